Context: an optimization exercise on an open-source flow, tuned for small area. The choices shown serve that exercise and are no tape-out recipe.
RTL that was checked went through simulation tests only; none was proved equivalent to the original.
Order is by start time. A run may have started before the one above it ended, and the first run may already hold edits.
The series may have gaps, and a smaller design here may also do less where the tests do not look.
No functional check of the RTL was part of runs 2 to 5.
No driver is modelled on the clock port, so clocking that relies on it looks cheaper here than on a real chip.
Power is estimated from default activity; no workload was simulated.

### flow/config.mk
export PLATFORM = sky130hd
export DESIGN_NAME = sport_frame_decoder
export DESIGN_NICKNAME = sport_frame_decoder
export VERILOG_FILES = /design/flow/design.v
export SDC_FILE = /design/flow/constraint.sdc
export NUM_CORES = 4
export LEC_CHECK = 0
export CAP_MARGIN = 20
export CORE_MARGIN = 2
export CORE_UTILIZATION = 40
export SLEW_MARGIN = 20
### flow/constraint.sdc
create_clock -name core_clock -period 10.0 [get_ports {clk}]
set_input_delay 2.0000 -clock core_clock [delete_from_list [all_inputs] [get_ports {clk}]]
set_output_delay 2.0000 -clock core_clock [all_outputs]
set_load 0.01 [all_outputs]
### flow/design.v
module sport_frame_decoder (
    input  wire        clk,
    input  wire        rst,         
    input  wire        in_valid,
    input  wire [7:0]  in_data,
    output wire        frame_valid,
    output wire [71:0] frame_data,
    output wire        evt_valid,
    output wire [3:0]  evt_kind,
    output wire [31:0] evt_value
);
    localparam [7:0] START     = 8'h7E;
    localparam [7:0] ESC       = 8'h7D;
    localparam [7:0] ESC_XOR   = 8'h20;
    localparam [7:0] DEVICE_ID = 8'h1B;
    localparam [7:0] FRAME_TYPE= 8'h10;
    localparam [1:0] ST_IDLE    = 2'd0;
    localparam [1:0] ST_PAYLOAD = 2'd1;
    localparam [1:0] ST_ESCAPE  = 2'd2;
    reg [1:0] st;
    reg [3:0] cur;
    reg [7:0] buf_q [0:8];
    wire step = in_valid && !rst;
    reg       do_write;
    reg [7:0] wdata;
    always @(*) begin
        do_write = 1'b0;
        wdata    = in_data;
        if (step) begin
            case (st)
                ST_PAYLOAD: begin
                    if (in_data != ESC) begin
                        do_write = 1'b1;
                        wdata    = in_data;
                    end
                end
                ST_ESCAPE: begin
                    do_write = 1'b1;
                    wdata    = in_data ^ ESC_XOR;
                end
                default: ;
            endcase
        end
    end
    wire [3:0] cur_next = cur + 4'd1;
    wire       complete = do_write && (cur_next == 4'd9);
    always @(posedge clk) begin
        if (rst) begin
            st  <= ST_IDLE;
            cur <= 4'd0;
        end else if (in_valid) begin
            case (st)
                ST_IDLE: begin
                    if (in_data == START) begin
                        st  <= ST_PAYLOAD;
                        cur <= 4'd0;
                    end
                end
                ST_PAYLOAD: begin
                    if (in_data == ESC) begin
                        st <= ST_ESCAPE;
                    end else begin
                        cur <= cur_next;
                        st  <= (cur_next == 4'd9) ? ST_IDLE : ST_PAYLOAD;
                    end
                end
                ST_ESCAPE: begin
                    cur <= cur_next;
                    st  <= (cur_next == 4'd9) ? ST_IDLE : ST_PAYLOAD;
                end
                default: ;
            endcase
        end
    end
    always @(posedge clk) begin
        if (do_write)
            buf_q[cur] <= wdata;
    end
    reg [71:0] frame_now;
    integer i;
    always @(*) begin
        for (i = 0; i < 9; i = i + 1)
            frame_now[8*i +: 8] = (do_write && cur == i) ? wdata : buf_q[i];
    end
    assign frame_valid = complete;
    assign frame_data  = complete ? frame_now : 72'd0;
    wire [7:0]  device_id    = frame_now[7:0];
    wire [7:0]  frame_type   = frame_now[15:8];
    wire [15:0] data_type_id = frame_now[31:16];
    wire [31:0] value        = frame_now[63:32];
    reg       known;
    reg [3:0] kind;
    always @(*) begin
        known = 1'b1;
        kind  = 4'd0;
        case (data_type_id)
            16'h0600: kind = 4'd0;    
            16'h0800: kind = 4'd1;    
            16'h0210: kind = 4'd2;    
            16'h0910: kind = 4'd3;    
            16'h0200: kind = 4'd4;    
            16'h0840: kind = 4'd5;    
            16'hF101: kind = 4'd6;    
            16'h0400: kind = 4'd7;    
            16'h0410: kind = 4'd8;    
            16'h0100: kind = 4'd9;    
            16'h0820: kind = 4'd10;   
            16'h0420: kind = 4'd11;   
            16'h0830: kind = 4'd12;   
            16'h0430: kind = 4'd13;   
            16'h0440: kind = 4'd14;   
            16'h0110: kind = 4'd15;   
            default:  known = 1'b0;
        endcase
    end
    wire accept = (device_id == DEVICE_ID) && (frame_type == FRAME_TYPE) && known;
    assign evt_valid = complete && accept;
    assign evt_kind  = evt_valid ? kind  : 4'd0;
    assign evt_value = evt_valid ? value : 32'd0;
endmodule
### flow/run.sh
#!/bin/bash
# synth_recipe.tcl (not shown) runs the flow's synth.tcl, then flattens the netlist and writes it again
# the make line also repeats each setting of config.mk as NAME=value (left out here)
make -C /OpenROAD-flow-scripts/flow DESIGN_CONFIG=/design/flow/config.mk WORK_HOME=/design/flow/orfs CLKGATE_MAP_FILE= SYNTH_SCRIPT=/design/flow/synth_recipe.tcl finish
==> results of run 1 <==
## placed cells by master (no fill, tap or decap), types with 8 or more instances in the layout
cell	instances
nor2_1	87
clkdlybuf4s50_1	120
mux2i_1	68
edfxtp_1	72
nor4_1	8
clkbuf_16	9
a211oi_1	8
a211oi_2	29
nor3_1	10
buf_4	12
nand3_1	10
inv_1	9
a21oi_1	20
nand2_1	27
ha_1	9
nand3b_1	11
## registers in the layout (all words and copies together), names as in the netlist
name / cells
buf_q: 72
cur: 4
st: 2
## report_power, final
part / switching, mW / internal (mW) / total, mW
combinational: 0.0212 / 0.00882 / 0.0300
clock: 0.132 / 0.192 / 0.325
sequential: 0.0000317 / 0.356 / 0.356
total: 0.153 / 0.557 / 0.710
## worst max-delay path, cell delays in order
cell and delay [ps]:
clkdlybuf4s50_1 450, buf_4 290, and4b_1 280, a21bo_2 250, a21oi_1 280, and3_1 780
nand4_1 170, a221o_2 750, a211oi_1 320, clkdlybuf4s50_1 580
## final timing paths
check                                start             to  cells past startpoint
worst min register to register      cur[2]         cur[2]                      2
worst max register to register       st[0]    buf_q[5][7]                      6
worst min-delay path                cur[2]         cur[2]                      2
worst max-delay path            in_data[1]  evt_value[31]                     10
## cells by family after synthesis
| kind of cell | count (synthesis) | synth area share, % |
|---|---|---|
| simple gates | 199 | 18.9 |
| compound gates | 92 | 16.1 |
| flops | 78 | 43.1 |
| mux | 72 | 14.0 |
| buf+inv | 61 | 5.29 |
| fa+ha+maj | 9 | 2.13 |
| xor+xnor | 3 | 0.496 |
## cell type report
cell class / instances / area (um^2) / share of cell area [%]
clock buffers: 10 / 229 / 3.32
clock inverters: 6 / 62.6 / 0.907
inverters: 16 / 62.6 / 0.907
multi-input cells: 375 / 2750 / 39.9
flip-flops and latches: 78 / 2280 / 33.1
well taps: 176 / 220 / 3.19
repair buffers: 132 / 1290 / 18.7
## per-layer routing
metal / share of wire [%] / global-route usage [%] / wire [um]
met1: 48 / 29.1 / 7140
met4: 1.2 / 5.95 / 182
met2: 45 / 32.2 / 6700
met3: 6.0 / 4.74 / 902
met5: 0 / 0 / 0
==> flow_summary.toml, run 1 <==
[run_status]
status = "complete, no violations"

[clock_network]
ctsLongestPathBuffers = 2
clock_latency_ps = 350
clkTransAtPathRegs_ps = 60
post_cts_buffers = 0
cts_tree = "done"
cts-hold-fix-buffers = 0
clock_sink_count = 78
cts_resized = 0
cts_root_buf = "clkbuf_16"
cts_buffers = 9
htreeDepth = 3

[grt]
grt_pass1_vias = 4082
grt_max_degree = 74
overflow = 0
grt_first_pass_wirelength_um = 22900
track_usage_pct = 20.8
antenna_found_initial = 0

[critical_path]
cp_max_fo = 37
crit_type = "in2out"
rrSetupSlack_ps = 7440
cp-end-kind = "primary output"
startpoint_type = "primary input"
cp.arrival_ps = 6190
crit_required_ps = 8000

[placement]
pre_cts_slack_ps = 1790
placed_area_mm2 = 0.00661
dp.cells = 777
io_buffer_count = 120
place_congestion = 0.827
dp.final_hpwl_um = 9940

[finish]
fillers = 1171
design_area_mm2 = 0.00690
antennaDiodeCount = 0
area_growth_pct = 30.2
drive_above_1_share_pct = 12.6
utilization_pct = 52.7
fin_nets = 632
fin_cells = 793

[power_and_ir_drop]
design_power_total_uw = 710
ir_drop_mv = 0.115
leakagePower_nw = 2.28
power_density_mw_per_mm2 = 103

[sta]
final.setup.worst_slack_ps = 1810
fin_hold_ws_ps = 556
setup_viol = 0
rsz0062_at_grt = "false"
fin_setup_tns_ps = 0
drv_slew = 0
layout_min_cycle_time_ps = 8190
fin_worst_skew_ps = 5.33
tightest_slew_ps = 1040
slew_headroom_pct = 30.8
fin_crit_sh_pct = 81.9
fmax_mhz = 122
hold_violations = 0

[logic_synthesis]
synth_area_leaders = "edfxtp_1, mux2i_1, a211oi_2"
ys.flop_type = "edfxtp_1"
synth-seq-cells = 78
synth-edff-count = 72
synth_cell_types = 67
synthCells = 514
synth_warnings = 1
synth.most_common_cell = "nor2_1"
synthTopCellsByCount = "nor2_1, edfxtp_1, mux2i_1, a211oi_2, nand2_1"
synth.top_cell.area_share_pct = 40.8
async_flop_share_pct = 0
yosysSeqAreaShare_pct = 43.1
avgSynthCellArea_um2 = 10.3
synth_top_cell_by_area = "edfxtp_1"
synth_nets = 534
syn_area_mm2 = 0.00530

[flow_run]
cap_violations = 0

[die]
die_w_um = 119
start_util_pct = 40.5
boundaryPins = 121
coreArea_mm2 = 0.0131
die_h_um = 119
dieArea_mm2 = 0.0142
rows = 42

[drt]
avgViaCountPerCell = 5.49
drc = 0
dr.pass1.iters = 4
postRouteAntennaNets = 0
drtIter0Drc = 299
wl_per_cell_um = 18.8
num_vias = 4353
wirelength_um = 14900

[min_path]
min_path_type = "reg2reg"
==> run 2, diff against run 1 <==
==> flow/design.v (replaced) <==
module sport_frame_decoder (
    input  wire        clk,
    input  wire        rst,         
    input  wire        in_valid,
    input  wire [7:0]  in_data,
    output wire        frame_valid,
    output wire [71:0] frame_data,
    output wire        evt_valid,
    output wire [3:0]  evt_kind,
    output wire [31:0] evt_value
);
    localparam [7:0] START     = 8'h7E;
    localparam [7:0] ESC       = 8'h7D;
    localparam [7:0] DEVICE_ID = 8'h1B;
    localparam [7:0] FRAME_TYPE= 8'h10;
    reg        esc;          
    reg [3:0]  cur;          
    reg [63:0] sr_n;         
    wire idle   = cur[3] & cur[0];
    wire is_esc = (in_data == ESC);
    wire is_sof = (in_data == START);
    wire data_byte = esc | ~is_esc;
    wire [7:0] wdata = {in_data[7:6], in_data[5] ^ esc, in_data[4:0]};
    wire complete = in_valid & ~rst & cur[3] & ~cur[0] & data_byte;
    always @(posedge clk) begin
        if (rst) begin
            esc <= 1'b0;
            cur <= 4'd9;
        end else if (in_valid) begin
            if (idle) begin
                if (is_sof)
                    cur <= 4'd0;
            end else if (data_byte) begin
                cur <= cur + 4'd1;
                esc <= 1'b0;
            end else begin
                esc <= 1'b1;
            end
        end
    end
    always @(posedge clk) begin
        if (in_valid & data_byte)
            sr_n <= {~wdata, sr_n[63:8]};
    end
    wire [71:0] frame_now = {wdata, ~sr_n};
    assign frame_valid = complete;
    assign frame_data  = complete ? frame_now : 72'd0;
    wire [7:0]  device_id    = frame_now[7:0];
    wire [7:0]  frame_type   = frame_now[15:8];
    wire [15:0] data_type_id = frame_now[31:16];
    wire [31:0] value        = frame_now[63:32];
    reg       known;
    reg [3:0] kind;
    always @(*) begin
        known = 1'b1;
        kind  = 4'd0;
        case (data_type_id)
            16'h0600: kind = 4'd0;    
            16'h0800: kind = 4'd1;    
            16'h0210: kind = 4'd2;    
            16'h0910: kind = 4'd3;    
            16'h0200: kind = 4'd4;    
            16'h0840: kind = 4'd5;    
            16'hF101: kind = 4'd6;    
            16'h0400: kind = 4'd7;    
            16'h0410: kind = 4'd8;    
            16'h0100: kind = 4'd9;    
            16'h0820: kind = 4'd10;   
            16'h0420: kind = 4'd11;   
            16'h0830: kind = 4'd12;   
            16'h0430: kind = 4'd13;   
            16'h0440: kind = 4'd14;   
            16'h0110: kind = 4'd15;   
            default:  known = 1'b0;
        endcase
    end
    wire accept = (device_id == DEVICE_ID) && (frame_type == FRAME_TYPE) && known;
    assign evt_valid = complete && accept;
    assign evt_kind  = evt_valid ? kind  : 4'd0;
    assign evt_value = evt_valid ? value : 32'd0;
endmodule
==> flow/flow/run.sh (new file) <==
#!/bin/bash
cp standard.sh flow/standard.sh.copy 2>/dev/null
bash standard.sh > standard.log 2>&1
==> flow/flow/standard.sh.copy (new file) <==
#!/bin/bash
# The standard flow's own layout of this design, on the ORFS make targets given (by default finish). After
# finish it leaves the final layout's DEF at /design/flow/out/final.def.
set -euo pipefail
make -C /OpenROAD-flow-scripts/flow DESIGN_CONFIG=/design/flow/config.mk WORK_HOME=/design/flow/orfs CLKGATE_MAP_FILE= SYNTH_SCRIPT=/design/flow/synth_recipe.tcl ABC_AREA=1 CAP_MARGIN=20 CORE_MARGIN=2 CORE_UTILIZATION=40 SLEW_MARGIN=20 "${@:-finish}"
if [[ -f /design/flow/orfs/results/sky130hd/sport_frame_decoder/base/6_final.odb ]]; then
  : # left out here: write the final layout as DEF
fi
==> flow/standard.sh (new file) <==
#!/bin/bash
# synth_recipe.tcl (not shown) runs the flow's synth.tcl, then flattens the netlist and writes it again
# the make line also repeats each setting of config.mk as NAME=value (left out here)
make -C /OpenROAD-flow-scripts/flow DESIGN_CONFIG=/design/flow/config.mk WORK_HOME=/design/flow/orfs CLKGATE_MAP_FILE= SYNTH_SCRIPT=/design/flow/synth_recipe.tcl "${@:-finish}"
--- a/flow/config.mk
+++ b/flow/config.mk
@@ -5,6 +5,7 @@
 export SDC_FILE = /design/flow/constraint.sdc
 export NUM_CORES = 4
 export LEC_CHECK = 0
+export ABC_AREA = 1
 export CAP_MARGIN = 20
 export CORE_MARGIN = 2
 export CORE_UTILIZATION = 40
removed: flow/run.sh
==> flow_summary.toml, run 2 <==
[clock_network]
clock_sink_count = 69
cts_resized = 0
clock_latency_ps = 340
htreeDepth = 3
cts_root_buf = "clkbuf_8"
cts_tree = "done"
clkTransAtPathRegs_ps = 70
cts_buffers = 9
post_cts_buffers = 0
cts-hold-fix-buffers = 0
ctsLongestPathBuffers = 2

[drt]
wl_met1_um = 3560
wl_per_cell_um = 13.8
dr.pass1.iters = 5
met3_length_um = 591
drtIter0Drc = 71
met2_wirelength_um = 3880
postRouteAntennaNets = 0
avgViaCountPerCell = 4.58
drc = 0
highest_layer = "met4"
num_vias = 2674
wirelength_um = 8090

[finish]
largest_reg_flops = 64
layout.cells.most_common = "clkdlybuf4s50_1"
antennaDiodeCount = 0
regMostFlops = "sr_n"
fin_nets = 483
area_growth_pct = 42.2
design_area_mm2 = 0.00499
drive_above_1_share_pct = 16.6
top_regs = "sr_n x64, cur x4, esc x1"
layout_common_cells = "clkdlybuf4s50_1, nor2_1, edfxtp_1, nand2_1, inv_1"
fillers = 759

[logic_synthesis]
avgSynthCellArea_um2 = 10.1
synth_cell_types = 27
synthCells = 349
synth_top_cell_by_area = "edfxtp_1"
async_flop_share_pct = 0
ys.flop_type = "edfxtp_1"
synth-edff-count = 64
synth.most_common_cell = "nor2_1"
synthTopCellsByCount = "nor2_1, edfxtp_1, nand2_1, inv_1, nor2_4"
yosysSeqAreaShare_pct = 57.6
synth.top_cell.area_share_pct = 54.8
syn_area_mm2 = 0.00351
synth_nets = 361
synth_warnings = 1
synth_area_leaders = "edfxtp_1, nor2_1, nor2_4"
synth-seq-cells = 69

[power_and_ir_drop]
seq_power_share_pct = 54.7
p_int_uw = 499
leakagePower_nw = 1.93
p_comb_share_pct = 6.9
p_sw_uw = 154
p_clk_share_pct = 38.4
ir_drop_mv = 0.0760
switching_share_pct = 23.6
power_density_mw_per_mm2 = 131

[critical_path]
cpMostUsedCell = "clkdlybuf4s50_1"
path_buf_inv = 5
rrSetupSlack_ps = 7810
critPathMaxStageDelay_ps = 710
cp-end-kind = "primary output"
cp_top_family = "buffers and inverters"
cp.arrival_ps = 4580
crit_required_ps = 8000
crit-reg2reg-launch = "esc"
startpoint_type = "primary input"
worstRegToRegCells = 5
crit_type = "in2out"
cp_max_fo = 71
startpoint = "in_data[0]"
slowest_stage = "clkinv_2"
worstPathCellList = "clkdlybuf4s50_1 -> clkinv_1 -> nor3_1 -> nand3_1 -> inv_2 -> nor2_2 -> clkinv_2 -> nor2_1 -> clkdlybuf4s50_1"
r2r-end = "sr_n[32]"

[die]
die_w_um = 97.7
die_h_um = 97.7
dieArea_mm2 = 0.00954
start_util_pct = 40.8
rows = 34
boundaryPins = 121
coreArea_mm2 = 0.00859

[sta]
fin_worst_skew_ps = 8.50
layout_min_cycle_time_ps = 6580
setup_viol = 0
slew_headroom_pct = 40.1
rsz0062_at_grt = "false"
fin_setup_tns_ps = 0
drv_slew = 0
fin_hold_ws_ps = 487
fmax_mhz = 152
fin_crit_sh_pct = 65.8
hold_violations = 0
tightest_slew_ps = 897

[min_path]
min_from = "sr_n[11]"
min_path_type = "reg2reg"
hold_depth = 0
min_to = "sr_n[3]"

[grt]
grt_first_pass_wirelength_um = 13200
antenna_found_initial = 0
track_usage_pct = 17.5
grt_max_degree = 72
grt_pass1_vias = 2706
overflow = 0

[run_status]
status = "complete, no violations"

[placement]
place_congestion = 0.801
dp.final_hpwl_um = 5990
io_buffer_count = 120
placed_area_mm2 = 0.00476

[flow_run]
cap_violations = 0
## run 2: cell count changes after synthesis, sizes merged, moves of 7 or more
| cell | delta |
|---|---|
| edfxtp | -8 |
| nor2 | +64 |
| nand2 | +30 |
| ha | -8 |
| mux2i | -71 |
| nor4 | -7 |
| inv | +19 |
| clkbuf | -22 |
| a211oi | -37 |
| nand3b | -11 |
| buf | -13 |
| a21oi | -19 |
## run 2: how the worst max path moves through the flow
stage               cells after the start  slack (ps)              to
global route                            9        3110  frame_data[43]
floorplan                               5        4580         sr_n[0]
CTS                                     9        3260  frame_data[43]
detailed placement                      9        3270  frame_data[23]
finish                                  9        3420  frame_data[23]
global placement                        9        3320  frame_data[20]
## run 2: power by group through the flow
stage	registers [mW]	clock network, mW	logic [mW]
6_report	0.357	0.250	0.0453
5_1_grt	0.360	0.270	0.0506
4_1_cts	0.358	0.256	0.0460
3_5_place_dp	0.364	0	0.0457
3_3_place_gp	0.364	0	0.0451
2_1_floorplan	0.359	0	0.0259
## run 2: final cells by class
cell class	count	area [um^2]	share of cell area, %
Tap cell	108	135	2.71
Multi-Input combinational cell	235	1270	25.4
Timing Repair Buffer	121	1210	24.2
Inverter	35	133	2.66
Sequential cell	69	2020	40.5
Clock buffer	9	124	2.48
Clock inverter	7	97.6	1.96
## run 2: routing by layer
| layer | vias up | global-route usage [%] |
|---|---|---|
| met4 | 0 | 4.81 |
| li1 | 1352 | - |
| met5 | - | 0 |
| met3 | 4 | 5.68 |
| met1 | 1222 | 21.0 |
| met2 | 96 | 30.0 |
## run 2: kinds of logic after synthesis
kind of cell | after synthesis | share of synthesized area [%]
buffers and inverters | 45 | 6.45
AO/OA/AOI/OAI | 7 | 1.07
XOR/XNOR | 2 | 0.499
adder cells (fa/ha/maj) | 1 | 0.357
flip-flops | 69 | 57.6
AND/OR/NAND/NOR | 225 | 34.0
## run 2: stage by stage
step,utilization (%),std cells,worst slack (ps),power (mW)
floorplan,-,349,4580,0.385
CTS,58.0,584,3260,0.660
global placement,55.4,568,3320,0.409
global route,58.0,584,3110,0.681
detailed placement,55.4,568,3270,0.410
finish,58.0,584,3420,0.653
==> run 3, diff against run 2 <==
==> flow/flow/run.sh (replaced) <==
#!/bin/bash
# Standard layout, with two changes: combinational cells are swapped to
# their smallest size after floorplan (repair_design sizes up what needs it),
# and port buffers use buf_1.
set -e
export POST_FLOORPLAN_TCL=$PWD/flow/downsize.tcl
export BUFFER_PORTS_ARGS="-buffer_cell sky130_fd_sc_hd__buf_1"
bash standard.sh > standard.log 2>&1
==> flow/flow/downsize.tcl (new file) <==
# Swap every combinational cell to the smallest cell of its family
# (same function, same pins); repair_design later upsizes or buffers where
# slew or capacitance needs it. Registers are left as synthesis made them.
set db [ord::get_db]
set block [ord::get_db_block]
set pats [expr {[info exists ::env(DONT_USE_CELLS)] ? $::env(DONT_USE_CELLS) : {}}]
proc ds_dont_use { name pats } {
  foreach p $pats { if { [string match $p $name] } { return 1 } }
  return 0
}
array set best {}
foreach lib [$db getLibs] {
  foreach m [$lib getMasters] {
    set n [$m getName]
    if { ![regexp {^(sky130_fd_sc_hd__[a-z0-9]+)_([0-9]+)$} $n -> base drv] } { continue }
    if { [ds_dont_use $n $pats] } { continue }
    set a [expr { [$m getWidth] * [$m getHeight] }]
    if { ![info exists best($base)] } {
      set best($base) [list $m $a $drv]
    } else {
      lassign $best($base) bm ba bd
      if { $a < $ba || ($a == $ba && $drv > $bd) } { set best($base) [list $m $a $drv] }
    }
  }
}
set nswap 0
foreach inst [$block getInsts] {
  set m [$inst getMaster]
  set n [$m getName]
  if { ![regexp {^(sky130_fd_sc_hd__[a-z0-9]+)_([0-9]+)$} $n -> base drv] } { continue }
  if { [regexp {^sky130_fd_sc_hd__(s?e?df|dl|tap|fill|decap|conb)} $n] } { continue }
  if { ![info exists best($base)] } { continue }
  set bm [lindex $best($base) 0]
  if { [$bm getName] ne $n } {
    if { [$inst swapMaster $bm] } { incr nswap }
  }
}
puts "downsize: swapped $nswap cells"
removed: flow/flow/standard.sh.copy
==> flow_summary.toml, run 3 <==
[run_status]
status = "complete, no violations"

[logic_synthesis]
avgSynthCellArea_um2 = 10.1
synth-edff-count = 64
syn_area_mm2 = 0.00351
synth_area_leaders = "edfxtp_1, nor2_1, nor2_4"
ys.flop_type = "edfxtp_1"
synthTopCellsByCount = "nor2_1, edfxtp_1, nand2_1, inv_1, nor2_4"
synth-seq-cells = 69
synth.top_cell.area_share_pct = 54.8
synth_top_cell_by_area = "edfxtp_1"
synth_nets = 361
synthCells = 349
synth.most_common_cell = "nor2_1"
synth_cell_types = 27
synth_warnings = 1
yosysSeqAreaShare_pct = 57.6
async_flop_share_pct = 0

[placement]
pre_cts_slack_ps = 3780
io_buffer_count = 120
dp.final_hpwl_um = 5170
dp.cells = 568
place_congestion = 0.927

[drt]
num_vias = 2674
wirelength_um = 7200
drtIter0Drc = 117
avgViaCountPerCell = 4.58
dr.pass1.iters = 4
postRouteAntennaNets = 0
drc = 0
wl_per_cell_um = 12.3

[critical_path]
rrSetupSlack_ps = 7830
cp-end-kind = "primary output"
cp_top_family = "buffers and inverters"
crit_required_ps = 8000
cp.arrival_ps = 3940
crit_type = "in2out"
cp_max_fo = 71
r2r-end = "sr_n[19]"
path_buf_inv = 5
worstPathCellList = "buf_1 -> nand2_1 -> inv_2 -> nand3_1 -> inv_2 -> nor2_1 -> clkinv_2 -> nor2_1 -> buf_1"
startpoint_type = "primary input"
worstRegToRegCells = 5
path_depth = 9
slowest_stage = "clkinv_2"
critPathMaxStageDelay_ps = 730
crit-reg2reg-launch = "esc"

[sta]
setup_viol = 0
hold_violations = 0
fin_crit_sh_pct = 59.4
layout_min_cycle_time_ps = 5940
fin_hold_ws_ps = 484
drv_slew = 0
tightest_slew_ps = 869
fin_setup_tns_ps = 0
rsz0062_at_grt = "false"
slew_headroom_pct = 42.0
fin_worst_skew_ps = 10.0
fmax_mhz = 168
final.setup.worst_slack_ps = 4060

[clock_network]
cts_root_buf = "clkbuf_8"
post_cts_buffers = 0
cts_buffers = 9
cts-hold-fix-buffers = 0
clkTransAtPathRegs_ps = 70
htreeDepth = 3
cts_resized = 0
ctsLongestPathBuffers = 2
clock_latency_ps = 350
clock_sink_count = 69
cts_tree = "done"

[die]
boundaryPins = 121
start_util_pct = 40.8
rows = 34
die_w_um = 97.7
coreArea_mm2 = 0.00859
dieArea_mm2 = 0.00954
die_h_um = 97.7

[finish]
antennaDiodeCount = 0
area_growth_pct = 11.3
layout.cells.most_common = "nor2_1"
regArea_mm2 = 0.00202
fin_nets = 483
fillers = 861
multi_input_area_um2 = 950
largest_reg_flops = 64
regMostFlops = "sr_n"
layout_common_cells = "nor2_1, buf_1, edfxtp_1, nand2_1, inv_2"
top_regs = "sr_n x64, cur x4, esc x1"
fin_cells = 584
drive_above_1_share_pct = 10.5

[grt]
overflow = 0
antenna_found_initial = 0
grt_pass1_vias = 2408
grt_max_degree = 72
grt_first_pass_wirelength_um = 11300
track_usage_pct = 15.3

[min_path]
min_path_type = "reg2reg"
min_from = "sr_n[41]"
hold_depth = 0
min_to = "sr_n[33]"

[power_and_ir_drop]
ir_drop_mv = 0.0655
design_power_total_uw = 629
power_density_mw_per_mm2 = 161
leakagePower_nw = 1.54

[flow_run]
cap_violations = 0
## run 3: cell counts after synthesis
Identical to the previous run, type by type.
## run 3: cell families (layout without fill, tap and decap cells)
family | count (synthesis) | count (layout) | share of synthesized area, %
fa+ha+maj | 1 | 1 | 0.357
buf+inv | 45 | 172 | 6.45
flops | 69 | 69 | 57.6
simple gates | 225 | 225 | 34.0
compound gates | 7 | 7 | 1.07
xor+xnor | 2 | 2 | 0.499
## run 3: power breakdown
part           internal, mW  switching, mW  leakage (nW)
clock network         0.140          0.100         0.102
registers             0.338         0.0162         0.667
logic                0.0103         0.0243         0.767
## run 3: layout make-up
| cell class | count | area share (%) |
|---|---|---|
| clock inverter | 4 | 1.86 |
| sequential | 69 | 51.8 |
| clock buffer | 12 | 3.46 |
| tap | 108 | 3.46 |
| inverter | 35 | 3.40 |
| timing repair buffer | 121 | 11.7 |
| multi-input combinational | 235 | 24.3 |
## run 3: worst reg2reg max path: stages, from the launching register on
cell and delay (ps):
dfxtp_1 400, nor3_1 80, nand3_1 120, inv_2 70, nor2_4 590, buf_4 540
## run 3: routing by layer
layer	track usage, %	vias up	share of wire, %
li1	-	1355	-
met5	0	-	0
met2	23.5	111	46
met3	4.96	12	7.6
met1	19.5	1196	45
met4	7.37	0	1.9
## run 3: per-stage QoR
stage | cell area [um^2] | utilization (%)
after detailed placement | 3690 | 43.0
after global placement | 3690 | 43.0
after floorplan | 3510 | -
after CTS | 3900 | 45.4
final | 3910 | 45.4
after global routing | 3910 | 45.4
## run 3: worst max-delay path by stage
stage,to,slack [ps],startpoint
after detailed placement,evt_kind[1],3780,in_data[3]
after global placement,evt_kind[1],3920,in_data[4]
after floorplan,sr_n[0],4580,in_data[3]
after CTS,evt_kind[1],3770,in_data[3]
after global routing,frame_data[43],3800,in_data[3]
final,frame_data[43],4060,in_data[3]
==> run 4, diff against run 3 <==
--- a/flow/flow/run.sh
+++ b/flow/flow/run.sh
@@ -5,4 +5,5 @@
 set -e
 export POST_FLOORPLAN_TCL=$PWD/flow/downsize.tcl
 export BUFFER_PORTS_ARGS="-buffer_cell sky130_fd_sc_hd__buf_1"
+export CTS_ARGS="-sink_clustering_enable -repair_clock_nets -dont_use_dummy_load -buf_list sky130_fd_sc_hd__clkbuf_4 -root_buf sky130_fd_sc_hd__clkbuf_4 -sink_clustering_size 20"
 bash standard.sh > standard.log 2>&1
==> flow_summary.toml, run 4 <==
[die]
dieArea_mm2 = 0.00954
start_util_pct = 40.8
die_w_um = 97.7
boundaryPins = 121
coreArea_mm2 = 0.00859
die_h_um = 97.7
rows = 34

[logic_synthesis]
synth_warnings = 1
async_flop_share_pct = 0
yosysSeqAreaShare_pct = 57.6
synth_cell_types = 27
synth-seq-cells = 69
avgSynthCellArea_um2 = 10.1
synth-edff-count = 64
synth_nets = 361
synth_top_cell_by_area = "edfxtp_1"
synthCells = 349
syn_area_mm2 = 0.00351
ys.flop_type = "edfxtp_1"
synth_area_leaders = "edfxtp_1, nor2_1, nor2_4"
synthTopCellsByCount = "nor2_1, edfxtp_1, nand2_1, inv_1, nor2_4"
synth.most_common_cell = "nor2_1"
synth.top_cell.area_share_pct = 54.8

[power_and_ir_drop]
leakagePower_nw = 1.48
ir_drop_mv = 0.0551
power_density_mw_per_mm2 = 136

[critical_path]
cp_top_family = "buffers and inverters"
crit_required_ps = 8000
crit_type = "in2out"
cp.arrival_ps = 3930
slowest_stage = "clkinv_2"
cp-end-kind = "primary output"
critPathMaxStageDelay_ps = 730
path_buf_inv = 5
startpoint_type = "primary input"
cp_max_fo = 71
worstPathCellList = "buf_1 -> nand2_1 -> inv_2 -> nand3_1 -> inv_2 -> nor2_1 -> clkinv_2 -> nor2_1 -> buf_1"

[run_status]
status = "complete, no violations"

[clock_network]
ctsLongestPathBuffers = 2
cts-hold-fix-buffers = 0
htreeDepth = 3
clock_latency_ps = 400
cts_tree = "done"
cts_resized = 0
clkTransAtPathRegs_ps = 100
post_cts_buffers = 0
clock_sink_count = 69
cts_buffers = 9
cts_root_buf = "clkbuf_4"

[drt]
num_vias = 2687
wirelength_um = 7170
wl_per_cell_um = 12.4
drc = 0
drtIter0Drc = 106
postRouteAntennaNets = 0
dr.pass1.iters = 4
avgViaCountPerCell = 4.66

[finish]
multi_input_area_um2 = 950
design_area_mm2 = 0.00376
antennaDiodeCount = 0
layout.cells.most_common = "nor2_1"
area_growth_pct = 7.31
regMostFlops = "sr_n"
utilization_pct = 43.8
fillers = 866
layout_common_cells = "nor2_1, buf_1, edfxtp_1, nand2_1, inv_2"
drive_above_1_share_pct = 10.0
largest_reg_flops = 64
top_regs = "sr_n x64, cur x4, esc x1"
regArea_mm2 = 0.00202
fin_nets = 483

[grt]
grt_max_degree = 72
overflow = 0
track_usage_pct = 15.1
grt_first_pass_wirelength_um = 11200
antenna_found_initial = 0
grt_pass1_vias = 2371

[placement]
placed_area_mm2 = 0.00369
dp.final_hpwl_um = 5170
place_congestion = 0.927
io_buffer_count = 120

[sta]
drv_slew = 0
setup_viol = 0
fin_worst_skew_ps = 39.1
tightest_slew_ps = 868
fin_setup_tns_ps = 0
rsz0062_at_grt = "false"
layout_min_cycle_time_ps = 5930
slew_headroom_pct = 42.1
fmax_mhz = 169
hold_violations = 0
fin_crit_sh_pct = 59.3

[flow_run]
cap_violations = 0

[min_path]
min_path_type = "reg2reg"
## run 4: cell counts after synthesis
Identical to the previous run, type by type.
## run 4: where the power goes
group	switching [mW]	internal, mW	total [mW]
registers	0.0162	0.337	0.354
clock network	0.0815	0.0418	0.123
logic	0.0241	0.0103	0.0344
total	0.122	0.389	0.511
## run 4: layout make-up
class	count	share of cell area, %
timing repair buffer	121	12.2
multi-input combinational	235	25.2
sequential	69	53.7
clock buffer	9	1.79
tap	108	3.59
inverter	35	3.52
## run 4: through the flow
stage               std cells  hold slack (ps)  power, mW  worst slack, ps
finish                    577              482      0.511             4070
detailed placement        568              466      0.395             3780
global placement          568              464      0.394             3920
global route              577              504      0.536             3800
floorplan                 349              450      0.385             4580
CTS                       577              479      0.519             3770
## run 4: path summary, 6_finish.rpt
check                           slack (ps)  depth (start not counted)       start             end
worst min-delay path                   480                          0    sr_n[43]        sr_n[35]
worst min register to register         480                          0    sr_n[43]        sr_n[35]
worst max register to register        7800                          5         esc        sr_n[19]
worst max-delay path                  4070                          9  in_data[3]  frame_data[43]
## run 4: logic make-up after synthesis
group                    Yosys count  synth area share (%)
AO/OA/AOI/OAI                      7                  1.07
flip-flops                        69                  57.6
adder cells (fa/ha/maj)            1                 0.357
buffers and inverters             45                  6.45
XOR/XNOR                           2                 0.499
AND/OR/NAND/NOR                  225                  34.0
## run 4: metal layers
layer  vias to the layer above  global-route usage [%]  wire [um]
met5                         -                       0          0
met4                         0                    6.09        100
met3                        10                    5.61        577
met2                       116                    23.1       3340
met1                      1212                    19.5       3150
li1                       1349                       -          -
==> run 5, diff against run 4 <==
==> flow/flow/run.sh (replaced) <==
#!/bin/bash
# Standard layout, with two changes: combinational cells are swapped to
# their smallest size after floorplan (repair_design sizes up what needs it),
# and port buffers use buf_1.
set -e
export POST_FLOORPLAN_TCL=$PWD/flow/downsize.tcl
export BUFFER_PORTS_ARGS="-buffer_cell sky130_fd_sc_hd__buf_1"
export CTS_ARGS="-sink_clustering_enable -repair_clock_nets -dont_use_dummy_load -buf_list sky130_fd_sc_hd__clkbuf_8 -root_buf sky130_fd_sc_hd__clkbuf_8 -sink_clustering_size 35"
bash standard.sh > standard.log 2>&1
==> flow_summary.toml, run 5 <==
[grt]
overflow = 0
antenna_found_initial = 0
track_usage_pct = 15.1
grt_pass1_vias = 2383
grt_first_pass_wirelength_um = 11200
grt_max_degree = 72

[clock_network]
clock_latency_ps = 340
cts-hold-fix-buffers = 0
clkTransAtPathRegs_ps = 60
cts_resized = 0
post_cts_buffers = 0
clock_sink_count = 69
cts_buffers = 9
ctsLongestPathBuffers = 2
cts_root_buf = "clkbuf_8"
cts_tree = "done"
htreeDepth = 3

[sta]
fin_setup_tns_ps = 0
hold_violations = 0
fin_crit_sh_pct = 59.5
layout_min_cycle_time_ps = 5950
fin_worst_skew_ps = 23.8
rsz0062_at_grt = "false"
slew_headroom_pct = 41.3
fmax_mhz = 168
drv_slew = 0
setup_viol = 0
fin_hold_ws_ps = 480
tightest_slew_ps = 880

[finish]
top_regs = "sr_n x64, cur x4, esc x1"
layout.cells.most_common = "nor2_1"
drive_above_1_share_pct = 10.0
antennaDiodeCount = 0
utilization_pct = 44.5
regMostFlops = "sr_n"
fin_cells = 577
fin_nets = 483
fillers = 863
layout_common_cells = "nor2_1, buf_1, edfxtp_1, nand2_1, inv_2"
area_growth_pct = 8.92
largest_reg_flops = 64

[critical_path]
worstPathCellList = "buf_1 -> nand2_1 -> inv_2 -> nand3_1 -> inv_2 -> nor2_1 -> clkinv_2 -> nor2_1 -> buf_1"
cp-end-kind = "primary output"
slowest_stage = "clkinv_2"
crit_type = "in2out"
startpoint_type = "primary input"
crit_required_ps = 8000
critPathMaxStageDelay_ps = 740
cp_max_fo = 71
cp.arrival_ps = 3950

[drt]
avgViaCountPerCell = 4.61
highest_layer = "met4"
drtIter0Drc = 111
met3_length_um = 591
num_vias = 2662
postRouteAntennaNets = 0
drc = 0
wirelength_um = 7170
wl_per_cell_um = 12.4
met2_wirelength_um = 3330
wl_met1_um = 3130
dr.pass1.iters = 4

[logic_synthesis]
synth_comb_area_leader = "simple AND/OR/NAND/NOR gates"
yosysSeqAreaShare_pct = 57.6
avgSynthCellArea_um2 = 10.1
synthSimpleGateAreaFrac_pct = 34.0
ys.flop_type = "edfxtp_1"
syn_area_mm2 = 0.00351
synth_compound_area_share_pct = 1.07
synth-edff-count = 64
synth_xor_area_share_pct = 0.499
synth_top_cell_by_area = "edfxtp_1"
synth.most_common_cell = "nor2_1"
synth.top_cell.area_share_pct = 54.8
synthTopCellsByCount = "nor2_1, edfxtp_1, nand2_1, inv_1, nor2_4"
synth_cell_types = 27
async_flop_share_pct = 0
synthCells = 349
synth-adder-area-share_pct = 0.357
synth_warnings = 1
synth_nets = 361
synth_area_leaders = "edfxtp_1, nor2_1, nor2_4"
synthMuxAreaShare_pct = 0
synth-seq-cells = 69

[die]
coreArea_mm2 = 0.00859
boundaryPins = 121
die_w_um = 97.7
start_util_pct = 40.8
rows = 34
dieArea_mm2 = 0.00954
die_h_um = 97.7

[placement]
place_congestion = 0.927
io_buffer_count = 120
dp.final_hpwl_um = 5170
dp.cells = 568

[run_status]
status = "complete, no violations"

[flow_run]
cap_violations = 0

[min_path]
min_path_type = "reg2reg"

[power_and_ir_drop]
leakagePower_nw = 1.50
ir_drop_mv = 0.0587
power_density_mw_per_mm2 = 145
==> run 5: path summary, 6_finish.rpt <==
kind	slack, ps	depth (start not counted)	to	from
worst min register to register	480	0	sr_n[35]	sr_n[43]
worst max register to register	7810	5	sr_n[19]	esc
worst max-delay path	4050	9	frame_data[43]	in_data[3]
worst min-delay path	480	0	sr_n[35]	sr_n[43]
==> run 5: cells by family after synthesis <==
family,Yosys count
DFF,69
adders and majority gates,1
buffers and inverters,45
and+or+nand+nor,225
AOI/OAI and AO/OA,7
xor gates and xnor gates,2
==> run 5: cell type report <==
class / instances / area [um^2] / area share [%]
clock buffer: 9 / 124 / 3.24
timing repair buffer: 121 / 458 / 12.0
tap: 108 / 135 / 3.54
sequential: 69 / 2020 / 52.9
multi-input combinational: 235 / 950 / 24.9
inverter: 35 / 133 / 3.47
==> run 5: worst max-delay path: cells and delay by family <==
| kind | cells | cell delay (ps) |
|---|---|---|
| simple gates | 4 | 800 |
| buf+inv | 5 | 1150 |
==> run 5: power by group <==
group / switching, mW / leakage [nW] / internal, mW
Sequential: 0.0161 / 0.667 / 0.338
Combinational: 0.0243 / 0.767 / 0.0103
Clock: 0.0864 / 0.0647 / 0.0800
Total: 0.127 / 1.50 / 0.428
==> run 5: per-layer routing <==
layer  vias up  global-route usage, %
met4         0                   6.73
met2       107                   23.2
li1       1347                      -
met3        12                   4.96
met1      1196                   19.5
met5         -                      0
==> run 5: per-stage QoR <==
stage	total power [mW]	worst slack, ps	instance area, um^2
6_report	0.555	4050	3820
3_3_place_gp	0.394	3920	3690
2_1_floorplan	0.385	4580	3510
3_5_place_dp	0.395	3780	3690
4_1_cts	0.562	3770	3820
5_1_grt	0.580	3800	3820
==> run 6, diff against run 5 <==
--- a/flow/design.v
+++ b/flow/design.v
@@ -49,31 +49,29 @@
     wire [7:0]  frame_type   = frame_now[15:8];
     wire [15:0] data_type_id = frame_now[31:16];
     wire [31:0] value        = frame_now[63:32];
-    reg       known;
-    reg [3:0] kind;
-    always @(*) begin
-        known = 1'b1;
-        kind  = 4'd0;
-        case (data_type_id)
-            16'h0600: kind = 4'd0;    
-            16'h0800: kind = 4'd1;    
-            16'h0210: kind = 4'd2;    
-            16'h0910: kind = 4'd3;    
-            16'h0200: kind = 4'd4;    
-            16'h0840: kind = 4'd5;    
-            16'hF101: kind = 4'd6;    
-            16'h0400: kind = 4'd7;    
-            16'h0410: kind = 4'd8;    
-            16'h0100: kind = 4'd9;    
-            16'h0820: kind = 4'd10;   
-            16'h0420: kind = 4'd11;   
-            16'h0830: kind = 4'd12;   
-            16'h0430: kind = 4'd13;   
-            16'h0440: kind = 4'd14;   
-            16'h0110: kind = 4'd15;   
-            default:  known = 1'b0;
-        endcase
-    end
+    wire [7:0] lo = data_type_id[7:0];
+    wire [7:0] hi = data_type_id[15:8];
+    wire lo_zero = ~lo[7] & ~lo[3] & ~lo[2] & ~lo[1];
+    wire g01     = ~lo[6] & ~lo[5];             
+    wire g_ok    = ~lo[6] | (~lo[5] & ~lo[4]);  
+    wire hi_h0   = ~hi[7] & ~hi[6] & ~hi[5] & ~hi[4];
+    wire h04     = ~hi[3] &  hi[2] & ~hi[1] & ~hi[0];
+    wire h08     =  hi[3] & ~hi[2] & ~hi[1] & ~hi[0];
+    wire h0x     = ~hi[3] & ~hi[2] &  (hi[1] ^ hi[0]);     
+    wire h06     = ~hi[3] &  hi[2] &  hi[1] & ~hi[0];
+    wire h09     =  hi[3] & ~hi[2] & ~hi[1] &  hi[0];
+    wire grp_id  = lo_zero & ~lo[0] & hi_h0 & g_ok &
+                   (h04 | (h08 & ~(g01 & lo[4])) |
+                    (g01 & (h0x | (h06 & ~lo[4]) | (h09 & lo[4]))));
+    wire rssi_id = lo_zero & lo[0] & ~lo[6] & ~lo[5] & ~lo[4] & (hi == 8'hF1);
+    wire known   = grp_id | rssi_id;
+    wire l0 = lo[0], l4 = lo[4], l5 = lo[5], l6 = lo[6];
+    wire h0 = hi[0], h1 = hi[1], h2 = hi[2], h3 = hi[3];
+    wire [3:0] kind;
+    assign kind[0] = ~((l6 & h2) | (l4 & ~l5 & ~h0) | h1 | (l5 & ~h2) | l0);
+    assign kind[1] = (~l4 & l5) | (~l4 & ~h1 & h2) | (l4 & ~l5 & ~h2) | l0;
+    assign kind[2] = (l6) | (~l4 & ~l5 & ~h1 & h2) | (~l4 & h1 & ~h2) | (l4 & h0 & ~h3) | (l4 & l5) | l0;
+    assign kind[3] = (l6 & h2) | (l4 & h2) | (~l0 & h0 & ~h3) | l5;
     wire accept = (device_id == DEVICE_ID) && (frame_type == FRAME_TYPE) && known;
     assign evt_valid = complete && accept;
     assign evt_kind  = evt_valid ? kind  : 4'd0;
==> flow/flow/run.sh (replaced) <==
#!/bin/bash
# Standard layout, with two changes: combinational cells are swapped to
# their smallest size after floorplan (repair_design sizes up what needs it),
# and port buffers use buf_1.
set -e
export POST_FLOORPLAN_TCL=$PWD/flow/downsize.tcl
export BUFFER_PORTS_ARGS="-buffer_cell sky130_fd_sc_hd__buf_1"
export CTS_ARGS="-sink_clustering_enable -repair_clock_nets -dont_use_dummy_load -buf_list sky130_fd_sc_hd__clkbuf_4 -root_buf sky130_fd_sc_hd__clkbuf_4 -sink_clustering_size 20"
bash standard.sh > standard.log 2>&1
==> flow_summary.toml, run 6 <==
[die]
boundaryPins = 121
die_h_um = 93.5
start_util_pct = 41.5
rows = 32
die_w_um = 93.5
dieArea_mm2 = 0.00874
coreArea_mm2 = 0.00773

[drt]
avgViaCountPerCell = 4.72
wl_met1_um = 3220
highest_layer = "met4"
postRouteAntennaNets = 0
drtIter0Drc = 130
num_vias = 2556
wl_per_cell_um = 13.2
dr.pass1.iters = 4
drc = 0
met3_length_um = 501
wirelength_um = 7120
met2_wirelength_um = 3300

[min_path]
min_from = "sr_n[49]"
min_path_type = "reg2reg"

[critical_path]
crit_type = "in2out"
startpoint_type = "primary input"
cp-end-kind = "primary output"
cp.arrival_ps = 4070
crit_required_ps = 8000
rrSetupSlack_ps = 7710
cp_max_fo = 19
crit-reg2reg-launch = "esc"
r2r-end = "sr_n[55]"
crit_end = "evt_value[4]"
startpoint = "in_data[4]"
worstRegToRegCells = 3

[placement]
io_buffer_count = 120
place_congestion = 0.894
dp.final_hpwl_um = 5020

[logic_synthesis]
synthCells = 321
async_flop_share_pct = 0
synth_top_cell_by_area = "edfxtp_1"
synthTopCellsByCount = "nor2_1, edfxtp_1, inv_1, nor2_2, nand2_1"
yosysSeqAreaShare_pct = 63.1
synth_cell_types = 27
synth-seq-cells = 69
synth-edff-count = 64
synth.most_common_cell = "nor2_1"
synth_nets = 334
ys.flop_type = "edfxtp_1"
avgSynthCellArea_um2 = 9.98
synth.top_cell.area_share_pct = 60.0
syn_area_mm2 = 0.00320
synth_warnings = 1
synth_area_leaders = "edfxtp_1, nor2_1, nor2_2"

[clock_network]
cts-hold-fix-buffers = 0
clock_latency_ps = 410
ctsLongestPathBuffers = 2
cts_root_buf = "clkbuf_4"
clock_sink_count = 69
cts_buffers = 9
htreeDepth = 3
cts_tree = "done"
post_cts_buffers = 0
cts_resized = 0
clkTransAtPathRegs_ps = 100

[sta]
fin_worst_skew_ps = 25.1
fin_setup_tns_ps = 0
slew_headroom_pct = 32.1
hold_violations = 0
tightest_slew_ps = 1020
drv_slew = 0
rsz0062_at_grt = "false"
setup_viol = 0
fin_crit_sh_pct = 60.7
fin_hold_ws_ps = 468
layout_min_cycle_time_ps = 6070
fmax_mhz = 165

[grt]
grt_pass1_vias = 2313
overflow = 0
track_usage_pct = 16.8
antenna_found_initial = 0
grt_first_pass_wirelength_um = 11200
grt_max_degree = 74

[finish]
fin_nets = 454
area_growth_pct = 15.8
regMostFlops = "sr_n"
utilization_pct = 48.0
drive_above_1_share_pct = 10.9
antennaDiodeCount = 0
layout_common_cells = "nor2_1, buf_1, edfxtp_1, inv_2, nand2_1"
largest_reg_flops = 64
top_regs = "sr_n x64, cur x4, esc x1"
layout.cells.most_common = "nor2_1"

[run_status]
status = "complete, no violations"

[power_and_ir_drop]
power_density_mw_per_mm2 = 140
ir_drop_mv = 0.0713
design_power_total_uw = 519
leakagePower_nw = 1.42

[flow_run]
cap_violations = 0
[run 6: area by class of cell]
cell class              instances  area, um^2
fillers                       779        4020
multi-input cells             206         900
clock buffers                   9        67.6
inverters                      32         120
repair buffers                123         473
flip-flops and latches         69        2020
well taps                     102         128
[run 6: logic make-up (layout without fill, tap and decap cells)]
kind of cell    after synthesis  in the layout  share of synthesized area [%]
simple gates                192            192                           27.1
flops                        69             69                           63.1
buf+inv                      46            164                           6.52
compound gates               10             10                           1.91
fa+ha+maj                     2              2                          0.781
xor+xnor                      2              2                          0.547
[run 6: worst min path at each step]
stage,end,slack (ps),depth (start not counted)
2_1_floorplan,sr_n[12],420,0
3_3_place_gp,sr_n[42],460,0
3_5_place_dp,sr_n[42],460,0
4_1_cts,sr_n[41],470,0
5_1_grt,sr_n[41],490,0
6_report,sr_n[41],470,0
[run 6: critical path, cell delays in order]
cell and delay (ps):
buf_1 110, nand2_1 60, nor3_1 460, nand4_1 230
nand2_2 120, nor2_1 50, nand2_1 490, buf_4 350
nor2_1 70, buf_1 130
[run 6: layer usage]
layer	vias to the layer above	global-route usage (%)
met5	-	0
met3	9	5.16
met2	109	26.1
met4	0	5.27
li1	1283	-
met1	1155	22.4
[run 6: through the flow]
step	area [um^2]	setup slack (ps)	instances
2_1_floorplan	3200	3840	321
3_3_place_gp	3640	4030	532
3_5_place_dp	3640	3900	532
4_1_cts	3710	3900	541
5_1_grt	3710	3700	541
6_report	3710	3930	541
[run 6: power by group]
group / switching, mW / leakage [nW] / internal [mW] / total [mW]
logic: 0.0273 / 0.714 / 0.0121 / 0.0394
registers: 0.0171 / 0.667 / 0.336 / 0.354
clock network: 0.0838 / 0.0414 / 0.0419 / 0.126
total: 0.128 / 1.42 / 0.390 / 0.519
==> run 7, diff against run 6 <==
--- a/flow/design.v
+++ b/flow/design.v
@@ -14,28 +14,25 @@
     localparam [7:0] DEVICE_ID = 8'h1B;
     localparam [7:0] FRAME_TYPE= 8'h10;
     reg        esc;          
-    reg [3:0]  cur;          
+    reg [3:0]  st;           
     reg [63:0] sr_n;         
-    wire idle   = cur[3] & cur[0];
+    wire idle   = ~st[3] & ~st[1] &  st[0];
+    wire last   =  st[3] & ~st[2] & ~st[0];     
+    wire f      = st[3] ? (~st[1] & ~st[0]) : st[0];
     wire is_esc = (in_data == ESC);
     wire is_sof = (in_data == START);
     wire data_byte = esc | ~is_esc;
     wire [7:0] wdata = {in_data[7:6], in_data[5] ^ esc, in_data[4:0]};
-    wire complete = in_valid & ~rst & cur[3] & ~cur[0] & data_byte;
+    wire adv      = in_valid & (idle ? is_sof : data_byte);
+    wire complete = in_valid & ~rst & last & data_byte;
     always @(posedge clk) begin
         if (rst) begin
             esc <= 1'b0;
-            cur <= 4'd9;
+            st  <= 4'b0001;
         end else if (in_valid) begin
-            if (idle) begin
-                if (is_sof)
-                    cur <= 4'd0;
-            end else if (data_byte) begin
-                cur <= cur + 4'd1;
-                esc <= 1'b0;
-            end else begin
-                esc <= 1'b1;
-            end
+            esc <= ~idle & ~esc & is_esc;
+            if (adv)
+                st <= {st[2:0], f};
         end
     end
     always @(posedge clk) begin
==> flow/flow/run.sh (replaced) <==
#!/bin/bash
# Standard layout with these changes:
#  - synthesis is the standard synthesis script, except that Yosys's abc
#    call (combinational mapping only; registers are mapped before it by
#    dfflibmap, unchanged) runs flow/abc_area.script, a stronger area script;
#  - combinational cells are swapped to their smallest size after floorplan
#    (repair_design sizes up what needs it);
#  - port buffers use buf_1;
#  - CTS uses clkbuf_4 only and no dummy loads.
set -e
F=$PWD/flow
{
  head -1 synth_recipe.tcl
  cat <<EOT
proc abc {args} {
  set i [lsearch -exact \$args -script]
  if { \$i >= 0 } { lset args [expr { \$i + 1 }] $F/abc_area.script }
  yosys abc {*}\$args
}
EOT
  tail -n +2 synth_recipe.tcl
} > my_synth.tcl
export POST_FLOORPLAN_TCL=$F/downsize.tcl
export BUFFER_PORTS_ARGS="-buffer_cell sky130_fd_sc_hd__buf_1"
export CTS_ARGS="-sink_clustering_enable -repair_clock_nets -dont_use_dummy_load -buf_list sky130_fd_sc_hd__clkbuf_4 -root_buf sky130_fd_sc_hd__clkbuf_4 -sink_clustering_size 20"
bash standard.sh SYNTH_SCRIPT=$PWD/my_synth.tcl finish > standard.log 2>&1
==> flow/flow/abc_area.script (new file) <==
strash
&get -n
&deepsyn -I 20 -J 10
&put
dc2
&get -n
&dch -f
&nf -R 1000
&put
topo
==> flow_summary.toml, run 7 <==
[power_and_ir_drop]
design_power_total_uw = 491
ir_drop_mv = 0.0669
power_density_mw_per_mm2 = 140
leakagePower_nw = 1.23

[clock_network]
cts_resized = 0
clkTransAtPathRegs_ps = 120
cts_root_buf = "clkbuf_4"
htreeDepth = 3
post_cts_buffers = 0
cts_buffers = 9
cts_tree = "done"
ctsLongestPathBuffers = 2
clock_sink_count = 69
cts-hold-fix-buffers = 0
clock_latency_ps = 400

[sta]
fin_setup_tns_ps = 0
slew_headroom_pct = 45.4
fmax_mhz = 151
layout_min_cycle_time_ps = 6630
setup_viol = 0
rsz0062_at_grt = "false"
fin_worst_skew_ps = 31.9
drv_slew = 0
hold_violations = 0
fin_crit_sh_pct = 66.3
tightest_slew_ps = 820
fin_hold_ws_ps = 474

[die]
start_util_pct = 41.4
die_h_um = 88.1
dieArea_mm2 = 0.00776
coreArea_mm2 = 0.00683
boundaryPins = 121
die_w_um = 88.1
rows = 30

[critical_path]
cp-end-kind = "primary output"
cp.arrival_ps = 4630
startpoint_type = "primary input"
worstPathCellList = "buf_1 -> nand3_1 -> nor3_1 -> a31oi_4 -> nand2_1 -> or4_2 -> nor2_1 -> nand4_1 -> buf_4 -> nor2_1 -> buf_1"
rrSetupSlack_ps = 8040
cp_max_fo = 19
critPathMaxStageDelay_ps = 620
cp_top_family = "simple AND/OR/NAND/NOR gates"
crit_required_ps = 8000
slowest_stage = "nand4_1"
path_buf_inv = 3
crit_type = "in2out"

[logic_synthesis]
synth_comb_area_leader = "simple AND/OR/NAND/NOR gates"
synth-edff-count = 64
synth_xor_area_share_pct = 0.310
synth_compound_area_share_pct = 5.09
synthSimpleGateAreaFrac_pct = 21.1
async_flop_share_pct = 0
synth-seq-cells = 69
synth_top_cell_by_area = "edfxtp_1"
synth_area_leaders = "edfxtp_1, nor2_1, dfxtp_1"
synth.most_common_cell = "nor2_1"
synth-adder-area-share_pct = 0.442
synthMuxAreaShare_pct = 0
syn_area_mm2 = 0.00283
synth.top_cell.area_share_pct = 67.9
yosysSeqAreaShare_pct = 71.5
synthCells = 251
avgSynthCellArea_um2 = 11.3
synthTopCellsByCount = "nor2_1, edfxtp_1, clkinv_1, nand2_1, o21ai_0"
ys.flop_type = "edfxtp_1"
synth_cell_types = 25
synth_nets = 263
synth_warnings = 1

[grt]
overflow = 0
grt_pass1_vias = 2038
grt_max_degree = 73
grt_first_pass_wirelength_um = 9780
antenna_found_initial = 0
track_usage_pct = 16.9

[finish]
drive_above_1_share_pct = 3.66
area_growth_pct = 23.9
layout.cells.most_common = "buf_1"
antennaDiodeCount = 0
largest_reg_flops = 64
layout_common_cells = "buf_1, nor2_1, edfxtp_1, clkinv_1"
top_regs = "sr_n x64, st x4, esc x1"
regMostFlops = "sr_n"
fin_nets = 397

[drt]
postRouteAntennaNets = 0
avgViaCountPerCell = 4.83
drtIter0Drc = 107
wirelength_um = 6520
drc = 0
wl_per_cell_um = 13.6
num_vias = 2315
dr.pass1.iters = 4

[placement]
dp.final_hpwl_um = 4440
io_buffer_count = 120
place_congestion = 0.838

[flow_run]
cap_violations = 0

[min_path]
min_path_type = "reg2reg"

[run_status]
status = "complete, no violations"
## run 7: cell families after synthesis
kind of cell	after synthesis
xor gates and xnor gates	1
DFF	69
AOI/OAI and AO/OA	24
adders and majority gates	1
buffers and inverters	12
and+or+nand+nor	144
## run 7: per-layer routing
metal | share of wire [%] | wire (um) | GRT usage (%) | vias up
met1 | 44 | 2880 | 22.1 | 1059
li1 | - | - | - | 1145
met5 | 0 | 0 | 0 | -
met4 | 1.0 | 68 | 7.02 | 0
met2 | 47 | 3050 | 26.9 | 106
met3 | 7.9 | 518 | 4.34 | 5
## run 7: worst paths after layout
check            endpoint  depth (start not counted)        from
max          evt_value[3]                         11  in_data[4]
min              sr_n[33]                          0    sr_n[41]
max reg2reg         st[1]                          5         esc
min reg2reg      sr_n[33]                          0    sr_n[41]
## run 7: final cells by class
| class | instances | area [um^2] |
|---|---|---|
| Inverter | 12 | 45.0 |
| Tap cell | 96 | 120 |
| Multi-Input combinational cell | 170 | 778 |
| Fill cell | 668 | 3330 |
| Timing Repair Buffer | 123 | 473 |
| Clock buffer | 9 | 67.6 |
| Sequential cell | 69 | 2020 |
## run 7: report_power, final
group / leakage (nW) / total (mW) / internal (mW) / switching, mW
combinational: 0.521 / 0.0162 / 0.00491 / 0.0113
clock: 0.0414 / 0.124 / 0.0419 / 0.0826
sequential: 0.666 / 0.351 / 0.335 / 0.0152
total: 1.23 / 0.491 / 0.382 / 0.109
## run 7: through the flow
step / utilization (%) / std cells / instance area, um^2 / setup slack [ps]
after floorplan: - / 251 / 2840 / 444
after global placement: 50.3 / 470 / 3440 / 3400
after detailed placement: 50.3 / 470 / 3440 / 3340
after CTS: 51.3 / 479 / 3510 / 3340
after global routing: 51.3 / 479 / 3510 / 3000
final: 51.3 / 479 / 3510 / 3370
==> run 8, diff against run 7 <==
--- a/flow/config.mk
+++ b/flow/config.mk
@@ -8,5 +8,6 @@
 export ABC_AREA = 1
 export CAP_MARGIN = 20
 export CORE_MARGIN = 2
-export CORE_UTILIZATION = 40
+export CORE_UTILIZATION = 70
+export PLACE_DENSITY = 0.8
 export SLEW_MARGIN = 20
==> flow_summary.toml, run 8 <==
[finish]
regMostFlops = "sr_n"
layout.cells.most_common = "buf_1"
layout_common_cells = "buf_1, nor2_1, edfxtp_1, clkinv_1"
fin_cells = 433
area_growth_pct = 21.9
multi_input_area_um2 = 778
largest_reg_flops = 64
regArea_mm2 = 0.00202
antennaDiodeCount = 0
fin_nets = 397
drive_above_1_share_pct = 3.66
utilization_pct = 87.5
fillers = 213
top_regs = "sr_n x64, st x4, esc x1"
design_area_mm2 = 0.00345

[logic_synthesis]
synthCells = 251
synth_top_cell_by_area = "edfxtp_1"
synth-edff-count = 64
ys.flop_type = "edfxtp_1"
synth-seq-cells = 69
synth_area_leaders = "edfxtp_1, nor2_1, dfxtp_1"
synth_cell_types = 25
avgSynthCellArea_um2 = 11.3
synth_nets = 263
yosysSeqAreaShare_pct = 71.5
synth.most_common_cell = "nor2_1"
async_flop_share_pct = 0
synth_warnings = 1
synth.top_cell.area_share_pct = 67.9
syn_area_mm2 = 0.00283
synthTopCellsByCount = "nor2_1, edfxtp_1, clkinv_1, nand2_1, o21ai_0"

[sta]
tightest_slew_ps = 811
fin_crit_sh_pct = 67.9
fin_worst_skew_ps = 25.4
drv_slew = 0
slew_headroom_pct = 45.8
layout_min_cycle_time_ps = 6790
hold_violations = 0
setup_viol = 0
rsz0062_at_grt = "false"
fmax_mhz = 147
fin_hold_ws_ps = 474
fin_setup_tns_ps = 0

[power_and_ir_drop]
p_clk_share_pct = 25.0
power_density_mw_per_mm2 = 143
seq_power_share_pct = 71.6
p_int_uw = 382
p_comb_share_pct = 3.4
switching_share_pct = 22.2
p_sw_uw = 109
ir_drop_mv = 0.103
leakagePower_nw = 1.23

[placement]
dp.cells = 424
io_buffer_count = 120
placed_area_mm2 = 0.00338
dp.final_hpwl_um = 5070
place_congestion = 0.805

[die]
start_util_pct = 71.8
boundaryPins = 121
die_h_um = 67.6
dieArea_mm2 = 0.00457
rows = 23
die_w_um = 67.6
coreArea_mm2 = 0.00394

[clock_network]
cts-hold-fix-buffers = 0
ctsLongestPathBuffers = 2
htreeDepth = 3
cts_tree = "done"
clkTransAtPathRegs_ps = 100
clock_latency_ps = 390
cts_buffers = 9
cts_resized = 0
post_cts_buffers = 0
clock_sink_count = 69
cts_root_buf = "clkbuf_4"

[grt]
track_usage_pct = 32.4
grt_pass1_vias = 2132
overflow = 0
grt_first_pass_wirelength_um = 10400
antenna_found_initial = 0
grt_max_degree = 73

[critical_path]
worstPathCellList = "buf_1 -> nor3_1 -> a31oi_4 -> nand2_1 -> or4_2 -> nor2_1 -> nand4_1 -> buf_4 -> nor2_1 -> buf_1"
cp.arrival_ps = 4790
crit_required_ps = 8000
path_buf_inv = 3
cp-end-kind = "primary output"
slowest_stage = "nand4_1"
critPathMaxStageDelay_ps = 660
cp_max_fo = 19
crit_type = "in2out"
startpoint_type = "primary input"
cp_top_family = "simple AND/OR/NAND/NOR gates"

[drt]
num_vias = 2492
avgViaCountPerCell = 5.76
postRouteAntennaNets = 0
wirelength_um = 7230
dr.pass1.iters = 6
drtIter0Drc = 387
wl_per_cell_um = 16.7
drc = 0

[flow_run]
cap_violations = 0

[run_status]
status = "complete, no violations"

[min_path]
min_path_type = "reg2reg"
-- run 8: cell counts after synthesis --
Identical to the previous run, type by type.
-- run 8: cell type report --
type | instances | area share (%)
inverters | 12 | 1.31
repair buffers | 123 | 13.7
flip-flops and latches | 69 | 58.6
well taps | 50 | 1.81
multi-input cells | 170 | 22.6
clock buffers | 9 | 1.96
-- run 8: kinds of logic after synthesis --
kind of cell | synth area share, %
xor+xnor | 0.310
flops | 71.5
compound gates | 5.09
simple gates | 21.1
fa+ha+maj | 0.442
buf+inv | 1.59
-- run 8: through the flow --
step	worst slack (ps)	power (mW)
after global placement	3480	0.371
after floorplan	444	0.362
final	3210	0.491
after CTS	3250	0.490
after global routing	2940	0.503
after detailed placement	3250	0.374
-- run 8: power by group through the flow --
stage               registers [mW]  clock network (mW)  logic (mW)
floorplan                    0.352                   0      0.0103
global placement             0.356                   0      0.0154
detailed placement           0.358                   0      0.0168
CTS                          0.351               0.122      0.0167
global route                 0.354               0.131      0.0187
finish                       0.352               0.123      0.0169
-- run 8: path summary, 6_finish.rpt --
check                           startpoint       endpoint  slack (ps)  cells past startpoint
worst max-delay path            in_data[7]  evt_value[15]        3210                     10
worst min-delay path              sr_n[46]       sr_n[38]         470                      0
worst max register to register         esc          st[1]        7950                      5
worst min register to register    sr_n[46]       sr_n[38]         470                      0
-- run 8: routing by layer --
| layer | part of all wire [%] | vias up | GRT usage [%] |
|---|---|---|---|
| met5 | 0 | - | 0 |
| met4 | 1.9 | 0 | 13.3 |
| met3 | 7.4 | 16 | 5.67 |
| met2 | 55 | 161 | 60.0 |
| met1 | 35 | 1174 | 36.4 |
| li1 | - | 1141 | - |
-- run 8: worst register-to-register path: cells and delay by family, from the launching register on --
family / cells / cell delay, ps
flops: 1 / 410
simple gates: 1 / 100
buf+inv: 1 / 660
compound gates: 3 / 780
==> run 9, diff against run 8 <==
--- a/flow/config.mk
+++ b/flow/config.mk
@@ -6,8 +6,7 @@
 export NUM_CORES = 4
 export LEC_CHECK = 0
 export ABC_AREA = 1
-export CAP_MARGIN = 20
+export CAP_MARGIN = 0
 export CORE_MARGIN = 2
-export CORE_UTILIZATION = 70
-export PLACE_DENSITY = 0.8
-export SLEW_MARGIN = 20
+export CORE_UTILIZATION = 40
+export SLEW_MARGIN = 0
==> flow_summary.toml, run 9 <==
[sta]
drv_slew = 0
hold_violations = 0
fin_crit_sh_pct = 66.3
fin_setup_tns_ps = 0
layout_min_cycle_time_ps = 6630
final.setup.worst_slack_ps = 3370
slew_headroom_pct = 45.4
fin_worst_skew_ps = 31.9
rsz0062_at_grt = "false"
fmax_mhz = 151
setup_viol = 0
tightest_slew_ps = 820

[drt]
wirelength_um = 6520
drc = 0
wl_per_cell_um = 13.6
num_vias = 2315
avgViaCountPerCell = 4.83
postRouteAntennaNets = 0
drtIter0Drc = 107
dr.pass1.iters = 4

[die]
start_util_pct = 41.4
dieArea_mm2 = 0.00776
die_h_um = 88.1
die_w_um = 88.1
boundaryPins = 121
coreArea_mm2 = 0.00683
rows = 30

[critical_path]
crit_type = "in2out"
startpoint_type = "primary input"
crit-reg2reg-launch = "esc"
worstPathCellList = "buf_1 -> nand3_1 -> nor3_1 -> a31oi_4 -> nand2_1 -> or4_2 -> nor2_1 -> nand4_1 -> buf_4 -> nor2_1 -> buf_1"
cp.arrival_ps = 4630
slowest_stage = "nand4_1"
crit_required_ps = 8000
cp_max_fo = 19
startpoint = "in_data[4]"
critPathMaxStageDelay_ps = 620
cp-end-kind = "primary output"

[logic_synthesis]
async_flop_share_pct = 0
ys.flop_type = "edfxtp_1"
synth_nets = 263
synth-seq-cells = 69
synth_cell_types = 25
synth_area_leaders = "edfxtp_1, nor2_1, dfxtp_1"
synth.top_cell.area_share_pct = 67.9
synthCells = 251
synth_warnings = 1
synth-edff-count = 64
yosysSeqAreaShare_pct = 71.5
syn_area_mm2 = 0.00283
synthTopCellsByCount = "nor2_1, edfxtp_1, clkinv_1, nand2_1, o21ai_0"
synth.most_common_cell = "nor2_1"
avgSynthCellArea_um2 = 11.3
synth_top_cell_by_area = "edfxtp_1"

[finish]
layout.cells.most_common = "buf_1"
regArea_mm2 = 0.00202
largest_reg_flops = 64
drive_above_1_share_pct = 3.66
layout_common_cells = "buf_1, nor2_1, edfxtp_1, clkinv_1"
top_regs = "sr_n x64, st x4, esc x1"
area_growth_pct = 23.9
antennaDiodeCount = 0
regMostFlops = "sr_n"
multi_input_area_um2 = 778
fin_nets = 397
design_area_mm2 = 0.00351
fillers = 668

[clock_network]
clock_latency_ps = 400
ctsLongestPathBuffers = 2
cts_tree = "done"
htreeDepth = 3
clock_sink_count = 69
cts-hold-fix-buffers = 0
post_cts_buffers = 0
cts_resized = 0
clkTransAtPathRegs_ps = 120
cts_root_buf = "clkbuf_4"
cts_buffers = 9

[power_and_ir_drop]
p_comb_share_pct = 3.3
p_int_uw = 382
p_clk_share_pct = 25.3
leakagePower_nw = 1.23
seq_power_share_pct = 71.4
power_density_mw_per_mm2 = 140
switching_share_pct = 22.2
ir_drop_mv = 0.0669
p_sw_uw = 109

[placement]
place_congestion = 0.838
pre_cts_slack_ps = 3340
placed_area_mm2 = 0.00344
dp.final_hpwl_um = 4440
io_buffer_count = 120

[grt]
track_usage_pct = 16.9
antenna_found_initial = 0
grt_pass1_vias = 2038
grt_max_degree = 73
grt_first_pass_wirelength_um = 9780
overflow = 0

[min_path]
min_path_type = "reg2reg"
min_from = "sr_n[41]"

[run_status]
status = "complete, no violations"

[flow_run]
cap_violations = 0
-- run 9: cell counts after synthesis --
No cell type changed its count.
-- run 9: final timing paths --
kind	to	slack, ps	cells past startpoint
setup reg to reg	st[1]	8040	5
hold reg to reg	sr_n[33]	470	0
hold / removal	sr_n[33]	470	0
setup / recovery	evt_value[3]	3370	11
-- run 9: critical path: cells and delay by family --
kind / cells / cell delay (ps)
AOI/OAI and AO/OA: 1 / 170
buffers and inverters: 3 / 720
and+or+nand+nor: 7 / 1740
-- run 9: final cells by class --
type	count	area share, %
Sequential cell	69	57.7
Multi-Input combinational cell	170	22.2
Tap cell	96	3.43
Clock buffer	9	1.93
Inverter	12	1.28
Timing Repair Buffer	123	13.5
-- run 9: stage by stage --
| step | power (mW) | util, % | instances | hold WS (ps) |
|---|---|---|---|---|
| floorplan | 0.362 | - | 251 | 441 |
| global placement | 0.372 | 50.3 | 470 | 458 |
| detailed placement | 0.374 | 50.3 | 470 | 467 |
| CTS | 0.497 | 51.3 | 479 | 483 |
| global route | 0.514 | 51.3 | 479 | 499 |
| finish | 0.491 | 51.3 | 479 | 474 |
-- run 9: kinds of logic after synthesis --
logic type / Yosys count / synth area share, %
compound gates: 24 / 5.09
xor+xnor: 1 / 0.310
flops: 69 / 71.5
fa+ha+maj: 1 / 0.442
simple gates: 144 / 21.1
buf+inv: 12 / 1.59
-- run 9: layer usage --
layer  global-route usage [%]  vias up  wire length, um
li1                         -     1145                -
met4                     7.02        0               68
met3                     4.34        5              518
met1                     22.1     1059             2880
met5                        0        -                0
met2                     26.9      106             3050
-- run 9: power groups by stage --
stage | clock network, mW | registers (mW) | logic, mW
final | 0.124 | 0.351 | 0.0162
after global routing | 0.142 | 0.354 | 0.0184
after CTS | 0.130 | 0.351 | 0.0164
after detailed placement | 0 | 0.357 | 0.0163
after global placement | 0 | 0.356 | 0.0160
after floorplan | 0 | 0.352 | 0.0103
==> run 10, diff against run 9 <==
--- a/flow/config.mk
+++ b/flow/config.mk
@@ -6,7 +6,7 @@
 export NUM_CORES = 4
 export LEC_CHECK = 0
 export ABC_AREA = 1
-export CAP_MARGIN = 0
+export CAP_MARGIN = 5
 export CORE_MARGIN = 2
 export CORE_UTILIZATION = 40
-export SLEW_MARGIN = 0
+export SLEW_MARGIN = 5
==> flow_summary.toml, run 10 <==
[run_status]
status = "complete, no violations"

[clock_network]
ctsLongestPathBuffers = 2
cts_tree = "done"
cts-hold-fix-buffers = 0
cts_root_buf = "clkbuf_4"
clkTransAtPathRegs_ps = 120
post_cts_buffers = 0
clock_sink_count = 69
htreeDepth = 3
clock_latency_ps = 400
cts_resized = 0
cts_buffers = 9

[finish]
top_regs = "sr_n x64, st x4, esc x1"
utilization_pct = 51.3
regMostFlops = "sr_n"
layout_common_cells = "buf_1, nor2_1, edfxtp_1, clkinv_1"
layout.cells.most_common = "buf_1"
fin_cells = 479
design_area_mm2 = 0.00351
drive_above_1_share_pct = 3.66
area_growth_pct = 23.9
largest_reg_flops = 64
fin_nets = 397
antennaDiodeCount = 0

[sta]
hold_violations = 0
fin_hold_ws_ps = 474
slew_headroom_pct = 45.4
final.setup.worst_slack_ps = 3370
fmax_mhz = 151
tightest_slew_ps = 820
drv_slew = 0
setup_viol = 0
fin_worst_skew_ps = 31.9
rsz0062_at_grt = "false"
fin_crit_sh_pct = 66.3
layout_min_cycle_time_ps = 6630
fin_setup_tns_ps = 0

[logic_synthesis]
async_flop_share_pct = 0
avgSynthCellArea_um2 = 11.3
synth.most_common_cell = "nor2_1"
yosysSeqAreaShare_pct = 71.5
synth-seq-cells = 69
synth_nets = 263
synth_top_cell_by_area = "edfxtp_1"
synth.top_cell.area_share_pct = 67.9
synth_cell_types = 25
synth_warnings = 1
ys.flop_type = "edfxtp_1"
synth_area_leaders = "edfxtp_1, nor2_1, dfxtp_1"
synth-edff-count = 64
synthTopCellsByCount = "nor2_1, edfxtp_1, clkinv_1, nand2_1, o21ai_0"
syn_area_mm2 = 0.00283
synthCells = 251

[flow_run]
cap_violations = 0

[placement]
pre_cts_slack_ps = 3340
dp.cells = 470
dp.final_hpwl_um = 4440
place_congestion = 0.838
io_buffer_count = 120
placed_area_mm2 = 0.00344

[grt]
grt_pass1_vias = 2038
grt_max_degree = 73
grt_first_pass_wirelength_um = 9780
antenna_found_initial = 0
overflow = 0
track_usage_pct = 16.9

[critical_path]
cp_max_fo = 19
path_buf_inv = 3
startpoint_type = "primary input"
r2r-end = "st[1]"
worstPathCellList = "buf_1 -> nand3_1 -> nor3_1 -> a31oi_4 -> nand2_1 -> or4_2 -> nor2_1 -> nand4_1 -> buf_4 -> nor2_1 -> buf_1"
worstRegToRegCells = 5
cp-end-kind = "primary output"
crit-reg2reg-launch = "esc"
crit_required_ps = 8000
cp_top_family = "simple AND/OR/NAND/NOR gates"
rrSetupSlack_ps = 8040
crit_type = "in2out"
critPathMaxStageDelay_ps = 620
cp.arrival_ps = 4630
slowest_stage = "nand4_1"

[drt]
num_vias = 2315
drtIter0Drc = 107
wl_per_cell_um = 13.6
drc = 0
postRouteAntennaNets = 0
wirelength_um = 6520
dr.pass1.iters = 4
avgViaCountPerCell = 4.83

[die]
rows = 30
die_w_um = 88.1
boundaryPins = 121
die_h_um = 88.1
dieArea_mm2 = 0.00776
coreArea_mm2 = 0.00683
start_util_pct = 41.4

[power_and_ir_drop]
design_power_total_uw = 491
leakagePower_nw = 1.23
ir_drop_mv = 0.0669
power_density_mw_per_mm2 = 140

[min_path]
min_path_type = "reg2reg"
min_from = "sr_n[41]"
min_to = "sr_n[33]"
hold_depth = 0
run 10: cell counts after synthesis:
Identical to the previous run, type by type.
run 10: metal layers:
metal | GRT usage, % | share of wire [%] | up-vias | wire length [um]
met5 | 0 | 0 | - | 0
met4 | 7.02 | 1.0 | 0 | 68
met3 | 4.34 | 7.9 | 5 | 518
met2 | 26.9 | 47 | 106 | 3050
met1 | 22.1 | 44 | 1059 | 2880
li1 | - | - | 1145 | -
run 10: worst max-delay path by stage:
stage | depth (start not counted) | startpoint | to
2_1_floorplan | 8 | in_data[6] | evt_kind[0]
6_report | 11 | in_data[4] | evt_value[3]
4_1_cts | 11 | in_data[4] | evt_value[19]
5_1_grt | 11 | in_data[6] | evt_value[22]
3_5_place_dp | 11 | in_data[4] | evt_value[19]
3_3_place_gp | 11 | in_data[4] | evt_value[7]
run 10: logic make-up (layout without fill, tap and decap cells):
| logic type | count (synthesis) | count (layout) | share of synthesized area (%) |
|---|---|---|---|
| adders and majority gates | 1 | 1 | 0.442 |
| xor gates and xnor gates | 1 | 1 | 0.310 |
| AOI/OAI and AO/OA | 24 | 24 | 5.09 |
| buffers and inverters | 12 | 144 | 1.59 |
| DFF | 69 | 69 | 71.5 |
| and+or+nand+nor | 144 | 144 | 21.1 |
run 10: power breakdown:
part	internal, mW	leakage, nW	switching [mW]
registers	0.335	0.666	0.0152
logic	0.00491	0.521	0.0113
clock network	0.0419	0.0414	0.0826
total	0.382	1.23	0.109
run 10: layout make-up:
| class | instances | area, um^2 |
|---|---|---|
| tap | 96 | 120 |
| multi-input combinational | 170 | 778 |
| inverter | 12 | 45.0 |
| sequential | 69 | 2020 |
| clock buffer | 9 | 67.6 |
| fill | 668 | 3330 |
| timing repair buffer | 123 | 473 |
==> run 11, diff against run 10 <==
==> flow/flow/run.sh (replaced) <==
#!/bin/bash
# Standard layout with these changes:
#  - synthesis is the standard synthesis script, except that Yosys's abc
#    call (combinational mapping only; registers are mapped before it by
#    dfflibmap, unchanged) runs flow/abc_area.script, a stronger area script,
#    and the half/full-adder extraction step is skipped (the design has no
#    arithmetic; it only turned an XOR into a larger half-adder cell);
#  - combinational cells are swapped to their smallest size after floorplan
#    (repair_design sizes up what needs it);
#  - port buffers use buf_1;
#  - CTS uses clkbuf_4 only and no dummy loads;
#  - after CTS, repair_timing -recover_power sizes cells back down where
#    slack allows.
set -e
F=$PWD/flow
{
  head -1 synth_recipe.tcl
  cat <<EOT
proc extract_fa {args} { puts "extract_fa: skipped by flow/run.sh" }
proc abc {args} {
  set i [lsearch -exact \$args -script]
  if { \$i >= 0 } { lset args [expr { \$i + 1 }] $F/abc_area.script }
  yosys abc {*}\$args
}
EOT
  tail -n +2 synth_recipe.tcl
} > my_synth.tcl
export POST_FLOORPLAN_TCL=$F/downsize.tcl
export POST_CTS_TCL=$F/recover.tcl
export BUFFER_PORTS_ARGS="-buffer_cell sky130_fd_sc_hd__buf_1"
export CTS_ARGS="-sink_clustering_enable -repair_clock_nets -dont_use_dummy_load -buf_list sky130_fd_sc_hd__clkbuf_4 -root_buf sky130_fd_sc_hd__clkbuf_4 -sink_clustering_size 20"
bash standard.sh SYNTH_SCRIPT=$PWD/my_synth.tcl finish > standard.log 2>&1
==> flow/flow/recover.tcl (new file) <==
# After CTS: give back area where the timing slack allows (cells sized up by
# repair_design), without creating slew, capacitance or timing violations.
estimate_parasitics -placement
repair_timing -recover_power 100
detailed_placement
--- a/flow/config.mk
+++ b/flow/config.mk
@@ -6,7 +6,7 @@
 export NUM_CORES = 4
 export LEC_CHECK = 0
 export ABC_AREA = 1
-export CAP_MARGIN = 5
+export CAP_MARGIN = 20
 export CORE_MARGIN = 2
 export CORE_UTILIZATION = 40
-export SLEW_MARGIN = 5
+export SLEW_MARGIN = 20
==> flow_summary.toml, run 11 <==
[run_status]
status = "complete, no violations"

[finish]
area_growth_pct = 25.0
antennaDiodeCount = 0
layout_common_cells = "buf_1, nor2_1, edfxtp_1, clkinv_1, clkbuf_4"
layout.cells.most_common = "buf_1"
top_regs = "sr_n x64, st x4, esc x1"
drive_above_1_share_pct = 4.26
largest_reg_flops = 64
fillers = 628
regMostFlops = "sr_n"
fin_nets = 389
design_area_mm2 = 0.00350

[grt]
grt_pass1_vias = 1910
antenna_found_initial = 0
grt_max_degree = 68
overflow = 0
grt_first_pass_wirelength_um = 9160
track_usage_pct = 15.8

[power_and_ir_drop]
p_comb_share_pct = 3.4
leakagePower_nw = 1.22
design_power_total_uw = 487
p_int_uw = 383
power_density_mw_per_mm2 = 139
seq_power_share_pct = 72.0
ir_drop_mv = 0.0664
p_clk_share_pct = 24.6
switching_share_pct = 21.3
p_sw_uw = 104

[critical_path]
startpoint_type = "primary input"
crit_type = "in2out"
crit_required_ps = 8000
cp_max_fo = 36
critPathMaxStageDelay_ps = 910
cp.arrival_ps = 4670
worstPathCellList = "buf_1 -> nand3_1 -> nor3_1 -> a31oi_4 -> nand2_1 -> or4_2 -> nor2_1 -> nand2_1 -> clkbuf_2 -> nor2_1 -> buf_1"
cp-end-kind = "primary output"
slowest_stage = "or4_2"

[drt]
wirelength_um = 6080
avgViaCountPerCell = 4.81
postRouteAntennaNets = 0
dr.pass1.iters = 4
wl_per_cell_um = 12.9
drtIter0Drc = 92
num_vias = 2272
drc = 0

[placement]
place_congestion = 0.777
io_buffer_count = 120
placed_area_mm2 = 0.00341
dp.final_hpwl_um = 4190

[die]
coreArea_mm2 = 0.00679
dieArea_mm2 = 0.00768
die_h_um = 87.6
rows = 30
start_util_pct = 41.2
die_w_um = 87.6
boundaryPins = 121

[min_path]
min_path_type = "reg2reg"

[logic_synthesis]
synth_area_leaders = "edfxtp_1, nor2_1, dfxtp_1"
synth_nets = 254
avgSynthCellArea_um2 = 11.5
synth-seq-cells = 69
synth.most_common_cell = "nor2_1"
synth_top_cell_by_area = "edfxtp_1"
async_flop_share_pct = 0
synth_warnings = 1
synthTopCellsByCount = "nor2_1, edfxtp_1, clkinv_1, nand2_1, a21oi_1"
yosysSeqAreaShare_pct = 72.3
synth_cell_types = 23
ys.flop_type = "edfxtp_1"
synth-edff-count = 64
syn_area_mm2 = 0.00280
synthCells = 243
synth.top_cell.area_share_pct = 68.7

[sta]
setup_viol = 0
rsz0062_at_grt = "false"
fmax_mhz = 150
drv_slew = 0
hold_violations = 0
tightest_slew_ps = 720
fin_setup_tns_ps = 0
fin_worst_skew_ps = 18.8
layout_min_cycle_time_ps = 6670
slew_headroom_pct = 52.0
fin_crit_sh_pct = 66.7

[flow_run]
cap_violations = 0

[clock_network]
clock_sink_count = 69
clock_latency_ps = 380
cts_tree = "done"
clkTransAtPathRegs_ps = 90
[run 11: changes by cell type after synthesis, moves of 2 or more]
cell and delta:
or4_1 +2, nand2b_1 -2, nand3_1 -2, o21ai_0 -4, nor3_1 -2, a22oi_1 +2
nor2b_1 -2
[run 11: critical path: cells and delay by family]
family / cells / cell delay [ps]
AND/OR/NAND/NOR: 7 / 1790
buffers and inverters: 3 / 700
AO/OA/AOI/OAI: 1 / 160
[run 11: power by group through the flow]
stage | registers [mW] | clock network (mW) | logic [mW]
floorplan | 0.352 | 0 | 0.00964
global placement | 0.357 | 0 | 0.0150
detailed placement | 0.357 | 0 | 0.0153
global route | 0.353 | 0.140 | 0.0185
finish | 0.350 | 0.120 | 0.0165
[run 11: path summary, 6_finish.rpt]
check              from     endpoint  slack (ps)  cells past startpoint
max          in_data[6]  evt_kind[0]        3330                     11
min            sr_n[49]     sr_n[41]         470                      0
max reg2reg         esc     sr_n[48]        8470                      4
min reg2reg    sr_n[49]     sr_n[41]         470                      0
[run 11: per-stage QoR]
| step | util (%) | instances | setup WS, ps | hold slack (ps) |
|---|---|---|---|---|
| 3_3_place_gp | 50.1 | 462 | 3660 | 460 |
| 5_1_grt | 51.5 | 472 | 3070 | 494 |
| 3_5_place_dp | 50.1 | 462 | 3550 | 463 |
| 2_1_floorplan | - | 243 | 932 | 441 |
| 6_report | 51.5 | 472 | 3330 | 471 |
[run 11: cell type report]
| class | count | area (um^2) | area share, % |
|---|---|---|---|
| multi-input cells | 163 | 749 | 21.4 |
| clock buffers | 9 | 67.6 | 1.93 |
| repair buffers | 124 | 495 | 14.2 |
| well taps | 96 | 120 | 3.44 |
| inverters | 11 | 41.3 | 1.18 |
| flip-flops and latches | 69 | 2020 | 57.8 |
[run 11: kinds of logic (layout without fill, tap and decap cells)]
| family | count (synthesis) | in the layout | synth area share [%] |
|---|---|---|---|
| compound gates | 23 | 23 | 5.23 |
| xor+xnor | 1 | 1 | 0.313 |
| buf+inv | 11 | 144 | 1.48 |
| flops | 69 | 69 | 72.3 |
| simple gates | 139 | 139 | 20.7 |
[run 11: routing by layer]
layer,GRT usage (%),vias to the layer above,wire length [um]
met5,0,-,0
met4,7.55,0,98
met3,4.15,9,417
met2,26.2,90,3010
met1,19.4,1048,2550
li1,-,1125,-
==> run 12, diff against run 11 <==
--- a/flow/flow/run.sh
+++ b/flow/flow/run.sh
@@ -8,9 +8,7 @@
 #  - combinational cells are swapped to their smallest size after floorplan
 #    (repair_design sizes up what needs it);
 #  - port buffers use buf_1;
-#  - CTS uses clkbuf_4 only and no dummy loads;
-#  - after CTS, repair_timing -recover_power sizes cells back down where
-#    slack allows.
+#  - CTS uses clkbuf_4 only and no dummy loads.
 set -e
 F=$PWD/flow
 {
@@ -26,7 +24,6 @@
   tail -n +2 synth_recipe.tcl
 } > my_synth.tcl
 export POST_FLOORPLAN_TCL=$F/downsize.tcl
-export POST_CTS_TCL=$F/recover.tcl
 export BUFFER_PORTS_ARGS="-buffer_cell sky130_fd_sc_hd__buf_1"
 export CTS_ARGS="-sink_clustering_enable -repair_clock_nets -dont_use_dummy_load -buf_list sky130_fd_sc_hd__clkbuf_4 -root_buf sky130_fd_sc_hd__clkbuf_4 -sink_clustering_size 20"
 bash standard.sh SYNTH_SCRIPT=$PWD/my_synth.tcl finish > standard.log 2>&1
removed: flow/flow/recover.tcl
==> flow_summary.toml, run 12 <==
[logic_synthesis]
synthCells = 243
synthTopCellsByCount = "nor2_1, edfxtp_1, clkinv_1, nand2_1, a21oi_1"
async_flop_share_pct = 0
synth-edff-count = 64
synth_area_leaders = "edfxtp_1, nor2_1, dfxtp_1"
synth_cell_types = 23
synth_top_cell_by_area = "edfxtp_1"
synth_nets = 254
avgSynthCellArea_um2 = 11.5
synth.top_cell.area_share_pct = 68.7
syn_area_mm2 = 0.00280
synth-seq-cells = 69
synth_warnings = 1
yosysSeqAreaShare_pct = 72.3
ys.flop_type = "edfxtp_1"
synth.most_common_cell = "nor2_1"

[sta]
drv_slew = 0
tightest_slew_ps = 817
rsz0062_at_grt = "false"
hold_violations = 0
layout_min_cycle_time_ps = 6410
fin_crit_sh_pct = 64.1
fmax_mhz = 156
fin_worst_skew_ps = 20.7
setup_viol = 0
slew_headroom_pct = 45.5
fin_setup_tns_ps = 0
fin_hold_ws_ps = 471

[clock_network]
cts_root_buf = "clkbuf_4"
cts-hold-fix-buffers = 0
post_cts_buffers = 0
htreeDepth = 3
clkTransAtPathRegs_ps = 90
cts_resized = 0
ctsLongestPathBuffers = 2
cts_buffers = 9
clock_latency_ps = 390
cts_tree = "done"
clock_sink_count = 69

[critical_path]
crit-reg2reg-launch = "esc"
worstRegToRegCells = 5
cp-end-kind = "primary output"
startpoint_type = "primary input"
startpoint = "in_data[6]"
cp.arrival_ps = 4410
crit_end = "evt_kind[0]"
crit_type = "in2out"
crit_required_ps = 8000
rrSetupSlack_ps = 8080
r2r-end = "st[3]"
cp_max_fo = 36

[power_and_ir_drop]
ir_drop_mv = 0.0660
seq_power_share_pct = 72.2
p_int_uw = 382
p_comb_share_pct = 3.1
design_power_total_uw = 486
leakagePower_nw = 1.20
switching_share_pct = 21.4
p_sw_uw = 104
p_clk_share_pct = 24.7
power_density_mw_per_mm2 = 140

[finish]
regMostFlops = "sr_n"
area_growth_pct = 24.2
largest_reg_flops = 64
drive_above_1_share_pct = 4.00
layout.cells.most_common = "buf_1"
utilization_pct = 51.1
top_regs = "sr_n x64, st x4, esc x1"
antennaDiodeCount = 0
layout_common_cells = "buf_1, nor2_1, edfxtp_1, clkinv_1, clkbuf_4"
fin_nets = 388
design_area_mm2 = 0.00347

[drt]
dr.pass1.iters = 4
wirelength_um = 6060
drtIter0Drc = 128
wl_per_cell_um = 12.9
postRouteAntennaNets = 0
drc = 0
num_vias = 2266
avgViaCountPerCell = 4.81

[die]
die_h_um = 87.6
coreArea_mm2 = 0.00679
start_util_pct = 41.2
die_w_um = 87.6
dieArea_mm2 = 0.00768
rows = 30
boundaryPins = 121

[grt]
track_usage_pct = 15.9
antenna_found_initial = 0
grt_pass1_vias = 1918
overflow = 0
grt_first_pass_wirelength_um = 9180
grt_max_degree = 68

[placement]
dp.final_hpwl_um = 4190
io_buffer_count = 120
placed_area_mm2 = 0.00341
place_congestion = 0.777

[flow_run]
cap_violations = 0

[run_status]
status = "complete, no violations"

[min_path]
min_path_type = "reg2reg"
[run 12: cell counts after synthesis]
Identical to the previous run, type by type.
[run 12: power groups by stage]
stage          Clock [mW]  Combinational, mW  Sequential [mW]
6_report            0.120             0.0151            0.351
5_1_grt             0.140             0.0171            0.353
4_1_cts             0.127             0.0153            0.351
3_5_place_dp            0             0.0153            0.357
3_3_place_gp            0             0.0150            0.357
2_1_floorplan           0            0.00964            0.352
[run 12: stage by stage]
| step | std cells | setup slack [ps] |
|---|---|---|
| after floorplan | 243 | 932 |
| after global placement | 462 | 3660 |
| after detailed placement | 462 | 3550 |
| after CTS | 471 | 3560 |
| after global routing | 471 | 3380 |
| final | 471 | 3590 |
[run 12: worst min-delay path by stage]
stage               startpoint        to  cells past startpoint
floorplan             sr_n[12]   sr_n[4]                      0
global placement      sr_n[50]  sr_n[42]                      0
detailed placement    sr_n[49]  sr_n[41]                      0
CTS                   sr_n[49]  sr_n[41]                      0
global route          sr_n[44]  sr_n[36]                      0
finish                sr_n[49]  sr_n[41]                      0
[run 12: worst max-delay path: stages]
cell,delay [ps]
buf_1,90
nand3_1,90
nor3_1,90
a31oi_4,170
nand2_1,90
or4_2,920
nor2_1,260
nand2_1,100
buf_4,260
nor2_1,170
buf_1,160
[run 12: metal layers]
layer | global-route usage [%] | share of wire, % | wire length, um | up-vias
met1 | 19.5 | 43 | 2580 | 1047
li1 | - | - | - | 1123
met5 | 0 | 0 | 0 | -
met3 | 4.15 | 7.0 | 423 | 9
met2 | 26.2 | 49 | 2960 | 87
met4 | 7.55 | 1.6 | 97 | 0
[run 12: layout make-up]
cell class / count / area, um^2
Multi-Input combinational cell: 163 / 749
Fill cell: 628 / 3320
Timing Repair Buffer: 123 / 473
Sequential cell: 69 / 2020
Clock buffer: 9 / 67.6
Inverter: 11 / 41.3
Tap cell: 96 / 120
[run 12: cell families (layout without fill, tap and decap cells)]
| family | Yosys count | count (layout) | synth area share (%) |
|---|---|---|---|
| compound gates | 23 | 23 | 5.23 |
| xor+xnor | 1 | 1 | 0.313 |
| buf+inv | 11 | 143 | 1.48 |
| flops | 69 | 69 | 72.3 |
| simple gates | 139 | 139 | 20.7 |
==> run 13, diff against run 12 <==
--- a/flow/flow/run.sh
+++ b/flow/flow/run.sh
@@ -8,7 +8,9 @@
 #  - combinational cells are swapped to their smallest size after floorplan
 #    (repair_design sizes up what needs it);
 #  - port buffers use buf_1;
-#  - CTS uses clkbuf_4 only and no dummy loads.
+#  - CTS uses clkbuf_4 only and no dummy loads;
+#  - after CTS, cells sized up by placement repair are swapped back down and
+#    repair_design (10% slew/cap margin) sizes up only what still needs it.
 set -e
 F=$PWD/flow
 {
@@ -23,7 +25,10 @@
 EOT
   tail -n +2 synth_recipe.tcl
 } > my_synth.tcl
+export FLOW_DIR=$F
+export MY_MARGIN=10
 export POST_FLOORPLAN_TCL=$F/downsize.tcl
+export POST_CTS_TCL=$F/resize_down.tcl
 export BUFFER_PORTS_ARGS="-buffer_cell sky130_fd_sc_hd__buf_1"
 export CTS_ARGS="-sink_clustering_enable -repair_clock_nets -dont_use_dummy_load -buf_list sky130_fd_sc_hd__clkbuf_4 -root_buf sky130_fd_sc_hd__clkbuf_4 -sink_clustering_size 20"
 bash standard.sh SYNTH_SCRIPT=$PWD/my_synth.tcl finish > standard.log 2>&1
==> flow/flow/downsize.tcl (replaced) <==
source $::env(FLOW_DIR)/downsize_core.tcl
==> flow/flow/downsize_core.tcl (new file) <==
# Swap every combinational cell to the smallest cell of its family
# (same function, same pins); repair_design later upsizes or buffers where
# slew or capacitance needs it. Registers are left as synthesis made them.
set db [ord::get_db]
set block [ord::get_db_block]
set pats [expr {[info exists ::env(DONT_USE_CELLS)] ? $::env(DONT_USE_CELLS) : {}}]
proc ds_dont_use { name pats } {
  foreach p $pats { if { [string match $p $name] } { return 1 } }
  return 0
}
array set best {}
foreach lib [$db getLibs] {
  foreach m [$lib getMasters] {
    set n [$m getName]
    if { ![regexp {^(sky130_fd_sc_hd__[a-z0-9]+)_([0-9]+)$} $n -> base drv] } { continue }
    if { [ds_dont_use $n $pats] } { continue }
    set a [expr { [$m getWidth] * [$m getHeight] }]
    if { ![info exists best($base)] } {
      set best($base) [list $m $a $drv]
    } else {
      lassign $best($base) bm ba bd
      if { $a < $ba || ($a == $ba && $drv > $bd) } { set best($base) [list $m $a $drv] }
    }
  }
}
set nswap 0
foreach inst [$block getInsts] {
  set m [$inst getMaster]
  set n [$m getName]
  if { ![regexp {^(sky130_fd_sc_hd__[a-z0-9]+)_([0-9]+)$} $n -> base drv] } { continue }
  if { [regexp {^sky130_fd_sc_hd__(s?e?df|dl|tap|fill|decap|conb|clk)} $n] } { continue }
  if { [string match clkbuf* [$inst getName]] || [string match clkload* [$inst getName]] } { continue }
  if { ![info exists best($base)] } { continue }
  set bm [lindex $best($base) 0]
  if { [$bm getName] ne $n } {
    if { [$inst swapMaster $bm] } { incr nswap }
  }
}
puts "downsize: swapped $nswap cells"
==> flow/flow/resize_down.tcl (new file) <==
# After CTS: swap the non-clock combinational cells and buffers that placement
# repair sized up back to their smallest size, then let repair_design size up
# or buffer again only where slew or capacitance needs it.
source $::env(FLOW_DIR)/downsize_core.tcl
estimate_parasitics -placement
repair_design -slew_margin $::env(MY_MARGIN) -cap_margin $::env(MY_MARGIN)
detailed_placement
check_placement
==> flow_summary.toml, run 13 <==
[placement]
placed_area_mm2 = 0.00341
place_congestion = 0.777
io_buffer_count = 120
dp.final_hpwl_um = 4190

[critical_path]
startpoint_type = "primary input"
critPathMaxStageDelay_ps = 920
slowest_stage = "or4_2"
cp_top_family = "simple AND/OR/NAND/NOR gates"
cp.arrival_ps = 4730
worstPathCellList = "buf_1 -> nand3_1 -> nor3_1 -> a31oi_1 -> nand2_1 -> or4_2 -> nor2_1 -> nand2_1 -> clkbuf_2 -> nor2_1 -> buf_1"
crit_required_ps = 8000
cp-end-kind = "primary output"
cp_max_fo = 36
crit_type = "in2out"
path_buf_inv = 3

[die]
die_w_um = 87.6
start_util_pct = 41.2
coreArea_mm2 = 0.00679
boundaryPins = 121
die_h_um = 87.6
dieArea_mm2 = 0.00768
rows = 30

[power_and_ir_drop]
power_density_mw_per_mm2 = 140
ir_drop_mv = 0.0675
leakagePower_nw = 1.21

[flow_run]
cap_violations = 0

[sta]
drv_slew = 0
fin_worst_skew_ps = 19.0
tightest_slew_ps = 726
fmax_mhz = 149
hold_violations = 0
slew_headroom_pct = 51.6
rsz0062_at_grt = "false"
setup_viol = 0
layout_min_cycle_time_ps = 6730
fin_setup_tns_ps = 0
fin_crit_sh_pct = 67.3

[grt]
antenna_found_initial = 0
grt_first_pass_wirelength_um = 9180
overflow = 0
track_usage_pct = 15.9
grt_pass1_vias = 1925
grt_max_degree = 39

[drt]
drc = 0
wl_per_cell_um = 12.9
drtIter0Drc = 125
postRouteAntennaNets = 0
num_vias = 2266
wirelength_um = 6090
dr.pass1.iters = 4
avgViaCountPerCell = 4.80

[logic_synthesis]
synth_warnings = 1
async_flop_share_pct = 0
synth_top_cell_by_area = "edfxtp_1"
avgSynthCellArea_um2 = 11.5
synthCells = 243
synth.top_cell.area_share_pct = 68.7
synth.most_common_cell = "nor2_1"
yosysSeqAreaShare_pct = 72.3
synthTopCellsByCount = "nor2_1, edfxtp_1, clkinv_1, nand2_1, a21oi_1"
synth_cell_types = 23
syn_area_mm2 = 0.00280
synth_nets = 254
ys.flop_type = "edfxtp_1"
synth-edff-count = 64
synth_area_leaders = "edfxtp_1, nor2_1, dfxtp_1"
synth-seq-cells = 69

[finish]
regMostFlops = "sr_n"
antennaDiodeCount = 0
fin_nets = 389
largest_reg_flops = 64
top_regs = "sr_n x64, st x4, esc x1"
layout.cells.most_common = "buf_1"
area_growth_pct = 24.2
drive_above_1_share_pct = 3.99
layout_common_cells = "buf_1, nor2_1, edfxtp_1, clkinv_1, clkbuf_4"
design_area_mm2 = 0.00347
utilization_pct = 51.1

[clock_network]
clock_sink_count = 69
clock_latency_ps = 380
cts_tree = "done"
clkTransAtPathRegs_ps = 90

[min_path]
min_path_type = "reg2reg"

[run_status]
status = "complete, no violations"
run 13: kinds of logic after synthesis:
logic type | synth area share (%)
compound gates | 5.23
xor+xnor | 0.313
buf+inv | 1.48
flops | 72.3
simple gates | 20.7
run 13: worst paths after layout:
kind,endpoint,slack (ps),cells after the start,start
worst max-delay path,evt_kind[0],3270,11,in_data[6]
worst min-delay path,sr_n[41],470,0,sr_n[49]
worst max register to register,sr_n[39],8310,4,esc
worst min register to register,sr_n[41],470,0,sr_n[49]
run 13: final cells by class:
class | instances | area [um^2]
fill | 630 | 3320
sequential | 69 | 2020
multi-input combinational | 163 | 734
timing repair buffer | 124 | 488
tap | 96 | 120
clock buffer | 9 | 67.6
inverter | 11 | 41.3
run 13: worst register-to-register path: stages (launching register included):
cell,delay (ps)
dfxtp_1,380
nor2_1,70
a31oi_1,210
clkbuf_4,440
buf_12,280
run 13: power breakdown:
part / internal, mW / total, mW / switching [mW]
Clock: 0.0419 / 0.120 / 0.0786
Combinational: 0.00519 / 0.0155 / 0.0103
Sequential: 0.335 / 0.350 / 0.0151
Total: 0.382 / 0.486 / 0.104
run 13: through the flow:
step	cells	setup slack (ps)	hold WS [ps]	total power [mW]
final	472	3270	471	0.486
after global routing	472	2980	497	0.511
after detailed placement	462	3550	463	0.373
after global placement	462	3660	460	0.372
after floorplan	243	932	441	0.362
run 13: routing by layer:
layer,global-route usage [%],part of all wire [%],vias up
met4,7.55,1.6,0
met3,4.15,7.0,9
li1,-,-,1124
met2,26.4,49,90
met1,19.4,43,1043
met5,0,0,-
==> run 14, diff against run 13 <==
--- a/flow/flow/run.sh
+++ b/flow/flow/run.sh
@@ -8,9 +8,9 @@
 #  - combinational cells are swapped to their smallest size after floorplan
 #    (repair_design sizes up what needs it);
 #  - port buffers use buf_1;
-#  - CTS uses clkbuf_4 only and no dummy loads;
-#  - after CTS, cells sized up by placement repair are swapped back down and
-#    repair_design (10% slew/cap margin) sizes up only what still needs it.
+#  - after placement repair, logic gates it sized up are swapped back to
+#    their smallest size where no slew or capacitance violation results;
+#  - CTS uses clkbuf_4 only and no dummy loads.
 set -e
 F=$PWD/flow
 {
@@ -25,10 +25,8 @@
 EOT
   tail -n +2 synth_recipe.tcl
 } > my_synth.tcl
-export FLOW_DIR=$F
-export MY_MARGIN=10
 export POST_FLOORPLAN_TCL=$F/downsize.tcl
-export POST_CTS_TCL=$F/resize_down.tcl
+export POST_RESIZE_TCL=$F/undo_upsize.tcl
 export BUFFER_PORTS_ARGS="-buffer_cell sky130_fd_sc_hd__buf_1"
 export CTS_ARGS="-sink_clustering_enable -repair_clock_nets -dont_use_dummy_load -buf_list sky130_fd_sc_hd__clkbuf_4 -root_buf sky130_fd_sc_hd__clkbuf_4 -sink_clustering_size 20"
 bash standard.sh SYNTH_SCRIPT=$PWD/my_synth.tcl finish > standard.log 2>&1
==> flow/flow/downsize.tcl (replaced) <==
# Swap every combinational cell to the smallest cell of its family
# (same function, same pins); repair_design later upsizes or buffers where
# slew or capacitance needs it. Registers are left as synthesis made them.
set db [ord::get_db]
set block [ord::get_db_block]
set pats [expr {[info exists ::env(DONT_USE_CELLS)] ? $::env(DONT_USE_CELLS) : {}}]
proc ds_dont_use { name pats } {
  foreach p $pats { if { [string match $p $name] } { return 1 } }
  return 0
}
array set best {}
foreach lib [$db getLibs] {
  foreach m [$lib getMasters] {
    set n [$m getName]
    if { ![regexp {^(sky130_fd_sc_hd__[a-z0-9]+)_([0-9]+)$} $n -> base drv] } { continue }
    if { [ds_dont_use $n $pats] } { continue }
    set a [expr { [$m getWidth] * [$m getHeight] }]
    if { ![info exists best($base)] } {
      set best($base) [list $m $a $drv]
    } else {
      lassign $best($base) bm ba bd
      if { $a < $ba || ($a == $ba && $drv > $bd) } { set best($base) [list $m $a $drv] }
    }
  }
}
set nswap 0
foreach inst [$block getInsts] {
  set m [$inst getMaster]
  set n [$m getName]
  if { ![regexp {^(sky130_fd_sc_hd__[a-z0-9]+)_([0-9]+)$} $n -> base drv] } { continue }
  if { [regexp {^sky130_fd_sc_hd__(s?e?df|dl|tap|fill|decap|conb)} $n] } { continue }
  if { ![info exists best($base)] } { continue }
  set bm [lindex $best($base) 0]
  if { [$bm getName] ne $n } {
    if { [$inst swapMaster $bm] } { incr nswap }
  }
}
puts "downsize: swapped $nswap cells"
==> flow/flow/undo_upsize.tcl (new file) <==
# After placement repair: repair_design sometimes both sizes up a gate and
# buffers its net, or picks a larger buffer than the load needs. Swap each
# sized-up gate or buffer (not clock cells) to the smallest size of its family
# that leaves no slew or capacitance violation and keeps its output slew
# under 0.5 ns.
set db [ord::get_db]
set block [ord::get_db_block]
proc uu_base { n } {
  if { [regexp {^(sky130_fd_sc_hd__[a-z0-9]+)_([0-9]+)$} $n -> b d] } { return $b }
  return ""
}
array set family {}
foreach lib [$db getLibs] {
  foreach m [$lib getMasters] {
    set b [uu_base [$m getName]]
    if { $b eq "" } { continue }
    if { [regexp {lpflow|probe} [$m getName]] } { continue }
    lappend family($b) [list $m [expr { [$m getWidth] * [$m getHeight] }]]
  }
}
foreach b [array names family] { set family($b) [lsort -real -index 1 $family($b)] }
estimate_parasitics -placement
set nswap 0
foreach inst [$block getInsts] {
  set m [$inst getMaster]
  set n [$m getName]
  set b [uu_base $n]
  if { $b eq "" } { continue }
  if { [regexp {^sky130_fd_sc_hd__(s?e?df|dl|tap|fill|decap|conb|clk|dly)} $n] } { continue }
  set a0 [expr { [$m getWidth] * [$m getHeight] }]
  set s0 [sta::max_slew_violation_count]
  set c0 [sta::max_capacitance_violation_count]
  foreach cand $family($b) {
    lassign $cand sm sa
    if { $sa >= $a0 } { break }
    $inst swapMaster $sm
    estimate_parasitics -placement
    set ok 1
    if { [sta::max_slew_violation_count] > $s0 || [sta::max_capacitance_violation_count] > $c0 } { set ok 0 }
    foreach it [$inst getITerms] {
      if { [$it isOutputSignal] } {
        set p [get_pins [$inst getName]/[[$it getMTerm] getName]]
        if { [get_property $p slew_max] > 0.5 } { set ok 0 }
      }
    }
    if { $ok } {
      incr nswap
      puts "undo_upsize: [$inst getName] $n -> [$sm getName]"
      break
    }
    $inst swapMaster $m
    estimate_parasitics -placement
  }
}
puts "undo_upsize: swapped $nswap cells"
removed: flow/flow/downsize_core.tcl
removed: flow/flow/resize_down.tcl
==> flow_summary.toml, run 14 <==
[finish]
design_area_mm2 = 0.00346
fillers = 634
area_growth_pct = 23.7
regMostFlops = "sr_n"
antennaDiodeCount = 0
layout.cells.most_common = "buf_1"
fin_cells = 471
fin_nets = 388
layout_common_cells = "buf_1, nor2_1, edfxtp_1, clkinv_1, clkbuf_4"
drive_above_1_share_pct = 3.73
largest_reg_flops = 64
top_regs = "sr_n x64, st x4, esc x1"

[sta]
layout_min_cycle_time_ps = 6440
setup_viol = 0
final.setup.worst_slack_ps = 3560
rsz0062_at_grt = "false"
fin_crit_sh_pct = 64.4
fin_worst_skew_ps = 25.5
tightest_slew_ps = 800
drv_slew = 0
fin_setup_tns_ps = 0
fmax_mhz = 155
fin_hold_ws_ps = 465
slew_headroom_pct = 46.6
hold_violations = 0

[logic_synthesis]
avgSynthCellArea_um2 = 11.5
synthMuxAreaShare_pct = 0
synth_comb_area_leader = "simple AND/OR/NAND/NOR gates"
synth-seq-cells = 69
synthTopCellsByCount = "nor2_1, edfxtp_1, clkinv_1, nand2_1, a21oi_1"
ys.flop_type = "edfxtp_1"
synth-edff-count = 64
synthSimpleGateAreaFrac_pct = 20.7
synth_xor_area_share_pct = 0.313
synthCells = 243
async_flop_share_pct = 0
syn_area_mm2 = 0.00280
synth_top_cell_by_area = "edfxtp_1"
synth_compound_area_share_pct = 5.23
synth-adder-area-share_pct = 0
synth_area_leaders = "edfxtp_1, nor2_1, dfxtp_1"
synth.top_cell.area_share_pct = 68.7
yosysSeqAreaShare_pct = 72.3
synth_cell_types = 23
synth.most_common_cell = "nor2_1"
synth_nets = 254
synth_warnings = 1

[critical_path]
critPathMaxStageDelay_ps = 920
slowest_stage = "or4_2"
worstRegToRegCells = 5
crit_required_ps = 8000
cp.arrival_ps = 4440
cp-end-kind = "primary output"
worstPathCellList = "buf_1 -> nand3_1 -> nor3_1 -> a31oi_1 -> nand2_1 -> or4_2 -> nor2_1 -> nand2_1 -> buf_4 -> nor2_1 -> buf_1"
path_buf_inv = 3
crit_type = "in2out"
cp_top_family = "simple AND/OR/NAND/NOR gates"
startpoint = "in_data[4]"
crit-reg2reg-launch = "esc"
path_depth = 11
cp_max_fo = 36
startpoint_type = "primary input"

[min_path]
min_path_type = "reg2reg"
min_from = "sr_n[49]"
hold_depth = 0

[grt]
track_usage_pct = 15.5
grt_pass1_vias = 1880
grt_max_degree = 68
overflow = 0
grt_first_pass_wirelength_um = 9000
antenna_found_initial = 0

[clock_network]
ctsLongestPathBuffers = 2
cts_root_buf = "clkbuf_4"
cts_resized = 0
clock_latency_ps = 380
cts_tree = "done"
post_cts_buffers = 0
htreeDepth = 3
clkTransAtPathRegs_ps = 100
cts_buffers = 9
cts-hold-fix-buffers = 0
clock_sink_count = 69

[die]
dieArea_mm2 = 0.00768
start_util_pct = 41.2
boundaryPins = 121
die_h_um = 87.6
rows = 30
coreArea_mm2 = 0.00679
die_w_um = 87.6

[power_and_ir_drop]
power_density_mw_per_mm2 = 140
ir_drop_mv = 0.0705
leakagePower_nw = 1.20

[placement]
dp.cells = 462
place_congestion = 0.777
dp.final_hpwl_um = 4190
pre_cts_slack_ps = 3510
io_buffer_count = 120
placed_area_mm2 = 0.00339

[drt]
wl_per_cell_um = 12.8
postRouteAntennaNets = 0
drc = 0
dr.pass1.iters = 4
wirelength_um = 6020
drtIter0Drc = 94
avgViaCountPerCell = 4.78
num_vias = 2252

[flow_run]
cap_violations = 0

[run_status]
status = "complete, no violations"
## run 14: worst reg2reg max path, delay by kind of cell (launching register included)
family | cells | cell delay [ps]
compound gates | 3 | 700
buf+inv | 1 | 680
flops | 1 | 370
simple gates | 1 | 60
## run 14: kinds of logic (layout without fill, tap and decap cells)
group	Yosys count	after routing
AOI/OAI and AO/OA	23	23
xor gates and xnor gates	1	1
buffers and inverters	11	143
DFF	69	69
and+or+nand+nor	139	139
## run 14: area by class of cell
| cell class | instances | area, um^2 | share of cell area [%] |
|---|---|---|---|
| Tap cell | 96 | 120 | 3.47 |
| Inverter | 11 | 41.3 | 1.19 |
| Sequential cell | 69 | 2020 | 58.5 |
| Timing Repair Buffer | 123 | 473 | 13.7 |
| Clock buffer | 9 | 67.6 | 1.95 |
| Multi-Input combinational cell | 163 | 734 | 21.2 |
## run 14: where the power goes
group / switching (mW) / internal, mW
Sequential: 0.0152 / 0.335
Clock: 0.0783 / 0.0419
Combinational: 0.00996 / 0.00440
## run 14: routing by layer
metal / track usage [%] / vias to the layer above / routed length, um / share of wire, %
li1: - / 1126 / - / -
met1: 19.5 / 1035 / 2600 / 43
met2: 25.6 / 89 / 3020 / 50
met3: 3.39 / 2 / 379 / 6.3
met4: 7.55 / 0 / 26 / 0.43
met5: 0 / - / 0 / 0
## run 14: per-stage QoR
stage	total power, mW	utilization, %
floorplan	0.362	-
global placement	0.372	50.1
detailed placement	0.372	49.9
CTS	0.492	50.9
global route	0.508	50.9
finish	0.485	50.9
## run 14: final timing paths
| kind | slack, ps | to |
|---|---|---|
| worst min-delay path | 460 | sr_n[41] |
| worst max register to register | 8100 | st[3] |
| worst max-delay path | 3560 | evt_kind[0] |
| worst min register to register | 460 | sr_n[41] |
==> run 15, diff against run 14 <==
==> flow/flow/undo_upsize.tcl (replaced) <==
# After placement repair: repair_design sometimes both sizes up a gate and
# buffers its net. Swap each sized-up logic gate (not buffers, inverters or
# clock cells) back to its smallest size when that leaves no slew or
# capacitance violation and its output slew stays under 0.5 ns.
set db [ord::get_db]
set block [ord::get_db_block]
proc uu_base { n } {
  if { [regexp {^(sky130_fd_sc_hd__[a-z0-9]+)_([0-9]+)$} $n -> b d] } { return $b }
  return ""
}
array set smallest {}
foreach lib [$db getLibs] {
  foreach m [$lib getMasters] {
    set b [uu_base [$m getName]]
    if { $b eq "" } { continue }
    if { [regexp {lpflow|probe} [$m getName]] } { continue }
    set a [expr { [$m getWidth] * [$m getHeight] }]
    if { ![info exists smallest($b)] || $a < [lindex $smallest($b) 1] } {
      set smallest($b) [list $m $a]
    }
  }
}
estimate_parasitics -placement
set nswap 0
foreach inst [$block getInsts] {
  set m [$inst getMaster]
  set n [$m getName]
  set b [uu_base $n]
  if { $b eq "" } { continue }
  if { [regexp {^sky130_fd_sc_hd__(s?e?df|dl|tap|fill|decap|conb|clk|buf|inv|dly)} $n] } { continue }
  set sm [lindex $smallest($b) 0]
  if { [$sm getName] eq $n } { continue }
  set a0 [expr { [$m getWidth] * [$m getHeight] }]
  if { [lindex $smallest($b) 1] >= $a0 } { continue }
  set s0 [sta::max_slew_violation_count]
  set c0 [sta::max_capacitance_violation_count]
  $inst swapMaster $sm
  estimate_parasitics -placement
  set ok 1
  if { [sta::max_slew_violation_count] > $s0 || [sta::max_capacitance_violation_count] > $c0 } { set ok 0 }
  foreach it [$inst getITerms] {
    if { [$it isOutputSignal] } {
      set p [get_pins [$inst getName]/[[$it getMTerm] getName]]
      if { [get_property $p slew_max] > 0.5 } { set ok 0 }
    }
  }
  if { $ok } {
    incr nswap
    puts "undo_upsize: [$inst getName] $n -> [$sm getName]"
  } else {
    $inst swapMaster $m
    estimate_parasitics -placement
  }
}
puts "undo_upsize: swapped $nswap cells"
==> flow_summary.toml, run 15 <==
[die]
rows = 30
die_h_um = 87.6
coreArea_mm2 = 0.00679
start_util_pct = 41.2
boundaryPins = 121
die_w_um = 87.6
dieArea_mm2 = 0.00768

[power_and_ir_drop]
p_clk_share_pct = 24.8
ir_drop_mv = 0.0705
p_comb_share_pct = 3.0
p_sw_uw = 104
power_density_mw_per_mm2 = 140
switching_share_pct = 21.3
p_int_uw = 382
seq_power_share_pct = 72.3
leakagePower_nw = 1.20

[logic_synthesis]
syn_area_mm2 = 0.00280
synth_cell_types = 23
synth_nets = 254
yosysSeqAreaShare_pct = 72.3
avgSynthCellArea_um2 = 11.5
synth-edff-count = 64
synth_top_cell_by_area = "edfxtp_1"
async_flop_share_pct = 0
synth_warnings = 1
synth_area_leaders = "edfxtp_1, nor2_1, dfxtp_1"
synthCells = 243
synth.most_common_cell = "nor2_1"
ys.flop_type = "edfxtp_1"
synthTopCellsByCount = "nor2_1, edfxtp_1, clkinv_1, nand2_1, a21oi_1"
synth.top_cell.area_share_pct = 68.7
synth-seq-cells = 69

[critical_path]
cp_top_family = "simple AND/OR/NAND/NOR gates"
startpoint = "in_data[4]"
cp_max_fo = 36
path_buf_inv = 3
crit-reg2reg-launch = "esc"
crit_required_ps = 8000
cp.arrival_ps = 4440
slowest_stage = "or4_2"
cp-end-kind = "primary output"
critPathMaxStageDelay_ps = 920
worstPathCellList = "buf_1 -> nand3_1 -> nor3_1 -> a31oi_1 -> nand2_1 -> or4_2 -> nor2_1 -> nand2_1 -> buf_4 -> nor2_1 -> buf_1"
crit_type = "in2out"
startpoint_type = "primary input"

[grt]
grt_first_pass_wirelength_um = 9000
grtUsageMet2_pct = 25.6
met1_usage_pct = 19.5
antenna_found_initial = 0
track_usage_pct = 15.5
top_usage_layer = "met2"
grt_pass1_vias = 1880
grt_max_degree = 68
overflow = 0
use_met3_pct = 3.39

[drt]
drtIter0Drc = 94
drc = 0
dr.pass1.iters = 4
postRouteAntennaNets = 0
wirelength_um = 6020
avgViaCountPerCell = 4.78
wl_per_cell_um = 12.8
num_vias = 2252

[finish]
drive_above_1_share_pct = 3.73
regMostFlops = "sr_n"
fin_nets = 388
fin_cells = 471
largest_reg_flops = 64
top_regs = "sr_n x64, st x4, esc x1"
layout_common_cells = "buf_1, nor2_1, edfxtp_1, clkinv_1, clkbuf_4"
antennaDiodeCount = 0
layout.cells.most_common = "buf_1"
area_growth_pct = 23.7

[clock_network]
cts_buffers = 9
cts_resized = 0
clkTransAtPathRegs_ps = 100
cts-hold-fix-buffers = 0
htreeDepth = 3
clock_sink_count = 69
cts_tree = "done"
ctsLongestPathBuffers = 2
cts_root_buf = "clkbuf_4"
clock_latency_ps = 380
post_cts_buffers = 0

[min_path]
min_from = "sr_n[49]"
min_path_type = "reg2reg"

[sta]
fin_setup_tns_ps = 0
setup_viol = 0
slew_headroom_pct = 46.6
rsz0062_at_grt = "false"
drv_slew = 0
fin_hold_ws_ps = 465
fin_worst_skew_ps = 25.5
layout_min_cycle_time_ps = 6440
hold_violations = 0
tightest_slew_ps = 800
fmax_mhz = 155
fin_crit_sh_pct = 64.4

[placement]
io_buffer_count = 120
place_congestion = 0.777
dp.cells = 462
dp.final_hpwl_um = 4190

[flow_run]
cap_violations = 0

[run_status]
status = "complete, no violations"
run 15: cell counts after synthesis:
Identical to the previous run, type by type.
run 15: final timing paths:
kind	endpoint	slack (ps)	cells past startpoint
min	sr_n[41]	460	0
min reg2reg	sr_n[41]	460	0
max reg2reg	st[3]	8100	5
max	evt_kind[0]	3560	11
run 15: per-stage QoR:
stage | setup slack (ps) | instance area (um^2) | power (mW) | utilization [%]
floorplan | 932 | 2800 | 0.362 | -
global placement | 3660 | 3410 | 0.372 | 50.1
detailed placement | 3510 | 3390 | 0.372 | 49.9
CTS | 3510 | 3460 | 0.492 | 50.9
global route | 3350 | 3460 | 0.508 | 50.9
finish | 3560 | 3460 | 0.485 | 50.9
run 15: per-layer routing:
layer | vias to the layer above | wire length (um)
li1 | 1126 | -
met1 | 1035 | 2600
met2 | 89 | 3020
met3 | 2 | 379
met4 | 0 | 26
met5 | - | 0
run 15: area by class of cell:
cell class / instances / area, um^2
multi-input cells: 163 / 734
inverters: 11 / 41.3
flip-flops and latches: 69 / 2020
clock buffers: 9 / 67.6
well taps: 96 / 120
fillers: 634 / 3340
repair buffers: 123 / 473
run 15: cells by family after synthesis:
logic type | Yosys count | synth area share [%]
buffers and inverters | 11 | 1.48
DFF | 69 | 72.3
xor gates and xnor gates | 1 | 0.313
and+or+nand+nor | 139 | 20.7
AOI/OAI and AO/OA | 23 | 5.23
run 15: worst register-to-register path, stage by stage (launching register included):
cell and delay (ps):
dfxtp_1 370, nor2_1 60, a31oi_1 200, buf_4 680, a21oi_1 220, a22o_1 280
run 15: power by group through the flow:
| stage | sequential [mW] | clock, mW | combinational (mW) |
|---|---|---|---|
| CTS | 0.351 | 0.126 | 0.0147 |
| finish | 0.351 | 0.120 | 0.0144 |
| detailed placement | 0.358 | 0 | 0.0147 |
| global placement | 0.357 | 0 | 0.0150 |
| floorplan | 0.352 | 0 | 0.00964 |
| global route | 0.353 | 0.138 | 0.0165 |
==> run 16, diff against run 15 <==
==> flow/flow/undo_upsize.tcl (replaced) <==
# After placement repair: repair_design sometimes both sizes up a gate and
# buffers its net, or picks a larger buffer than the load needs. Swap each
# sized-up gate or buffer (not clock cells) to the smallest size of its family
# that leaves no slew or capacitance violation and keeps its output slew
# under 0.8 ns.
set db [ord::get_db]
set block [ord::get_db_block]
proc uu_base { n } {
  if { [regexp {^(sky130_fd_sc_hd__[a-z0-9]+)_([0-9]+)$} $n -> b d] } { return $b }
  return ""
}
array set family {}
foreach lib [$db getLibs] {
  foreach m [$lib getMasters] {
    set b [uu_base [$m getName]]
    if { $b eq "" } { continue }
    if { [regexp {lpflow|probe} [$m getName]] } { continue }
    lappend family($b) [list $m [expr { [$m getWidth] * [$m getHeight] }]]
  }
}
foreach b [array names family] { set family($b) [lsort -real -index 1 $family($b)] }
estimate_parasitics -placement
set nswap 0
foreach inst [$block getInsts] {
  set m [$inst getMaster]
  set n [$m getName]
  set b [uu_base $n]
  if { $b eq "" } { continue }
  if { [regexp {^sky130_fd_sc_hd__(s?e?df|dl|tap|fill|decap|conb|clk|dly)} $n] } { continue }
  set a0 [expr { [$m getWidth] * [$m getHeight] }]
  set s0 [sta::max_slew_violation_count]
  set c0 [sta::max_capacitance_violation_count]
  foreach cand $family($b) {
    lassign $cand sm sa
    if { $sa >= $a0 } { break }
    $inst swapMaster $sm
    estimate_parasitics -placement
    set ok 1
    if { [sta::max_slew_violation_count] > $s0 || [sta::max_capacitance_violation_count] > $c0 } { set ok 0 }
    foreach it [$inst getITerms] {
      if { [$it isOutputSignal] } {
        set p [get_pins [$inst getName]/[[$it getMTerm] getName]]
        if { [get_property $p slew_max] > 0.8 } { set ok 0 }
      }
    }
    if { $ok } {
      incr nswap
      puts "undo_upsize: [$inst getName] $n -> [$sm getName]"
      break
    }
    $inst swapMaster $m
    estimate_parasitics -placement
  }
}
puts "undo_upsize: swapped $nswap cells"
==> flow_summary.toml, run 16 <==
[power_and_ir_drop]
switching_share_pct = 21.2
power_density_mw_per_mm2 = 140
p_int_uw = 382
p_clk_share_pct = 24.6
p_comb_share_pct = 3.0
seq_power_share_pct = 72.4
p_sw_uw = 103
ir_drop_mv = 0.0726
leakagePower_nw = 1.20
design_power_total_uw = 484

[drt]
wl_per_cell_um = 12.8
drtIter0Drc = 145
num_vias = 2243
dr.pass1.iters = 4
wirelength_um = 6020
avgViaCountPerCell = 4.76
postRouteAntennaNets = 0
drc = 0

[clock_network]
cts_root_buf = "clkbuf_4"
clock_sink_count = 69
ctsLongestPathBuffers = 2
clkTransAtPathRegs_ps = 90
cts-hold-fix-buffers = 0
htreeDepth = 3
cts_resized = 0
cts_tree = "done"
clock_latency_ps = 390
post_cts_buffers = 0
cts_buffers = 9

[finish]
fin_cells = 471
largest_reg_flops = 64
top_regs = "sr_n x64, st x4, esc x1"
utilization_pct = 50.8
layout_common_cells = "buf_1, nor2_1, edfxtp_1, clkinv_1, clkbuf_4"
regArea_mm2 = 0.00202
regMostFlops = "sr_n"
antennaDiodeCount = 0
multi_input_area_um2 = 734
layout.cells.most_common = "buf_1"
fillers = 630
fin_nets = 388
area_growth_pct = 23.5
drive_above_1_share_pct = 3.73

[logic_synthesis]
ys.flop_type = "edfxtp_1"
synth_cell_types = 23
synth-seq-cells = 69
synth-edff-count = 64
async_flop_share_pct = 0
synth_warnings = 1
synth_nets = 254
synth_area_leaders = "edfxtp_1, nor2_1, dfxtp_1"
synth_top_cell_by_area = "edfxtp_1"
synth.most_common_cell = "nor2_1"
yosysSeqAreaShare_pct = 72.3
synth.top_cell.area_share_pct = 68.7
avgSynthCellArea_um2 = 11.5
synthCells = 243
syn_area_mm2 = 0.00280
synthTopCellsByCount = "nor2_1, edfxtp_1, clkinv_1, nand2_1, a21oi_1"

[critical_path]
cp_top_family = "simple AND/OR/NAND/NOR gates"
crit_required_ps = 8000
crit_type = "in2out"
cp.arrival_ps = 4550
startpoint_type = "primary input"
critPathMaxStageDelay_ps = 920
path_buf_inv = 3
cp-end-kind = "primary output"
worstPathCellList = "buf_1 -> nand3_1 -> nor3_1 -> a31oi_1 -> nand2_1 -> or4_2 -> nor2_1 -> nand2_1 -> buf_2 -> nor2_1 -> buf_1"
slowest_stage = "or4_2"
cp_max_fo = 36

[die]
rows = 30
die_w_um = 87.6
die_h_um = 87.6
coreArea_mm2 = 0.00679
dieArea_mm2 = 0.00768
boundaryPins = 121
start_util_pct = 41.2

[sta]
layout_min_cycle_time_ps = 6550
slew_headroom_pct = 46.3
fin_hold_ws_ps = 474
hold_violations = 0
fin_setup_tns_ps = 0
drv_slew = 0
fin_worst_skew_ps = 26.3
fin_crit_sh_pct = 65.5
tightest_slew_ps = 805
fmax_mhz = 153
setup_viol = 0
rsz0062_at_grt = "false"

[grt]
track_usage_pct = 15.9
grt_first_pass_wirelength_um = 9110
grt_pass1_vias = 1885
grt_max_degree = 68
overflow = 0
antenna_found_initial = 0

[min_path]
min_path_type = "reg2reg"

[placement]
io_buffer_count = 120
dp.cells = 462
dp.final_hpwl_um = 4170
place_congestion = 0.777

[flow_run]
cap_violations = 0

[run_status]
status = "complete, no violations"
[run 16: cell counts after synthesis]
No cell type changed its count.
[run 16: area by class of cell]
cell class	instances	area share, %
clock buffer	9	1.96
timing repair buffer	123	13.6
tap	96	3.48
inverter	11	1.20
multi-input combinational	163	21.3
sequential	69	58.6
[run 16: worst paths after layout]
kind	slack (ps)	start	end	cells past startpoint
worst max-delay path	3450	in_data[6]	evt_value[12]	11
worst min-delay path	470	sr_n[37]	sr_n[29]	0
worst max register to register	8090	esc	st[1]	5
worst min register to register	470	sr_n[37]	sr_n[29]	0
[run 16: power groups by stage]
| stage | registers [mW] | clock network [mW] | logic [mW] |
|---|---|---|---|
| 2_1_floorplan | 0.352 | 0 | 0.00964 |
| 3_3_place_gp | 0.357 | 0 | 0.0150 |
| 3_5_place_dp | 0.357 | 0 | 0.0146 |
| 4_1_cts | 0.351 | 0.127 | 0.0147 |
| 5_1_grt | 0.353 | 0.140 | 0.0165 |
| 6_report | 0.351 | 0.119 | 0.0144 |
[run 16: cells by family (layout without fill, tap and decap cells)]
| family | count (synthesis) | after routing | synth area share [%] |
|---|---|---|---|
| and+or+nand+nor | 139 | 139 | 20.7 |
| DFF | 69 | 69 | 72.3 |
| AOI/OAI and AO/OA | 23 | 23 | 5.23 |
| buffers and inverters | 11 | 143 | 1.48 |
| xor gates and xnor gates | 1 | 1 | 0.313 |
[run 16: metrics by stage]
| stage | setup WS, ps | instance area (um^2) |
|---|---|---|
| floorplan | 932 | 2800 |
| global placement | 3660 | 3410 |
| detailed placement | 3430 | 3390 |
| CTS | 3430 | 3450 |
| global route | 3140 | 3450 |
| finish | 3450 | 3450 |
[run 16: per-layer routing]
layer  up-vias  global-route usage [%]  wire length [um]
li1       1125                       -                 -
met1      1025                    19.8              2630
met2        84                    25.9              2910
met3         9                    5.00               385
met4         0                    6.71                90
met5         -                       0                 0
==> run 17, diff against run 16 <==
--- a/flow/flow/run.sh
+++ b/flow/flow/run.sh
@@ -8,9 +8,10 @@
 #  - combinational cells are swapped to their smallest size after floorplan
 #    (repair_design sizes up what needs it);
 #  - port buffers use buf_1;
-#  - after placement repair, logic gates it sized up are swapped back to
-#    their smallest size where no slew or capacitance violation results;
-#  - CTS uses clkbuf_4 only and no dummy loads.
+#  - after placement repair, gates and buffers it sized up are swapped back to
+#    the smallest size that gives no slew or capacitance violation;
+#  - CTS uses clkbuf_4 only and no dummy loads; the root buffer is then
+#    swapped for a smaller clkbuf if register clock slews stay under 110 ps.
 set -e
 F=$PWD/flow
 {
@@ -27,6 +28,7 @@
 } > my_synth.tcl
 export POST_FLOORPLAN_TCL=$F/downsize.tcl
 export POST_RESIZE_TCL=$F/undo_upsize.tcl
+export POST_CTS_TCL=$F/clk_root.tcl
 export BUFFER_PORTS_ARGS="-buffer_cell sky130_fd_sc_hd__buf_1"
 export CTS_ARGS="-sink_clustering_enable -repair_clock_nets -dont_use_dummy_load -buf_list sky130_fd_sc_hd__clkbuf_4 -root_buf sky130_fd_sc_hd__clkbuf_4 -sink_clustering_size 20"
 bash standard.sh SYNTH_SCRIPT=$PWD/my_synth.tcl finish > standard.log 2>&1
==> flow/flow/clk_root.tcl (new file) <==
set db [ord::get_db]
set block [ord::get_db_block]
set root [$block findInst clkbuf_0_clk]
if { $root ne "NULL" } {
  set m0 [$root getMaster]
  estimate_parasitics -placement
  foreach c {sky130_fd_sc_hd__clkbuf_1 sky130_fd_sc_hd__clkbuf_2} {
    set cm [$db findMaster $c]
    if { [expr {[$cm getWidth] >= [$m0 getWidth]}] } { continue }
    $root swapMaster $cm
    estimate_parasitics -placement
    set mx 0
    foreach p [get_pins -hierarchical */CLK] {
      set s [get_property $p slew_max]
      if { $s > $mx } { set mx $s }
    }
    if { $mx <= 0.110 && [sta::max_slew_violation_count] == 0 } {
      puts "clk_root: clkbuf_0_clk -> $c (worst clock pin slew $mx)"
      break
    }
    puts "clk_root: $c gives worst clock pin slew $mx, kept [$m0 getName]"
    $root swapMaster $m0
    estimate_parasitics -placement
  }
}
==> flow_summary.toml, run 17 <==
[run_status]
status = "complete, no violations"

[die]
start_util_pct = 41.2
rows = 30
boundaryPins = 121
die_h_um = 87.6
dieArea_mm2 = 0.00768
die_w_um = 87.6
coreArea_mm2 = 0.00679

[clock_network]
clkTransAtPathRegs_ps = 90
clock_sink_count = 69
cts_tree = "done"
clock_latency_ps = 390

[drt]
wl_met1_um = 2630
drtIter0Drc = 145
wl_per_cell_um = 12.8
avgViaCountPerCell = 4.76
dr.pass1.iters = 4
drc = 0
num_vias = 2243
met2_wirelength_um = 2910
met3_length_um = 385
highest_layer = "met4"
postRouteAntennaNets = 0
wirelength_um = 6020

[logic_synthesis]
synthTopCellsByCount = "nor2_1, edfxtp_1, clkinv_1, nand2_1, a21oi_1"
synth.most_common_cell = "nor2_1"
ys.flop_type = "edfxtp_1"
synth.top_cell.area_share_pct = 68.7
synth_nets = 254
synthCells = 243
synth_cell_types = 23
synth_warnings = 1
yosysSeqAreaShare_pct = 72.3
synth-edff-count = 64
synth-seq-cells = 69
avgSynthCellArea_um2 = 11.5
syn_area_mm2 = 0.00280
async_flop_share_pct = 0
synth_top_cell_by_area = "edfxtp_1"
synth_area_leaders = "edfxtp_1, nor2_1, dfxtp_1"

[finish]
layout_common_cells = "buf_1, nor2_1, edfxtp_1, clkinv_1, clkbuf_4"
drive_above_1_share_pct = 3.73
top_regs = "sr_n x64, st x4, esc x1"
regMostFlops = "sr_n"
fin_nets = 388
design_area_mm2 = 0.00345
largest_reg_flops = 64
fillers = 630
layout.cells.most_common = "buf_1"
area_growth_pct = 23.5
antennaDiodeCount = 0

[sta]
slew_headroom_pct = 46.3
tightest_slew_ps = 805
fin_crit_sh_pct = 65.5
setup_viol = 0
rsz0062_at_grt = "false"
fin_worst_skew_ps = 26.3
hold_violations = 0
drv_slew = 0
final.setup.worst_slack_ps = 3450
layout_min_cycle_time_ps = 6550
fin_setup_tns_ps = 0
fmax_mhz = 153

[grt]
antenna_found_initial = 0
grt_max_degree = 68
grt_pass1_vias = 1885
track_usage_pct = 15.9
grt_first_pass_wirelength_um = 9110
overflow = 0

[power_and_ir_drop]
leakagePower_nw = 1.20
power_density_mw_per_mm2 = 140
design_power_total_uw = 484
ir_drop_mv = 0.0726

[min_path]
min_from = "sr_n[37]"
hold_depth = 0
min_path_type = "reg2reg"
min_to = "sr_n[29]"

[critical_path]
crit_type = "in2out"
cp_max_fo = 36
rrSetupSlack_ps = 8090
cp.arrival_ps = 4550
startpoint = "in_data[6]"
r2r-end = "st[1]"
cp-end-kind = "primary output"
crit_required_ps = 8000
crit-reg2reg-launch = "esc"
startpoint_type = "primary input"
worstRegToRegCells = 5

[placement]
place_congestion = 0.777
placed_area_mm2 = 0.00339
pre_cts_slack_ps = 3430
io_buffer_count = 120
dp.final_hpwl_um = 4170

[flow_run]
cap_violations = 0
[run 17: worst max path at each step]
stage | endpoint | cells past startpoint | slack, ps
floorplan | evt_kind[3] | 8 | 930
global placement | evt_kind[0] | 11 | 3660
detailed placement | evt_kind[0] | 11 | 3430
global route | evt_value[24] | 11 | 3140
finish | evt_value[12] | 11 | 3450
[run 17: per-stage QoR]
step | instances | hold WS (ps) | util [%]
finish | 471 | 474 | 50.8
global route | 471 | 489 | 50.8
detailed placement | 462 | 465 | 49.8
global placement | 462 | 460 | 50.1
floorplan | 243 | 441 | -
[run 17: power breakdown]
part	total, mW	internal [mW]	switching, mW
logic	0.0144	0.00440	0.00995
clock network	0.119	0.0418	0.0775
registers	0.351	0.335	0.0152
[run 17: worst max-delay path, cell delays in order]
cell and delay [ps]:
buf_1 80, nand3_1 90, nor3_1 70, a31oi_1 200, nand2_1 100, or4_2 920, nor2_1 280, nand2_1 100
buf_2 340, nor2_1 170, buf_1 180
[run 17: layout make-up]
class / instances / area, um^2 / share of cell area [%]
Clock buffer: 9 / 67.6 / 1.96
Inverter: 11 / 41.3 / 1.20
Multi-Input combinational cell: 163 / 734 / 21.3
Sequential cell: 69 / 2020 / 58.6
Tap cell: 96 / 120 / 3.48
Timing Repair Buffer: 123 / 468 / 13.6
[run 17: per-layer routing]
| layer | up-vias | track usage, % |
|---|---|---|
| met4 | 0 | 6.71 |
| met5 | - | 0 |
| met1 | 1025 | 19.8 |
| met2 | 84 | 25.9 |
| li1 | 1125 | - |
| met3 | 9 | 5.00 |
[run 17: kinds of logic (layout without fill, tap and decap cells)]
kind of cell / count (synthesis) / after routing / synth area share [%]
compound gates: 23 / 23 / 5.23
xor+xnor: 1 / 1 / 0.313
buf+inv: 11 / 143 / 1.48
flops: 69 / 69 / 72.3
simple gates: 139 / 139 / 20.7

## what the ideal ports hide
Ports are ideal in the flow. The routed layouts listed here were re-timed in OpenROAD. Step 1, drivers: a clkbuf_16 drives clk and a buf_2 each remaining input, both assumed. Step 2 times the ports against the registers' clock, not the clock port: input delays grow and output delays shrink by t, the midpoint of the rising clock arrivals with the driver on. Slacks: ideal / step 1 / step 2; pairs: ideal / step 1.
| run | t, ns | slack for setup (ns) | worst setup path after step 2 | clock arrival spread, ns | cell pins on the clock port's net |
|---|---|---|---|---|---|
| run 1 | 0.381 | 1.810 / 1.784 / 1.784 | input to output | 0.007 / 0.007 | 1 |
| run 2 | 0.360 | 3.417 / 3.386 / 3.386 | input to output | 0.008 / 0.009 | 1 |
| run 3 | 0.370 | 4.061 / 4.042 / 4.042 | input to output | 0.011 / 0.011 | 1 |
| run 4 | 0.413 | 4.069 / 4.049 / 4.049 | input to output | 0.043 / 0.043 | 1 |
| run 5 | 0.355 | 4.053 / 4.033 / 4.033 | input to output | 0.027 / 0.026 | 1 |
| run 6 | 0.413 | 3.926 / 3.905 / 3.905 | input to output | 0.037 / 0.037 | 1 |
| run 7 | 0.414 | 3.372 / 3.353 / 3.353 | input to output | 0.035 / 0.035 | 1 |
| run 8 | 0.401 | 3.211 / 3.189 / 3.189 | input to output | 0.026 / 0.026 | 1 |
| run 9 | 0.414 | 3.372 / 3.353 / 3.353 | input to output | 0.035 / 0.035 | 1 |
| run 10 | 0.414 | 3.372 / 3.353 / 3.353 | input to output | 0.035 / 0.035 | 1 |
| run 11 | 0.398 | 3.332 / 3.313 / 3.313 | input to output | 0.020 / 0.021 | 1 |
| run 12 | 0.401 | 3.590 / 3.571 / 3.571 | input to output | 0.022 / 0.022 | 1 |
| run 13 | 0.399 | 3.272 / 3.253 / 3.253 | input to output | 0.020 / 0.020 | 1 |
| run 14 | 0.397 | 3.565 / 3.545 / 3.545 | input to output | 0.026 / 0.026 | 1 |
| run 15 | 0.397 | 3.565 / 3.545 / 3.545 | input to output | 0.026 / 0.026 | 1 |
| run 16 | 0.400 | 3.449 / 3.430 / 3.430 | input to output | 0.027 / 0.027 | 1 |
| run 17 | 0.400 | 3.449 / 3.430 / 3.430 | input to output | 0.027 / 0.027 | 1 |
After both steps every run listed still meets setup and hold. For run 2, which loses most, drivers alone change the setup slack by -0.031 ns; drivers and shift together by -0.031 ns.
